Source: an optimization exercise on an open RTL-to-GDS flow (aim: small area and few clock cycles). Production flows keep margins and buffers that such runs may drop. In this exercise RTL edits were held to simulation tests only and were not proved equivalent to the original. The runs stand in the order in which they began. Some may have run side by side, so a run need not build on the results above it, and the first need not be the original design. Some runs may be left out. An edit can pass the tests and still lose a function that they never use.

==> flow/design.v <==
module pvd_core (
    input  wire         clk,
    input  wire         rst,
    input  wire         ev_valid,
    output wire         ev_ready,
    input  wire [175:0] ev,
    input  wire [1:0]   range_sel,
    output wire         ann_valid,
    input  wire         ann_ready,
    output wire [149:0] ann
);
    localparam TS = 64;
    localparam [2:0] K_VOLT  = 3'd0;
    localparam [2:0] K_REGID = 3'd1;
    localparam [2:0] K_CHB   = 3'd2;
    localparam [2:0] K_CHA   = 3'd3;
    localparam [2:0] K_RLBL  = 3'd4;
    localparam [2:0] K_QUAD  = 3'd5;
    wire [3:0]    hdr      = ev[3:0];
    wire [TS-1:0] ev_start = ev[67:4];
    wire [TS-1:0] ev_end   = ev[131:68];
    wire [5:0]    rx_len   = ev[137:132];
    wire [15:0]   rx_vec   = ev[153:138];
    wire [5:0]    tx_len   = ev[159:154];
    wire [15:0]   tx_vec   = ev[175:160];
    wire is_bits = (hdr[0] == 1'b0);
    wire is_rise = (hdr == 4'b1001);
    reg  [16:0]   acc_rx;
    reg  [16:0]   acc_tx;
    reg           frame_start_valid;
    reg  [TS-1:0] frame_start_ts;
    reg  [TS-1:0] frame_end_ts;
    reg  [TS-1:0] bit_width_ts;
    reg           rx_present;
    reg           tx_present;
    reg  [149:0]  slot [0:5];
    reg  [5:0]    pend;
    assign ev_ready  = !rst && (pend == 6'd0);
    assign ann_valid = !rst && (pend != 6'd0);
    wire accept = ev_valid && ev_ready;
    wire [15:0] rx_mask = (rx_len >= 6'd16) ? 16'hffff : ((16'd1 << rx_len[3:0]) - 16'd1);
    wire [15:0] tx_mask = (tx_len >= 6'd16) ? 16'hffff : ((16'd1 << tx_len[3:0]) - 16'd1);
    wire [16:0] acc_rx_next = (acc_rx << rx_len) | {(rx_vec & rx_mask), 1'b0};
    wire [16:0] acc_tx_next = (acc_tx << tx_len) | {(tx_vec & tx_mask), 1'b0};
    wire rx_has = (rx_len != 6'd0);
    wire tx_has = (tx_len != 6'd0);
    function [TS-1:0] div_small;
        input [TS-1:0] num;
        input [4:0]    den;
        reg   [4:0]    r;
        reg   [5:0]    t;
        integer        i;
        begin
            r = 5'd0;
            for (i = TS - 1; i >= 0; i = i - 1) begin
                t = {r, num[i]};
                if (t >= {1'b0, den}) begin
                    div_small[i] = 1'b1;
                    r = t[4:0] - den;
                end else begin
                    div_small[i] = 1'b0;
                    r = t[4:0];
                end
            end
        end
    endfunction
    wire [TS-1:0] duration   = ev_end - ev_start;
    wire [4:0]    width_div  = tx_has ? tx_len[4:0] : rx_len[4:0];
    wire [TS-1:0] width_next = div_small(duration, width_div);
    wire [15:0] raw_rx = acc_rx[16:1];
    wire [15:0] raw_tx = acc_tx[16:1];
    reg  [13:0] rm;
    always @(*) begin
        case (range_sel)
            2'b01:   rm = 14'd2500;
            2'b10:   rm = 14'd10000;
            default: rm = 14'd5000;
        endcase
    end
    wire [29:0] volt_prod = raw_rx * rm;
    wire [31:0] volt_num  = {1'b0, volt_prod, 1'b0} + 32'd32767;
    wire [31:0] volt_q   = volt_num / 32'd65534;
    wire [15:0] mv       = volt_q[15:0];
    wire [5:0] ctl_reg  = raw_tx[14:9];
    wire       is_chsel = (ctl_reg == 6'd3);
    wire       is_range = (ctl_reg >= 6'd4) && (ctl_reg <= 6'd7);
    wire [TS-1:0] fs  = frame_start_ts;
    wire [TS-1:0] w   = bit_width_ts;
    wire [TS-1:0] c8  = fs + w * 64'd8;
    wire [TS-1:0] c10 = fs + w * 64'd10;
    wire [TS-1:0] c12 = fs + w * 64'd12;
    wire [TS-1:0] c14 = fs + w * 64'd14;
    wire [TS-1:0] c16 = fs + w * 64'd16;
    function [149:0] rec;
        input [TS-1:0] s;
        input [TS-1:0] e;
        input          cls;
        input [2:0]    kind;
        input [1:0]    aux;
        input [15:0]   val;
        rec = {val, aux, kind, cls, e, s};
    endfunction
    wire [149:0] r_volt = rec(fs, frame_end_ts, 1'b0, K_VOLT, 2'd0, mv);
    wire [149:0] r_label = is_chsel
        ? rec(fs, c8, 1'b1, K_REGID, 2'd0, {10'd0, ctl_reg})
        : rec(fs, c8, 1'b1, K_RLBL,  2'd0, {14'd0, ctl_reg[1:0]});
    wire [149:0] r_s2 = is_chsel
        ? rec(c8,  c12, 1'b1, K_CHB,  2'd0, {12'd0, raw_tx[7:4]})
        : rec(c8,  c10, 1'b1, K_QUAD, 2'd0, {14'd0, raw_tx[7:6]});
    wire [149:0] r_s3 = is_chsel
        ? rec(c12, c16, 1'b1, K_CHA,  2'd0, {12'd0, raw_tx[3:0]})
        : rec(c10, c12, 1'b1, K_QUAD, 2'd1, {14'd0, raw_tx[5:4]});
    wire [149:0] r_s4 = rec(c12, c14, 1'b1, K_QUAD, 2'd2, {14'd0, raw_tx[3:2]});
    wire [149:0] r_s5 = rec(c14, c16, 1'b1, K_QUAD, 2'd3, {14'd0, raw_tx[1:0]});
    wire ctl_emit = tx_present && (is_chsel || is_range);
    wire [5:0] new_pend = {ctl_emit && is_range,
                           ctl_emit && is_range,
                           ctl_emit,
                           ctl_emit,
                           ctl_emit,
                           rx_present};
    reg [2:0] head;
    always @(*) begin
        if      (pend[0]) head = 3'd0;
        else if (pend[1]) head = 3'd1;
        else if (pend[2]) head = 3'd2;
        else if (pend[3]) head = 3'd3;
        else if (pend[4]) head = 3'd4;
        else              head = 3'd5;
    end
    assign ann = slot[head];
    always @(posedge clk) begin
        if (rst) begin
            acc_rx            <= 17'd0;
            acc_tx            <= 17'd0;
            frame_start_valid <= 1'b0;
            frame_end_ts      <= {TS{1'b0}};
            bit_width_ts      <= {TS{1'b0}};
            rx_present        <= 1'b0;
            tx_present        <= 1'b0;
            pend              <= 6'd0;
        end else begin
            if (ann_valid && ann_ready)
                pend[head] <= 1'b0;
            if (accept) begin
                if (is_bits) begin
                    rx_present   <= rx_has;
                    tx_present   <= tx_has;
                    frame_end_ts <= ev_end;
                    if (!frame_start_valid) begin
                        frame_start_ts    <= ev_start;
                        frame_start_valid <= 1'b1;
                    end
                    if (rx_has)
                        acc_rx <= acc_rx_next;
                    if (tx_has)
                        acc_tx <= acc_tx_next;
                    if (rx_has || tx_has)
                        bit_width_ts <= width_next;
                end else if (is_rise) begin
                    slot[0] <= r_volt;
                    slot[1] <= r_label;
                    slot[2] <= r_s2;
                    slot[3] <= r_s3;
                    slot[4] <= r_s4;
                    slot[5] <= r_s5;
                    pend    <= new_pend;
                    acc_rx            <= 17'd0;
                    acc_tx            <= 17'd0;
                    frame_start_valid <= 1'b0;
                    rx_present        <= 1'b0;
                    tx_present        <= 1'b0;
                end
            end
        end
    end
endmodule
==> flow/run.sh <==
#!/bin/bash
# synth_recipe.tcl (not shown) runs the flow's synth.tcl, then flattens the netlist and writes it again
# the make line also repeats each setting of config.mk as NAME=value (left out here)
make -C /OpenROAD-flow-scripts/flow DESIGN_CONFIG=/design/flow/config.mk WORK_HOME=/design/flow/orfs CLKGATE_MAP_FILE= SYNTH_SCRIPT=/design/flow/synth_recipe.tcl finish
==> flow/config.mk <==
export PLATFORM = sky130hd
export DESIGN_NAME = pvd_core
export DESIGN_NICKNAME = pvd_core
export VERILOG_FILES = /design/flow/design.v
export SDC_FILE = /design/flow/constraint.sdc
export NUM_CORES = 4
export LEC_CHECK = 0
export CAP_MARGIN = 20
export CORE_MARGIN = 2
export CORE_UTILIZATION = 40
export SLEW_MARGIN = 20
==> flow/constraint.sdc <==
create_clock -name core_clock -period 240.0 [get_ports {clk}]
set_input_delay 48.0000 -clock core_clock [delete_from_list [all_inputs] [get_ports {clk}]]
set_output_delay 48.0000 -clock core_clock [all_outputs]
set_load 0.01 [all_outputs]
==> metrics.md, run 1 <==
| Metric | Value |
|---|---|
| Setup CP Type | input port to flop |
| Most frequent cells in the layout | a21oi_1, ha_1, nand2_1, inv_1, nor2_1 |
| Slowest cell on crit path | nor4_1 |
| H-tree lvl count | 3 |
| Drt total wl | 292000 um |
| Post-CTS Setup Inserts | 0 |
| Max cap viols | 0 |
| DRT antenna net count | 0 |
| CTS resizes | 0 |
| Biggest cell delay along the critical path | 0.95 ns |
| Tot GR Track Use | 25.0% |
| CP Launch Point | ev[38] |
| WP data arrival | 188.06 ns |
| CTS buffer count | 95 |
| Number of synthesized flops with an enable pin | 599 |
| FP Rows | 173 |
| Largest net degree at the start of global routing | 162 |
| #FFs+latches synth | 768 |
| Crit path buf inv count | 32 |
| Post-CTS Hold Buffers | 0 |
| Fin. max-slew vios | 0 |
| Fill cell count | 21700 |
| Final Cycle Share | 78.1% |
| Seq/Total Area, Yosys | 24.0% |
| Die X | 476 um |
| Worst min-delay path startpoint | frame_start_ts[0] |
| Setup crit start kind | input port |
| Drt drc | 0 |
| Vias per cell | 5.83 |
| Most numerous cell on the critical path | a21oi_1 |
| Critical path peak fanout | 17 |
| Clk buf depth | 3 |
| CTS tree | built |
| Synth top area share | 20.2% |
| Yosys cell types | 150 |
| GP Congestion | 0.952 |
| Most common cell after layout, fill and taps aside | a21oi_1 |
| Hold EP | slot[0][0] |
| Fraction of registers with async set/reset | 0% |
| Status | complete, no violations |
| Clock Latency Late Sink | 0.76 ns |
| CP endpoint | bit_width_ts[0] |
| Worst R2R Setup Slack | 210.54 ns |
| Initial antenna violation count | 40 |
| FF-to-FF path depth | 84 |
| Final net count | 11900 |
| Final setup fails | 0 |
| Synth area leader | edfxtp_1 |
| DRT iter0 DRCs | 6196 |
| Vias in the first global route | 77200 |
| Hold crit path type | flop to flop |
| Delay-heaviest family, CP | compound AO/OA/AOI/OAI gates |
| HPWL Detailed | 227000 um |
| Slew HR | 21.5% |
| Reg-to-Reg End | slot[0][134] |
| Share of cells above drive strength 1 | 5.19% |
| Hold Vio Cnt, Final | 0 |
| CTS Root Cell | clkbuf_16 |
| Routed vias | 78900 |
| Port Buffer Count | 332 |
| TritonRoute pass-1 iters | 6 |
| Core area | 222000 um^2 |
| # IOs | 334 |
| Synth warnings | 2 |
| Top_reg_cell synth | edfxtp_1 |
| Max Fclk | 0.00533 GHz |
| Setup TNS | 0 ns |
| Chip height | 476 um |
| Leading post-synthesis cells by cell area | edfxtp_1, ha_1, a21oi_1, xnor2_1, fa_1 |
| Setup crit end kind | flop |
| Syn avg cell area | 8.67 um^2 |
| Worst EP required | 240.60 ns |
| RSZ-0062 raised after global routing | false |
| Area Growth Syn to Fin | 10.9% |
| Mapped Cells | 10300 |
| Worst flop-to-flop path startpoint | acc_rx[6] |
| Clk slew on worst S/H paths | 0.06 ns |
| Clock period minus worst slack | 187.47 ns |
| CP Depth | 578 |
| Worst-margin pin slew | 1.18 ns |
| Worst Skew | 0.0411 ns |
| Die area | 226000 um^2 |
| Syn Std Cell Area | 89000 um^2 |
| Initial Util | 40.2% |
| Gr ovfl total | 0 |
| WHS Path Cells | 0 |
| Clock sink count | 768 |
| Drt wl/cell | 21.6 um |
| First-pass GRT wire length | 446000 um |
[how the worst max path moves through the flow]
stage | end | depth (start not counted)
after global placement | bit_width_ts[0] | 577
after floorplan | bit_width_ts[0] | 594
[cells in the mapped netlist (34+ instances only)]
| cell | n |
|---|---|
| nor2_1 | 615 |
| a21oi_1 | 1119 |
| edfxtp_1 | 599 |
| clkbuf_1 | 252 |
| inv_1 | 846 |
| a211oi_1 | 105 |
| nand2b_1 | 69 |
| fa_1 | 242 |
| and3_1 | 64 |
| nor3_1 | 147 |
| xor2_1 | 213 |
| o21bai_1 | 360 |
| ha_1 | 1052 |
| a221o_1 | 78 |
| a21o_1 | 283 |
| xnor2_1 | 597 |
| o211ai_1 | 62 |
| o21ai_0 | 379 |
| nand4_1 | 83 |
| nand3_1 | 136 |
| a21boi_0 | 55 |
| a31oi_1 | 80 |
| o22ai_1 | 35 |
| or3_1 | 40 |
| nor2b_1 | 87 |
| and2_1 | 148 |
| o21ai_1 | 34 |
| mux2i_1 | 143 |
| mux2_2 | 73 |
| dfxtp_1 | 169 |
| a2bb2oi_1 | 74 |
| nand2_1 | 909 |
| or2_2 | 40 |
| o31ai_1 | 72 |
| nor4_1 | 50 |
| a22oi_1 | 216 |
[layout make-up]
class	count	area (um^2)	share of cell area [%]
Antenna cell	22	55.1	0.0558
Clock buffer	120	2620	2.66
Clock inverter	59	583	0.590
Inverter	860	3230	3.27
Multi-Input combinational cell	8311	63200	64.0
Sequential cell	768	21400	21.6
Tap cell	2975	3720	3.77
Timing Repair Buffer	411	3960	4.01
[per-stage QoR]
step / util, % / setup slack [ns] / cell area (um^2) / std cells / hold WS, ns
final: 44.5 / 52.53 / 98700 / 13500 / 0.413
after global routing: 44.5 / 41.82 / 98700 / 13500 / 0.434
after CTS: 44.5 / 53.57 / 98700 / 13500 / 0.419
after detailed placement: 43.1 / 53.28 / 95500 / 13300 / 0.406
after global placement: 43.1 / 55.05 / 95500 / 13300 / 0.404
after floorplan: - / 69.35 / 89000 / 10300 / 0.400
[flip-flops by register name, indices dropped and copies added (netlist names)]
register           count
acc_rx                17
bit_width_ts          63
rx_present             1
slot                 535
frame_end_ts          64
frame_start_valid      1
frame_start_ts        64
acc_tx                16
pend                   6
tx_present             1
[logic make-up (layout without fill, tap and decap cells)]
| group | Yosys count | count (layout) | synth area share, % |
|---|---|---|---|
| multiplexers | 236 | 236 | 2.96 |
| buffers and inverters | 1190 | 1450 | 5.15 |
| adder cells (fa/ha/maj) | 1296 | 1296 | 20.3 |
| AO/OA/AOI/OAI | 3409 | 3409 | 25.8 |
| other | 1 | 26 | 0.00421 |
| flip-flops | 768 | 768 | 24.0 |
| XOR/XNOR | 814 | 814 | 8.04 |
| AND/OR/NAND/NOR | 2552 | 2552 | 13.8 |
[per-layer routing]
metal	part of all wire, %	vias to the layer above	global-route usage [%]	routed length (um)
li1	-	38200	-	-
met3	5.4	396	2.66	15700
met5	0.017	-	0	50
met4	4.1	8	10.4	12000
met1	45	38100	33.9	132000
met2	45	2229	40.3	132000
Testbench counts, summed over its fixed seeds: cycles 20,000.
Power of run 1 is not shown: the default activity estimate is doubtful for this run.
==> run 2: changes to the inputs <==
==> flow/design.v (replaced) <==
module pvd_core (
    input  wire         clk,
    input  wire         rst,
    input  wire         ev_valid,
    output wire         ev_ready,
    input  wire [175:0] ev,
    input  wire [1:0]   range_sel,
    output wire         ann_valid,
    input  wire         ann_ready,
    output wire [149:0] ann
);
    localparam TS = 64;
    function [TS-1:0] add64;             
        input [TS-1:0] a;
        input [TS-1:0] b;
        input          ci;
        reg            c;
        integer        i;
        begin
            c = ci;
            for (i = 0; i < TS; i = i + 1) begin
                add64[i] = a[i] ^ b[i] ^ c;
                c = (a[i] & b[i]) | (c & (a[i] ^ b[i]));
            end
        end
    endfunction
    function [31:0] add32;               
        input [31:0] a;
        input [31:0] b;
        input        ci;
        reg          c;
        integer      i;
        begin
            c = ci;
            for (i = 0; i < 32; i = i + 1) begin
                add32[i] = a[i] ^ b[i] ^ c;
                c = (a[i] & b[i]) | (c & (a[i] ^ b[i]));
            end
        end
    endfunction
    wire [3:0]    hdr      = ev[3:0];
    wire [TS-1:0] ev_start = ev[67:4];
    wire [TS-1:0] ev_end   = ev[131:68];
    wire [4:0]    rx_len   = ev[136:132];
    wire [15:0]   rx_vec   = ev[153:138];
    wire [4:0]    tx_len   = ev[158:154];
    wire [15:0]   tx_vec   = ev[175:160];
    wire is_bits = !hdr[0];
    wire is_rise = (hdr == 4'b1001);
    reg  [15:0]   acc_rx;
    reg  [15:0]   acc_tx;
    reg           frame_start_valid;
    reg  [TS-1:0] frame_start_ts;
    reg  [TS-1:0] frame_end_ts;
    reg  [TS-1:0] dur_ts;       
    reg  [4:0]    dur_n;        
    reg           rx_present;
    reg           tx_present;
    reg  [TS-1:0] span_s;       
    reg  [TS-1:0] span_w;       
    reg  [3:0]    div_rem;      
    reg           div_half;     
    reg  [7:0]    ctl_bits;     
    reg  [1:0]    ctl_lbl;      
    reg           ctl_chsel;    
    reg           volt_pend;    
    reg  [2:0]    ctl_cnt;      
    reg  [1:0]    volt_rs;      
    reg           fin_pend;     
    reg  [1:0]    fin_rs;       
    wire busy      = volt_pend || (ctl_cnt != 3'd0);
    assign ann_valid = !rst && (volt_pend || (ctl_cnt != 3'd0 && !div_half));
    wire take      = ann_valid && ann_ready;
    wire last      = take && (volt_pend ? (ctl_cnt == 3'd0) : (ctl_cnt == 3'd1));
    wire seq_free  = !busy || last;
    assign ev_ready = !rst && (is_bits ? (!fin_pend && (!volt_pend || ann_ready))
                                       : !(is_rise && fin_pend));
    wire accept   = ev_valid && ev_ready;
    wire acc_bits = accept && is_bits;
    wire acc_rise = accept && is_rise;
    wire fin_req  = fin_pend || acc_rise;
    wire do_fin   = fin_req && seq_free;
    wire [15:0] rx_mask = rx_len[4] ? 16'hffff : ((16'd1 << rx_len[3:0]) - 16'd1);
    wire [15:0] tx_mask = tx_len[4] ? 16'hffff : ((16'd1 << tx_len[3:0]) - 16'd1);
    wire [15:0] rx_base = frame_start_valid ? acc_rx : 16'd0;
    wire [15:0] tx_base = frame_start_valid ? acc_tx : 16'd0;
    wire [15:0] acc_rx_next = (rx_base << rx_len) | (rx_vec & rx_mask);
    wire [15:0] acc_tx_next = (tx_base << tx_len) | (tx_vec & tx_mask);
    wire rx_has = (rx_len != 5'd0);
    wire tx_has = (tx_len != 5'd0);
    function [35:0] div_pass;
        input [31:0] num;
        input [3:0]  rem_in;
        input [4:0]  den;
        reg   [3:0]  r;
        reg   [4:0]  t;
        reg   [4:0]  d;
        reg          b;
        integer      i, j;
        begin
            r = rem_in;
            for (i = 31; i >= 0; i = i - 1) begin
                t = {r, num[i]};
                b = 1'b0;
                for (j = 0; j < 5; j = j + 1) begin
                    d[j] = t[j] ^ den[j] ^ b;
                    b = (~t[j] & den[j]) | (b & ~(t[j] ^ den[j]));
                end
                div_pass[i] = ~b;
                r = b ? t[3:0] : d[3:0];
            end
            div_pass[35:32] = r;
        end
    endfunction
    wire [TS-1:0] duration   = add64(ev_end, ~ev_start, 1'b1);
    wire [4:0]    width_div  = tx_has ? tx_len : rx_len;
    wire [31:0] p113 = add32({9'd0, acc_rx, 7'd0}, ~{12'd0, acc_rx, 4'd0}, 1'b1);
    wire [31:0] p625 = add32(add32({7'd0, acc_rx, 9'd0}, {16'd0, acc_rx}, 1'b0), p113, 1'b0);
    reg  [31:0] prod;
    always @(*) begin
        case (volt_rs)
            2'b01:   prod = {p625[29:0], 2'b00};
            2'b10:   prod = {p625[27:0], 4'b0000};
            default: prod = {p625[28:0], 3'b000};
        endcase
    end
    wire [31:0] vy   = add32(prod, 32'd16383, 1'b0);
    wire [31:0] vab  = add32({17'd0, vy[29:15]}, {17'd0, vy[14:0]}, 1'b0);
    wire        ge1  = vab[16] | (&vab[14:0]) | vab[15];
    wire        ge2  = vab[16] | (vab[15] & (&vab[14:1]));
    wire [15:0] mv   = add32({17'd0, vy[29:15]}, {30'd0, ge2, ge1 & ~ge2}, 1'b0);
    wire [5:0] ctl_reg  = acc_tx[14:9];
    wire       is_chsel = (ctl_reg == 6'd3);
    wire       is_range = (ctl_reg[5:2] == 4'd1);
    wire [31:0] div_num = div_half ? span_w[31:0] : dur_ts[63:32];
    wire [3:0]  div_ri  = div_half ? div_rem : 4'd0;
    wire [35:0] div_o   = div_pass(div_num, div_ri, dur_n);
    wire          is_label = !volt_pend && (ctl_cnt == (ctl_chsel ? 3'd3 : 3'd5));
    wire [1:0]    sh       = is_label ? 2'd3 : (ctl_chsel ? 2'd2 : 2'd1);
    wire [TS-1:0] span_e   = add64(span_s, span_w << sh, 1'b0);
    wire [TS-1:0] r_end = volt_pend ? frame_end_ts : span_e;
    reg  [2:0]    r_kind;
    reg  [15:0]   r_val;
    always @(*) begin
        if (volt_pend) begin
            r_kind = 3'd0;
            r_val  = mv;
        end else if (is_label) begin
            r_kind = ctl_chsel ? 3'd1 : 3'd4;
            r_val  = ctl_chsel ? 16'd3 : {14'd0, ctl_lbl};
        end else if (ctl_chsel) begin
            r_kind = ctl_cnt[1] ? 3'd2 : 3'd3;
            r_val  = {12'd0, ctl_bits[7:4]};
        end else begin
            r_kind = 3'd5;
            r_val  = {14'd0, ctl_bits[7:6]};
        end
    end
    wire [1:0] r_aux = (volt_pend || is_label || ctl_chsel) ? 2'd0 : (2'd0 - ctl_cnt[1:0]);
    assign ann = {r_val, r_aux, r_kind, !volt_pend, r_end, span_s};
    always @(posedge clk) begin
        if (rst) begin
            frame_start_valid <= 1'b0;
            rx_present        <= 1'b0;
            tx_present        <= 1'b0;
            volt_pend         <= 1'b0;
            ctl_cnt           <= 3'd0;
            fin_pend          <= 1'b0;
            div_half          <= 1'b0;
        end else begin
            if (take) begin
                if (volt_pend) begin
                    volt_pend <= 1'b0;
                end else begin
                    ctl_cnt <= ctl_cnt - 3'd1;
                    span_s  <= span_e;
                    if (!is_label)
                        ctl_bits <= ctl_chsel ? {ctl_bits[3:0], 4'd0} : {ctl_bits[5:0], 2'd0};
                end
            end
            if (div_half) begin
                div_half     <= 1'b0;
                span_w[31:0] <= div_o[31:0];
            end
            if (acc_rise && !seq_free) begin
                fin_pend <= 1'b1;
                fin_rs   <= range_sel;
            end
            if (do_fin) begin
                fin_pend          <= 1'b0;
                span_s            <= frame_start_ts;
                span_w            <= {div_o[31:0], dur_ts[31:0]};
                div_rem           <= div_o[35:32];
                div_half          <= tx_present && (is_chsel || is_range);
                ctl_bits          <= acc_tx[7:0];
                ctl_lbl           <= acc_tx[10:9];
                ctl_chsel         <= is_chsel;
                volt_pend         <= rx_present;
                ctl_cnt           <= !tx_present ? 3'd0 : is_chsel ? 3'd3 : is_range ? 3'd5 : 3'd0;
                volt_rs           <= fin_pend ? fin_rs : range_sel;
                frame_start_valid <= 1'b0;
                rx_present        <= 1'b0;
                tx_present        <= 1'b0;
            end
            if (acc_bits) begin
                rx_present   <= rx_has;
                tx_present   <= tx_has;
                frame_end_ts <= ev_end;
                acc_rx       <= acc_rx_next;
                acc_tx       <= acc_tx_next;
                frame_start_valid <= 1'b1;
                if (!frame_start_valid)
                    frame_start_ts <= ev_start;
                if (rx_has || tx_has) begin
                    dur_ts <= duration;
                    dur_n  <= width_div;
                end
            end
        end
    end
endmodule
==> metrics.md, run 2 <==
| Metric | Value |
|---|---|
| Status | complete, no violations |
| Final net count | 3485 (-71%) |
| Setup CP Type | input port to output pin |
| Clock sink count | 383 (-50%) |
| Mapped Cells | 2603 (-75%) |
| CTS resizes | 0 (unchanged) |
| CP Launch Point | rst |
| Initial antenna violation count | 8 (-80%) |
| Final setup fails | 0 (unchanged) |
| DRT antenna net count | 0 (unchanged) |
| Setup crit end kind | output pin |
| Routed vias | 20400 (-74%) |
| Clock period minus worst slack | 97.93 ns (-89.53 ns) |
| Die area | 73100 um^2 (-68%) |
| Initial Util | 40.5% (+0.33 points) |
| Clk slew on worst S/H paths | 0.05 ns (about the same) |
| HPWL Detailed | 57200 um (-75%) |
| H-tree lvl count | 2 (-1) |
| CTS Root Cell | clkbuf_16 |
| Fin area | 34100 um^2 (-65%) |
| Hold crit path type | flop to flop |
| DRT iter0 DRCs | 1498 (-76%) |
| Worst flop-to-flop path startpoint | div_half |
| Drt total wl | 78800 um (-73%) |
| Synth area leader | edfxtp_1 |
| Gr ovfl total | 0 (unchanged) |
| Setup crit start kind | input port |
| Post-CTS Setup Inserts | 0 (unchanged) |
| Share of cells above drive strength 1 | 5.22% (+0.033 points) |
| Clk buf depth | 3 (unchanged) |
| Most common cell after layout, fill and taps aside | edfxtp_1 |
| Delay-heaviest family, CP | buffers and inverters |
| Synth warnings | 1 (-1) |
| Tot GR Track Use | 21.6% (-3.3 points) |
| WP data arrival | 49.93 ns (-138.13 ns) |
| Core area | 70100 um^2 (-68%) |
| GP Congestion | 0.889 (-6.6%) |
| Vias in the first global route | 21600 (-72%) |
| Area Growth Syn to Fin | 20.2% |
| Clock Latency Late Sink | 0.59 ns (-0.17 ns) |
| Max cap viols | 0 (unchanged) |
| Seq/Total Area, Yosys | 40.2% (+16 points) |
| Syn Std Cell Area | 28400 um^2 (-68%) |
| CTS tree | built |
| Fraction of registers with async set/reset | 0% (unchanged) |
| First-pass GRT wire length | 124000 um (-72%) |
| Port Buffer Count | 330 (-0.60%) |
| TritonRoute pass-1 iters | 7 (+1) |
| Slowest cell on crit path | clkdlybuf4s50_1 |
| Most numerous cell on the critical path | clkdlybuf4s50_1 |
| Largest net degree at the start of global routing | 86 (-47%) |
| Post-synth top cells | edfxtp_1, inv_1, nand2_1, fa_1, o21ai_0 |
| Worst EP required | 192.00 ns (-48.60 ns) |
| Synth top area share | 39.5% (+19 points) |
| Post-CTS Hold Buffers | 0 (unchanged) |
| CTS buffer count | 47 (-51%) |
| Final Cycle Share | 40.8% (-37 points) |
| RSZ-0062 raised after global routing | false |
| Worst Skew | 0.0114 ns (-0.0297 ns) |
| Max Fclk | 0.0102 GHz (+91%) |
| Drt drc | 0 (unchanged) |
| Setup TNS | 0 ns (unchanged) |
| Biggest cell delay along the critical path | 0.95 ns (about the same) |
| Drt wl/cell | 20.3 um (-5.9%) |
| #FFs+latches synth | 383 (-50%) |
| Worst min-delay path startpoint | rx_present |
| Fin. max-slew vios | 0 (unchanged) |
| Top_reg_cell synth | edfxtp_1 |
| Critical path peak fanout | 19 (+2) |
| Slew HR | 28.2% (+6.7 points) |
| Die X | 270 um (-43%) |
| Syn avg cell area | 10.9 um^2 (+26%) |
| Crit path buf inv count | 2 (-94%) |
| Leading post-synthesis cells by cell area | edfxtp_1, fa_1, ha_1, mux2i_1, inv_1 |
| Worst path cell trace | clkdlybuf4s50_1 > a21oi_1 > clkdlybuf4s50_1 |
| Number of synthesized flops with an enable pin | 374 (-38%) |
| Yosys cell types | 73 (-51%) |
| Hold Vio Cnt, Final | 0 (unchanged) |
| Vias per cell | 5.27 (-9.6%) |
| Placement Cell Area | 32700 um^2 (-66%) |
| FP Rows | 97 (-44%) |
| # IOs | 334 (unchanged) |
| Most frequent cells in the layout | edfxtp_1, inv_1, clkdlybuf4s50_1, nand2_1, fa_1 |
| Worst-margin pin slew | 1.08 ns (-0.100 ns) |
| Chip height | 270 um (-43%) |
[run 2: cell types whose count changed in the layout (fill, tap and decap cells not counted), sizes merged, moves of 225 or more]
| cell | previous run | this run |
|---|---|---|
| a21oi | 1135 | 135 |
| ha | 1052 | 132 |
| nand2 | 910 | 302 |
| xnor2 | 600 | 8 |
| inv | 863 | 376 |
| nor2 | 622 | 147 |
| o21bai | 360 | 3 |
| a21o | 283 | 33 |
| edfxtp | 599 | 374 |
[run 2: path summary, 6_finish.rpt]
path	to	slack [ns]	cells past startpoint
worst max-delay path	ann_valid	142.07	3
worst min-delay path	rx_present	0.48	2
worst max register to register	div_rem[2]	182.51	199
worst min register to register	rx_present	0.48	2
[run 2: worst reg2reg max path, delay by kind of cell (launching register included)]
kind | cells | cell delay [ns]
AND/OR/NAND/NOR | 12 | 2.48
multiplexers | 3 | 1.19
buffers and inverters | 33 | 3.05
adder cells (fa/ha/maj) | 95 | 37.85
flip-flops | 1 | 0.90
AO/OA/AOI/OAI | 56 | 11.78
[run 2: per-layer routing]
metal  vias up  share of wire, %  track usage (%)
li1       9542                 -                -
met1     10200                44             28.9
met2       582                47             35.6
met3       136               6.3             4.46
met4        10               2.6             6.35
met5         -             0.080                0
[run 2: kinds of logic (layout without fill, tap and decap cells)]
kind of cell	count (synthesis)	in the layout	synth area share, %
compound gates	561	561	11.8
simple gates	561	561	8.48
buf+inv	493	822	6.85
fa+ha+maj	406	406	25.1
flops	383	383	40.2
mux	188	188	7.19
xor+xnor	10	10	0.308
other cells	1	4	0.0132
[run 2: stage by stage]
step / util [%] / hold slack, ns / setup slack [ns] / instances
after global placement: 46.6 / 0.456 / 142.15 / 3787
after floorplan: - / 0.444 / 143.42 / 2603
final: 48.7 / 0.478 / 142.07 / 3875
after detailed placement: 46.6 / 0.465 / 142.10 / 3788
after CTS: 48.7 / 0.479 / 142.08 / 3872
after global routing: 48.7 / 0.499 / 142.00 / 3875
[run 2: area by class of cell]
type	count	area [um^2]
clock buffer	64	1260
sequential	383	11400
antenna	3	7.51
tap	940	1180
inverter	376	1410
fill	6435	36000
timing repair buffer	362	3580
clock inverter	20	186
multi-input combinational	1727	15100
Testbench counts for the RTL of run 2, summed over its fixed seeds: cycles 11,710.
Power of run 2 is not shown: default switching activity piles up to over one toggle a cycle in this logic, so the estimate is an artifact.
==> run 3: changes to the inputs <==
--- a/flow/design.v
+++ b/flow/design.v
@@ -52,14 +52,13 @@
     reg           frame_start_valid;
     reg  [TS-1:0] frame_start_ts;
     reg  [TS-1:0] frame_end_ts;
-    reg  [TS-1:0] dur_ts;       
-    reg  [4:0]    dur_n;        
+    reg  [TS-1:0] wid_ts;
+    reg  [3:0]    wid_rem;      
+    reg  [4:0]    wid_n;        
     reg           rx_present;
     reg           tx_present;
     reg  [TS-1:0] span_s;       
     reg  [TS-1:0] span_w;       
-    reg  [3:0]    div_rem;      
-    reg           div_half;     
     reg  [7:0]    ctl_bits;     
     reg  [1:0]    ctl_lbl;      
     reg           ctl_chsel;    
@@ -69,7 +68,7 @@
     reg           fin_pend;     
     reg  [1:0]    fin_rs;       
     wire busy      = volt_pend || (ctl_cnt != 3'd0);
-    assign ann_valid = !rst && (volt_pend || (ctl_cnt != 3'd0 && !div_half));
+    assign ann_valid = !rst && busy;
     wire take      = ann_valid && ann_ready;
     wire last      = take && (volt_pend ? (ctl_cnt == 3'd0) : (ctl_cnt == 3'd1));
     wire seq_free  = !busy || last;
@@ -91,23 +90,24 @@
     function [35:0] div_pass;
         input [31:0] num;
         input [3:0]  rem_in;
-        input [4:0]  den;
+        input [4:0]  nd;        
         reg   [3:0]  r;
         reg   [4:0]  t;
-        reg   [4:0]  d;
-        reg          b;
+        reg   [3:0]  s;
+        reg          c;
         integer      i, j;
         begin
             r = rem_in;
             for (i = 31; i >= 0; i = i - 1) begin
                 t = {r, num[i]};
-                b = 1'b0;
-                for (j = 0; j < 5; j = j + 1) begin
-                    d[j] = t[j] ^ den[j] ^ b;
-                    b = (~t[j] & den[j]) | (b & ~(t[j] ^ den[j]));
+                c = 1'b0;
+                for (j = 0; j < 4; j = j + 1) begin
+                    s[j] = t[j] ^ nd[j] ^ c;
+                    c = (t[j] & nd[j]) | (c & (t[j] ^ nd[j]));
                 end
-                div_pass[i] = ~b;
-                r = b ? t[3:0] : d[3:0];
+                c = (t[4] & nd[4]) | (c & (t[4] ^ nd[4]));
+                div_pass[i] = c;
+                r = c ? s : t[3:0];
             end
             div_pass[35:32] = r;
         end
@@ -125,16 +125,23 @@
         endcase
     end
     wire [31:0] vy   = add32(prod, 32'd16383, 1'b0);
-    wire [31:0] vab  = add32({17'd0, vy[29:15]}, {17'd0, vy[14:0]}, 1'b0);
-    wire        ge1  = vab[16] | (&vab[14:0]) | vab[15];
-    wire        ge2  = vab[16] | (vab[15] & (&vab[14:1]));
-    wire [15:0] mv   = add32({17'd0, vy[29:15]}, {30'd0, ge2, ge1 & ~ge2}, 1'b0);
+    reg         vc;
+    integer     vi;
+    always @(*) begin
+        vc = 1'b1;
+        for (vi = 0; vi < 15; vi = vi + 1)
+            vc = (vy[15 + vi] & vy[vi]) | (vc & (vy[15 + vi] | vy[vi]));
+    end
+    wire [31:0] mv_w = add32({17'd0, vy[29:15]}, 32'd0, vc);
+    wire [15:0] mv   = mv_w[15:0];
     wire [5:0] ctl_reg  = acc_tx[14:9];
     wire       is_chsel = (ctl_reg == 6'd3);
     wire       is_range = (ctl_reg[5:2] == 4'd1);
-    wire [31:0] div_num = div_half ? span_w[31:0] : dur_ts[63:32];
-    wire [3:0]  div_ri  = div_half ? div_rem : 4'd0;
-    wire [35:0] div_o   = div_pass(div_num, div_ri, dur_n);
+    wire [31:0] div_num = acc_bits ? duration[63:32] : wid_ts[31:0];
+    wire [3:0]  div_ri  = acc_bits ? 4'd0 : wid_rem;
+    wire [4:0]  div_den = acc_bits ? width_div : wid_n;
+    wire [4:0]  div_nd  = ~div_den + 5'd1;
+    wire [35:0] div_o   = div_pass(div_num, div_ri, div_nd);
     wire          is_label = !volt_pend && (ctl_cnt == (ctl_chsel ? 3'd3 : 3'd5));
     wire [1:0]    sh       = is_label ? 2'd3 : (ctl_chsel ? 2'd2 : 2'd1);
     wire [TS-1:0] span_e   = add64(span_s, span_w << sh, 1'b0);
@@ -166,7 +173,6 @@
             volt_pend         <= 1'b0;
             ctl_cnt           <= 3'd0;
             fin_pend          <= 1'b0;
-            div_half          <= 1'b0;
         end else begin
             if (take) begin
                 if (volt_pend) begin
@@ -178,10 +184,6 @@
                         ctl_bits <= ctl_chsel ? {ctl_bits[3:0], 4'd0} : {ctl_bits[5:0], 2'd0};
                 end
             end
-            if (div_half) begin
-                div_half     <= 1'b0;
-                span_w[31:0] <= div_o[31:0];
-            end
             if (acc_rise && !seq_free) begin
                 fin_pend <= 1'b1;
                 fin_rs   <= range_sel;
@@ -189,9 +191,7 @@
             if (do_fin) begin
                 fin_pend          <= 1'b0;
                 span_s            <= frame_start_ts;
-                span_w            <= {div_o[31:0], dur_ts[31:0]};
-                div_rem           <= div_o[35:32];
-                div_half          <= tx_present && (is_chsel || is_range);
+                span_w            <= {wid_ts[63:32], div_o[31:0]};
                 ctl_bits          <= acc_tx[7:0];
                 ctl_lbl           <= acc_tx[10:9];
                 ctl_chsel         <= is_chsel;
@@ -212,8 +212,9 @@
                 if (!frame_start_valid)
                     frame_start_ts <= ev_start;
                 if (rx_has || tx_has) begin
-                    dur_ts <= duration;
-                    dur_n  <= width_div;
+                    wid_ts  <= {div_o[31:0], duration[31:0]};
+                    wid_rem <= div_o[35:32];
+                    wid_n   <= width_div;
                 end
             end
         end
==> flow/flow/run.sh (new file) <==
#!/bin/bash
# The standard layout (standard.sh) with two changes:
#  - the port buffers that global placement inserts are the smallest buffer,
#    sky130_fd_sc_hd__buf_1, instead of the tool's default choice;
#  - clock tree synthesis uses clkbuf_8 buffers over sink clusters of up to 15
#    flip-flops, without dummy loads.
# Synthesis, floorplan, power grid, placement, routing and the rest are the
# standard flow unchanged. The full make output goes to standard_flow.log; the
# per-step ORFS logs are under orfs/logs/.
export BUFFER_PORTS_ARGS="-buffer_cell sky130_fd_sc_hd__buf_1"
export CTS_ARGS="-sink_clustering_enable -repair_clock_nets -dont_use_dummy_load -buf_list sky130_fd_sc_hd__clkbuf_8 -sink_clustering_size 15 -sink_clustering_max_diameter 50"
bash standard.sh > standard_flow.log 2>&1
==> flow/standard.sh (new file) <==
#!/bin/bash
# synth_recipe.tcl (not shown) runs the flow's synth.tcl, then flattens the netlist and writes it again
# the make line also repeats each setting of config.mk as NAME=value (left out here)
make -C /OpenROAD-flow-scripts/flow DESIGN_CONFIG=/design/flow/config.mk WORK_HOME=/design/flow/orfs CLKGATE_MAP_FILE= SYNTH_SCRIPT=/design/flow/synth_recipe.tcl "${@:-finish}"
--- a/flow/config.mk
+++ b/flow/config.mk
@@ -7,5 +7,5 @@
 export LEC_CHECK = 0
 export CAP_MARGIN = 20
 export CORE_MARGIN = 2
-export CORE_UTILIZATION = 40
+export CORE_UTILIZATION = 70
 export SLEW_MARGIN = 20
removed: flow/run.sh
==> metrics.md, run 3 <==
| Metric | Value |
|---|---|
| Status | complete, no violations |
| Slowest cell on crit path | a21oi_1 |
| Post-CTS Setup Inserts | 0 (unchanged) |
| Initial antenna violation count | 2 (-6) |
| DRT antenna net count | 0 (unchanged) |
| Largest net degree at the start of global routing | 110 (+28%) |
| Most frequent cells in the layout | edfxtp_1, buf_1, inv_1, fa_1, a21oi_1 |
| Top_reg_cell synth | edfxtp_1 |
| Share of cells above drive strength 1 | 7.00% (+1.8 points) |
| Initial Util | 71.2% (+31 points) |
| Max cap viols | 0 (unchanged) |
| Delay-heaviest family, CP | adder cells |
| Number of synthesized flops with an enable pin | 373 (-0.27%) |
| Clk buf depth | 3 (unchanged) |
| Slew HR | 26.3% (-1.8 points) |
| Most numerous cell on the critical path | fa_1 |
| Mapped Cells | 2483 (-4.6%) |
| Worst Skew | 0.0673 ns (+0.0559 ns) |
| Routed vias | 20000 (-1.9%) |
| Fill cell count | 2611 (-59%) |
| Count leader, synth | edfxtp_1 |
| Fraction of registers with async set/reset | 0% (unchanged) |
| Die X | 203 um (-25%) |
| Synth warnings | 1 (unchanged) |
| CTS resizes | 0 (unchanged) |
| Crit path buf inv count | 54 (+52) |
| Fin. max-slew vios | 0 (unchanged) |
| Syn avg cell area | 11.1 um^2 (+2.0%) |
| Post-CTS Hold Buffers | 0 (unchanged) |
| Die area | 41100 um^2 (-44%) |
| Final Cycle Share | 54.8% (+14 points) |
| Setup CP Type | input port to flop |
| Seq/Total Area, Yosys | 41.1% (+0.92 points) |
| HPWL Detailed | 51700 um (-9.6%) |
| Vias in the first global route | 20000 (-7.2%) |
| Clk slew on worst S/H paths | 0.09 ns (+0.04 ns) |
| Biggest cell delay along the critical path | 0.57 ns (-0.38 ns) |
| Area Growth Syn to Fin | 8.46% |
| Synth area leader | edfxtp_1 |
| Yosys cell types | 70 (-4.1%) |
| Post-synth top cells | edfxtp_1, inv_1, fa_1, a21oi_1, nor2_1 |
| Chip height | 203 um (-25%) |
| Drt wl/cell | 21.1 um (+3.7%) |
| Setup crit start kind | input port |
| Gr ovfl total | 0 (unchanged) |
| H-tree lvl count | 2 (unchanged) |
| CTS Root Cell | clkbuf_8 |
| Clock sink count | 381 (-0.52%) |
| Setup crit end kind | flop |
| FP Rows | 72 (-26%) |
| GP Congestion | 0.907 (+2.0%) |
| Worst EP required | 240.47 ns (+48.47 ns) |
| Tot GR Track Use | 34.6% (+13 points) |
| Clock Latency Late Sink | 0.63 ns (+0.04 ns) |
| Leading post-synthesis cells by cell area | edfxtp_1, fa_1, ha_1, inv_1, mux2i_1 |
| Final net count | 3348 (-3.9%) |
| Setup TNS | 0 ns (unchanged) |
| # IOs | 334 (unchanged) |
| CTS tree | built |
| Multi-input logic area | 14700 um^2 (-2.8%) |
| Synth top area share | 40.5% (+0.97 points) |
| TritonRoute pass-1 iters | 8 (+1) |
| DRT iter0 DRCs | 1993 (+33%) |
| Worst-margin pin slew | 1.10 ns (+0.0277 ns) |
| CTS buffer count | 41 (-13%) |
| Drt total wl | 69300 um (-12%) |
| RSZ-0062 raised after global routing | false |
| Port Buffer Count | 330 (unchanged) |
| WP data arrival | 131.95 ns (+82.02 ns) |
| #FFs+latches synth | 381 (-0.52%) |
| Largest regs | frame_end_ts x64, frame_start_ts x64, span_s x64 |
| Syn Std Cell Area | 27600 um^2 (-2.7%) |
| Drt drc | 0 (unchanged) |
| Clock period minus worst slack | 131.48 ns (+33.54 ns) |
| Diode count | 0 (-3) |
| Critical path peak fanout | 8 (-11) |
| Vias per cell | 6.09 (+16%) |
| Seq. cell area | 11400 um^2 (-0.45%) |
| Max Fclk | 0.00761 GHz (-26%) |
| Hold crit path type | flop to flop |
| Most common cell after layout, fill and taps aside | edfxtp_1 |
| Final setup fails | 0 (unchanged) |
| Core area | 38800 um^2 (-45%) |
| First-pass GRT wire length | 109000 um (-12%) |
| Hold Vio Cnt, Final | 0 (unchanged) |
[run 3: layout make-up]
type	count	area share [%]
clock buffers	41	1.88
inverters	327	4.10
repair buffers	364	4.98
flip-flops and latches	381	37.9
well taps	518	2.16
multi-input cells	1658	49.0
[run 3: worst register-to-register path, delay by kind of cell, from the launching register on]
kind,cells,cell delay (ns)
DFF,1,0.43
and+or+nand+nor,37,5.72
AOI/OAI and AO/OA,43,11.72
adders and majority gates,97,37.83
muxes,10,3.53
buffers and inverters,39,3.90
[run 3: path summary, 6_finish.rpt]
check                                start          to  slack [ns]  cells after the start
worst max-delay path                ev[68]  wid_rem[3]      108.52                    304
worst min-delay path            wid_ts[55]  span_w[55]        0.35                      0
worst max register to register    fin_pend  wid_rem[3]      176.75                    226
worst min register to register  wid_ts[55]  span_w[55]        0.35                      0
[run 3: logic make-up (layout without fill, tap and decap cells)]
logic type / after synthesis / count (layout) / synth area share [%]
compound gates: 508 / 508 / 10.5
xor+xnor: 13 / 13 / 0.466
fa+ha+maj: 396 / 396 / 25.0
buf+inv: 444 / 732 / 6.13
flops: 381 / 381 / 41.1
mux: 198 / 198 / 8.14
other cells: 1 / 1 / 0.0136
simple gates: 542 / 542 / 8.69
[run 3: layer usage]
layer  routed length, um  global-route usage, %  vias to the layer above
li1                    -                      -                     9118
met2               32000                   53.6                      984
met5                  25                      0                        -
met4                1940                   10.5                        4
met1               28700                   50.5                     9791
met3                6750                   6.58                      130
[run 3: metrics by stage]
step	util, %	instance area [um^2]	worst slack (ns)	cells	hold slack, ns
detailed placement	75.8	29400	108.31	3248	0.405
CTS	77.2	30000	108.76	3289	0.353
floorplan	-	27600	115.73	2483	0.400
global placement	75.8	29400	110.29	3248	0.401
global route	77.2	30000	103.96	3289	0.353
finish	77.2	30000	108.52	3289	0.355
Testbench counts for the RTL of run 3, summed over its fixed seeds: cycles 11,637.
Power of run 3 is left out for the same reason.
==> run 4: changes to the inputs <==
==> flow/flow/run.sh (replaced) <==
#!/bin/bash
# The standard layout (standard.sh) with three changes:
#  - synthesis is the standard flow's script (synth_recipe.tcl) unchanged except that ABC
#    maps the logic with flow/abc_map.script (area-oriented amap) instead of
#    ORFS's speed script; registers are mapped before ABC, so they are the
#    standard synthesis's;
#  - the port buffers that global placement inserts are the smallest buffer,
#    sky130_fd_sc_hd__buf_1;
#  - clock tree synthesis uses clkbuf_8 buffers over sink clusters of up to 15
#    flip-flops, without dummy loads.
# The full make output goes to standard_flow.log; the per-step ORFS logs are
# under orfs/logs/.
set -euo pipefail
here=$(pwd)
{ head -n 1 synth_recipe.tcl; cat flow/abc_override.tcl; tail -n +2 synth_recipe.tcl; } > my_synth.tcl
sed "s#SYNTH_SCRIPT=[^ ]*#SYNTH_SCRIPT=$here/my_synth.tcl#" standard.sh > my_standard.sh
export MY_ABC_SCRIPT="$here/flow/abc_map.script"
export BUFFER_PORTS_ARGS="-buffer_cell sky130_fd_sc_hd__buf_1"
export CTS_ARGS="-sink_clustering_enable -repair_clock_nets -dont_use_dummy_load -buf_list sky130_fd_sc_hd__clkbuf_8 -sink_clustering_size 15 -sink_clustering_max_diameter 50"
bash my_standard.sh > standard_flow.log 2>&1
==> flow/flow/abc_map.script (new file) <==
strash
&get -n
&st
&syn2
&dch -f
&put
dch -f
amap -m -F 4 -A 8
topo
==> flow/flow/abc_override.tcl (new file) <==
# Run ABC's technology mapping with flow/abc_map.script (area-oriented
# standard-cell mapping with amap) in place of ORFS's abc_speed.script.
# Everything else in the synthesis is the standard script.
proc abc {args} {
  set i [lsearch -exact $args -script]
  if {$i >= 0} { lset args [expr {$i + 1}] $::env(MY_ABC_SCRIPT) }
  yosys abc {*}$args
}
==> metrics.md, run 4 <==
| Metric | Value |
|---|---|
| HPWL Detailed | 49500 um (-4.2%) |
| Most common cell after layout, fill and taps aside | clkinv_1 |
| Die X | 195 um (-3.7%) |
| CTS tree | built |
| Setup crit end kind | flop |
| Initial Util | 70.5% (-0.73 points) |
| Slew HR | 25.7% (-0.68 points) |
| Chip height | 195 um (-3.7%) |
| Initial antenna violation count | 4 (+2) |
| Max Fclk | 0.00755 GHz (-0.79%) |
| Syn avg cell area | 11.7 um^2 (+5.1%) |
| Vias in the first global route | 20300 (+1.2%) |
| Synth warnings | 1 (unchanged) |
| Clk buf depth | 3 (unchanged) |
| RSZ-0062 raised after global routing | false |
| Worst R2R Setup Slack | 175.16 ns (-1.59 ns) |
| Clock sink count | 381 (unchanged) |
| Syn Std Cell Area | 25600 um^2 (-7.3%) |
| Share of cells above drive strength 1 | 3.32% (-3.7 points) |
| Seq/Total Area, Yosys | 44.4% (+3.3 points) |
| Final Cycle Share | 55.2% (+0.43 points) |
| # IOs | 334 (unchanged) |
| CTS Root Cell | clkbuf_8 |
| Port Buffer Count | 330 (unchanged) |
| Gr ovfl total | 0 (unchanged) |
| Hold Vio Cnt, Final | 0 (unchanged) |
| FP Rows | 70 (-2.8%) |
| Most numerous cell on the critical path | fa_1 |
| Routed vias | 19800 (-1.0%) |
| Setup TNS | 0 ns (unchanged) |
| Most frequent cells in the layout | clkinv_1, edfxtp_1, buf_1, fa_1, o21ai_0 |
| Core area | 36300 um^2 (-6.4%) |
| Leading post-synthesis cells by cell area | edfxtp_1, fa_1, ha_1, clkinv_1, o21ai_0 |
| First-pass GRT wire length | 108000 um (-0.94%) |
| Setup CP Type | input port to flop |
| WP data arrival | 132.91 ns (+0.96 ns) |
| Largest regs | frame_end_ts x64, frame_start_ts x64, span_s x64 |
| Post-synth top cells | clkinv_1, edfxtp_1, fa_1, o21ai_0, nor2_1 |
| Worst Skew | 0.0629 ns (-0.00438 ns) |
| Drt total wl | 68000 um (-1.9%) |
| Slowest cell on crit path | fa_1 |
| Post-CTS Setup Inserts | 0 (unchanged) |
| Fin. max-slew vios | 0 (unchanged) |
| Setup crit start kind | input port |
| Synth area leader | edfxtp_1 |
| Fraction of registers with async set/reset | 0% (unchanged) |
| Largest net degree at the start of global routing | 110 (unchanged) |
| Vias per cell | 6.47 (+6.3%) |
| Drt wl/cell | 22.2 um (+5.4%) |
| Biggest cell delay along the critical path | 0.48 ns (-0.09 ns) |
| Place WS | 107.63 ns (-0.681 ns) |
| Post-CTS Hold Buffers | 0 (unchanged) |
| Yosys cell types | 37 (-47%) |
| Status | complete, no violations |
| GP Congestion | 0.907 (about the same) |
| Post-route setup slack | 107.48 ns (-1.04 ns) |
| Clock period minus worst slack | 132.52 ns (+1.04 ns) |
| Tot GR Track Use | 36.8% (+2.2 points) |
| Synth top area share | 43.7% (+3.2 points) |
| Mapped Cells | 2188 (-12%) |
| Worst EP required | 240.39 ns (-0.08 ns) |
| Final net count | 3168 (-5.4%) |
| Max cap viols | 0 (unchanged) |
| Worst-margin pin slew | 1.11 ns (+0.0102 ns) |
| Number of synthesized flops with an enable pin | 373 (unchanged) |
| DRT antenna net count | 0 (unchanged) |
| Area Growth Syn to Fin | 10.6% |
| Die area | 38100 um^2 (-7.2%) |
| Count leader, synth | clkinv_1 |
| H-tree lvl count | 2 (unchanged) |
| CTS buffer count | 40 (-2.4%) |
| Clk slew on worst S/H paths | 0.10 ns (about the same) |
| Clock Latency Late Sink | 0.64 ns (about the same) |
| Drt drc | 0 (unchanged) |
| #FFs+latches synth | 381 (unchanged) |
| DRT iter0 DRCs | 2089 (+4.8%) |
| Final setup fails | 0 (unchanged) |
| TritonRoute pass-1 iters | 7 (-1) |
| CTS resizes | 0 (unchanged) |
| Top_reg_cell synth | edfxtp_1 |
| Critical path peak fanout | 7 (-1) |
| Hold crit path type | flop to flop |
-- run 4: changes by cell type in the layout (fill, tap and decap cells not counted), sizes merged, moves of 37 or more --
cell / change
mux2: -76
nor2: -57
nand2: -43
clkinv: +406
nand3: -37
inv: -322
mux2i: -110
a221o: +61
o22ai: +117
a21oi: -80
-- run 4: worst paths after layout --
kind / startpoint / endpoint / depth (start not counted)
worst max-delay path: ev[68] / wid_rem[1] / 322
worst min-delay path: wid_ts[34] / span_w[34] / 0
worst max register to register: volt_pend / wid_rem[1] / 245
worst min register to register: wid_ts[34] / span_w[34] / 0
-- run 4: cell type report --
type / count / area (um^2)
sequential: 381 / 11400
tap: 468 / 586
multi-input combinational: 1396 / 12800
clock buffer: 40 / 551
antenna: 3 / 7.51
fill: 2286 / 8010
inverter: 411 / 1540
timing repair buffer: 363 / 1490
-- run 4: stage by stage --
stage | instances | hold WS [ns] | util (%) | cell area (um^2)
2_1_floorplan | 2188 | 0.400 | - | 25600
3_5_place_dp | 3019 | 0.405 | 76.4 | 27800
6_report | 3062 | 0.359 | 78.0 | 28300
3_3_place_gp | 3019 | 0.400 | 76.4 | 27800
5_1_grt | 3060 | 0.371 | 77.9 | 28300
4_1_cts | 3059 | 0.360 | 77.9 | 28300
-- run 4: per-layer routing --
layer  global-route usage [%]  up-vias  part of all wire [%]
met1                     48.4     9812                    37
met5                        0        -                 0.019
met4                     16.2        2                   4.0
li1                         -     8801                     -
met2                     60.8     1046                    49
met3                     6.82      165                   9.4
-- run 4: worst max-delay path: cells and delay by family --
family,cells,cell delay [ns]
compound gates,66,20.33
fa+ha+maj,160,50.58
buf+inv,94,13.66
simple gates,2,0.28
-- run 4: cell families (layout without fill, tap and decap cells) --
group / count (synthesis) / after routing / synth area share, %
adder cells (fa/ha/maj): 393 / 393 / 26.8
other: 1 / 4 / 0.0146
flip-flops: 381 / 381 / 44.4
AO/OA/AOI/OAI: 678 / 678 / 17.7
AND/OR/NAND/NOR: 324 / 324 / 5.07
buffers and inverters: 411 / 814 / 6.02
Power of run 4 is left out for the same reason.
==> run 5: changes to the inputs <==
--- a/flow/design.v
+++ b/flow/design.v
@@ -54,7 +54,7 @@
     reg  [TS-1:0] frame_end_ts;
     reg  [TS-1:0] wid_ts;
     reg  [3:0]    wid_rem;      
-    reg  [4:0]    wid_n;        
+    reg  [3:0]    wid_m;        
     reg           rx_present;
     reg           tx_present;
     reg  [TS-1:0] span_s;       
@@ -79,41 +79,57 @@
     wire acc_rise = accept && is_rise;
     wire fin_req  = fin_pend || acc_rise;
     wire do_fin   = fin_req && seq_free;
-    wire [15:0] rx_mask = rx_len[4] ? 16'hffff : ((16'd1 << rx_len[3:0]) - 16'd1);
-    wire [15:0] tx_mask = tx_len[4] ? 16'hffff : ((16'd1 << tx_len[3:0]) - 16'd1);
     wire [15:0] rx_base = frame_start_valid ? acc_rx : 16'd0;
     wire [15:0] tx_base = frame_start_valid ? acc_tx : 16'd0;
-    wire [15:0] acc_rx_next = (rx_base << rx_len) | (rx_vec & rx_mask);
-    wire [15:0] acc_tx_next = (tx_base << tx_len) | (tx_vec & tx_mask);
+    function [15:0] fold;
+        input [15:0] base;
+        input [4:0]  n;
+        input [15:0] vec;
+        reg   [15:0] s;
+        integer      i;
+        begin
+            s = base;
+            if (n[0]) s = {s[14:0], 1'b0};
+            if (n[1]) s = {s[13:0], 2'b0};
+            if (n[2]) s = {s[11:0], 4'b0};
+            if (n[3]) s = {s[7:0], 8'b0};
+            for (i = 0; i < 16; i = i + 1)
+                fold[i] = (n[4] || n[3:0] > i) ? vec[i] : s[i];
+        end
+    endfunction
+    wire [15:0] acc_rx_next = fold(rx_base, rx_len, rx_vec);
+    wire [15:0] acc_tx_next = fold(tx_base, tx_len, tx_vec);
     wire rx_has = (rx_len != 5'd0);
     wire tx_has = (tx_len != 5'd0);
     function [35:0] div_pass;
         input [31:0] num;
         input [3:0]  rem_in;
-        input [4:0]  nd;        
+        input [3:0]  m;
         reg   [3:0]  r;
-        reg   [4:0]  t;
+        reg   [3:0]  u;
         reg   [3:0]  s;
         reg          c;
+        reg          q;
         integer      i, j;
         begin
             r = rem_in;
             for (i = 31; i >= 0; i = i - 1) begin
-                t = {r, num[i]};
+                u = {r[2:0], num[i]};
                 c = 1'b0;
                 for (j = 0; j < 4; j = j + 1) begin
-                    s[j] = t[j] ^ nd[j] ^ c;
-                    c = (t[j] & nd[j]) | (c & (t[j] ^ nd[j]));
+                    s[j] = u[j] ^ m[j] ^ c;
+                    c = (u[j] & m[j]) | (c & (u[j] ^ m[j]));
                 end
-                c = (t[4] & nd[4]) | (c & (t[4] ^ nd[4]));
-                div_pass[i] = c;
-                r = c ? s : t[3:0];
+                q = r[3] | c;
+                div_pass[i] = q;
+                r = q ? s : u;
             end
             div_pass[35:32] = r;
         end
     endfunction
     wire [TS-1:0] duration   = add64(ev_end, ~ev_start, 1'b1);
     wire [4:0]    width_div  = tx_has ? tx_len : rx_len;
+    wire [3:0]    width_m    = 4'd0 - width_div[3:0];
     wire [31:0] p113 = add32({9'd0, acc_rx, 7'd0}, ~{12'd0, acc_rx, 4'd0}, 1'b1);
     wire [31:0] p625 = add32(add32({7'd0, acc_rx, 9'd0}, {16'd0, acc_rx}, 1'b0), p113, 1'b0);
     reg  [31:0] prod;
@@ -139,9 +155,8 @@
     wire       is_range = (ctl_reg[5:2] == 4'd1);
     wire [31:0] div_num = acc_bits ? duration[63:32] : wid_ts[31:0];
     wire [3:0]  div_ri  = acc_bits ? 4'd0 : wid_rem;
-    wire [4:0]  div_den = acc_bits ? width_div : wid_n;
-    wire [4:0]  div_nd  = ~div_den + 5'd1;
-    wire [35:0] div_o   = div_pass(div_num, div_ri, div_nd);
+    wire [3:0]  div_m   = acc_bits ? width_m : wid_m;
+    wire [35:0] div_o   = div_pass(div_num, div_ri, div_m);
     wire          is_label = !volt_pend && (ctl_cnt == (ctl_chsel ? 3'd3 : 3'd5));
     wire [1:0]    sh       = is_label ? 2'd3 : (ctl_chsel ? 2'd2 : 2'd1);
     wire [TS-1:0] span_e   = add64(span_s, span_w << sh, 1'b0);
@@ -214,7 +229,7 @@
                 if (rx_has || tx_has) begin
                     wid_ts  <= {div_o[31:0], duration[31:0]};
                     wid_rem <= div_o[35:32];
-                    wid_n   <= width_div;
+                    wid_m   <= width_m;
                 end
             end
         end
==> metrics.md, run 5 <==
| Metric | Value |
|---|---|
| Yosys cell types | 40 (+8.1%) |
| DRT antenna net count | 0 (unchanged) |
| CTS Root Cell | clkbuf_8 |
| Synth area leader | edfxtp_1 |
| WP data arrival | 140.38 ns (+7.47 ns) |
| Hold Vio Cnt, Final | 0 (unchanged) |
| Post-CTS Hold Buffers | 0 (unchanged) |
| Setup CP Type | input port to flop |
| FF-to-FF path depth | 213 (-13%) |
| Simple-Gate Fraction of Synth Area | 5.30% (+0.23 points) |
| Vias in the first global route | 19600 (-3.5%) |
| Worst min-delay path startpoint | wid_ts[46] |
| Worst-margin pin slew | 1.12 ns (+0.00596 ns) |
| TritonRoute pass-1 iters | 9 (+2) |
| CP endpoint | wid_rem[3] |
| Most numerous cell on the critical path | fa_1 |
| Final net count | 3009 (-5.0%) |
| DRT iter0 DRCs | 2270 (+8.7%) |
| Die area | 37000 um^2 (-3.0%) |
| Clock sink count | 380 (-0.26%) |
| Combinational family with the most area after synthesis | adder cells |
| Top_reg_cell synth | edfxtp_1 |
| FP Rows | 68 (-2.9%) |
| Synth top area share | 45.0% (+1.2 points) |
| Gr ovfl total | 0 (unchanged) |
| Setup TNS | 0 ns (unchanged) |
| GP Congestion | 0.925 (+2.0%) |
| RSZ-0062 raised after global routing | false |
| Port Buffer Count | 330 (unchanged) |
| Synthesized-area fraction occupied by adder cells | 25.9% (-0.88 points) |
| CTS buffer count | 40 (unchanged) |
| Compound-gate portion of the synthesized area | 17.8% (+0.050 points) |
| Post-Layout Cell Count | 2923 (-4.5%) |
| HPWL Detailed | 49500 um (about the same) |
| Area Growth Syn to Fin | 11.0% |
| Clock Latency Late Sink | 0.65 ns (about the same) |
| Largest net degree at the start of global routing | 85 (-23%) |
| Tot GR Track Use | 37.9% (+1.1 points) |
| Dpl cells | 2879 (-4.6%) |
| Fraction of registers with async set/reset | 0% (unchanged) |
| Post-synthesis mux area share | 0.0453% (+0.045 points) |
| Most common cell after layout, fill and taps aside | edfxtp_1 |
| Seq/Total Area, Yosys | 45.6% (+1.3 points) |
| Count leader, synth | edfxtp_1 |
| Vias per cell | 6.62 (+2.3%) |
| Share of cells above drive strength 1 | 3.45% (+0.13 points) |
| Final setup fails | 0 (unchanged) |
| Post-CTS Setup Inserts | 0 (unchanged) |
| Biggest cell delay along the critical path | 0.65 ns (+0.17 ns) |
| Syn avg cell area | 12.0 um^2 (+2.7%) |
| Critical path peak fanout | 8 (+1) |
| Die X | 192 um (-1.5%) |
| CTS resizes | 0 (unchanged) |
| Post-synth top cells | edfxtp_1, clkinv_1, fa_1, o21ai_0, nand2_1 |
| # IOs | 334 (unchanged) |
| WHS Path Cells | 0 (unchanged) |
| Xor/xnor share of the synthesized area | 0% (unchanged) |
| Number of synthesized flops with an enable pin | 372 (-0.27%) |
| Drt total wl | 68600 um (+0.75%) |
| Slew HR | 25.3% (-0.40 points) |
| Clock period minus worst slack | 140.02 ns (+7.50 ns) |
| Initial Util | 71.6% (+1.1 points) |
| Post-route setup slack | 99.98 ns (-7.50 ns) |
| Core area | 34700 um^2 (-4.5%) |
| Place WS | 100.88 ns (-6.75 ns) |
| #FFs+latches synth | 380 (-0.26%) |
| Max cap viols | 0 (unchanged) |
| Synth warnings | 1 (unchanged) |
| Worst R2R Setup Slack | 168.38 ns (-6.78 ns) |
| Worst EP required | 240.36 ns (-0.03 ns) |
| Status | complete, no violations |
| Fin. max-slew vios | 0 (unchanged) |
| Slowest cell on crit path | a221oi_1 |
| Setup crit end kind | flop |
| Syn Std Cell Area | 24800 um^2 (-3.0%) |
| Setup crit start kind | input port |
| CP Launch Point | ev[68] |
| Routed vias | 19400 (-2.3%) |
| Initial antenna violation count | 4 (unchanged) |
| Largest regs | frame_end_ts x64, frame_start_ts x64, span_s x64 |
| Worst flop-to-flop path startpoint | volt_pend |
| Drt wl/cell | 23.5 um (+5.5%) |
| CTS tree | built |
| Worst Skew | 0.0703 ns (+0.00743 ns) |
| Leading post-synthesis cells by cell area | edfxtp_1, fa_1, clkinv_1, o21ai_0, ha_1 |
| H-tree lvl count | 2 (unchanged) |
| Hold crit path type | flop to flop |
| Clk buf depth | 3 (unchanged) |
| Clk slew on worst S/H paths | 0.09 ns (about the same) |
| Most frequent cells in the layout | edfxtp_1, clkinv_1, buf_1, fa_1, o21ai_0 |
| Chip height | 192 um (-1.5%) |
| Drt drc | 0 (unchanged) |
| Reg-to-Reg End | wid_rem[3] |
| First-pass GRT wire length | 105000 um (-2.3%) |
| Mapped Cells | 2066 (-5.6%) |
| Max Fclk | 0.00714 GHz (-5.4%) |
| Final Cycle Share | 58.3% (+3.1 points) |
-- run 5: cell types whose count changed in the layout (fill, tap and decap cells not counted), sizes merged, moves of 4 or more --
cell	before	now
a221oi	2	19
o22a	36	43
nor2	152	98
a21oi	135	43
nand2	129	184
ha	133	99
a32oi	5	1
a22oi	5	20
clkinv	409	348
nor3	13	22
o22ai	120	84
o21ai	178	248
a222oi	30	24
nand3	10	4
-- run 5: layout make-up --
class / count / area (um^2)
multi-input cells: 1335 / 12300
flip-flops and latches: 380 / 11300
fillers: 2094 / 7150
repair buffers: 360 / 1500
inverters: 351 / 1320
well taps: 455 / 569
clock buffers: 40 / 551
diodes: 2 / 5.00
-- run 5: worst min path at each step --
stage / endpoint / slack, ns
after floorplan: span_w[32] / 0.40
after global placement: span_w[36] / 0.40
after detailed placement: span_w[40] / 0.40
after CTS: span_w[46] / 0.38
after global routing: span_w[46] / 0.38
final: span_w[46] / 0.39
-- run 5: through the flow --
stage / hold slack [ns] / utilization, % / cell area, um^2
after CTS: 0.384 / 79.2 / 27500
after floorplan: 0.400 / - / 24800
after detailed placement: 0.405 / 77.6 / 27000
after global routing: 0.384 / 79.4 / 27600
final: 0.386 / 79.4 / 27600
after global placement: 0.400 / 77.6 / 27000
-- run 5: critical path, delay by kind of cell --
kind | cells | cell delay, ns
compound gates | 50 | 18.19
fa+ha+maj | 152 | 57.22
buf+inv | 70 | 12.67
simple gates | 18 | 4.23
-- run 5: cells by family after synthesis --
logic type | count (synthesis)
compound gates | 646
flops | 380
fa+ha+maj | 359
buf+inv | 351
simple gates | 328
mux | 1
other cells | 1
-- run 5: metal layers --
| metal | track usage (%) | vias to the layer above | part of all wire (%) |
|---|---|---|---|
| li1 | - | 8419 | - |
| met2 | 62.2 | 1218 | 49 |
| met5 | 0 | - | 0.022 |
| met3 | 8.51 | 204 | 11 |
| met4 | 15.9 | 2 | 4.2 |
| met1 | 49.5 | 9520 | 36 |
Testbench counts for the RTL of run 5, summed over its fixed seeds: cycles 11,637.
Power of run 5 is left out for the same reason.
==> run 6: changes to the inputs <==
--- a/flow/design.v
+++ b/flow/design.v
@@ -158,8 +158,9 @@
     wire [3:0]  div_m   = acc_bits ? width_m : wid_m;
     wire [35:0] div_o   = div_pass(div_num, div_ri, div_m);
     wire          is_label = !volt_pend && (ctl_cnt == (ctl_chsel ? 3'd3 : 3'd5));
-    wire [1:0]    sh       = is_label ? 2'd3 : (ctl_chsel ? 2'd2 : 2'd1);
-    wire [TS-1:0] span_e   = add64(span_s, span_w << sh, 1'b0);
+    wire [TS-1:0] step_c   = ctl_chsel ? {span_w[61:0], 2'b0} : {span_w[62:0], 1'b0};
+    wire [TS-1:0] step     = is_label ? {span_w[60:0], 3'b0} : step_c;
+    wire [TS-1:0] span_e   = add64(step, span_s, 1'b0);
     wire [TS-1:0] r_end = volt_pend ? frame_end_ts : span_e;
     reg  [2:0]    r_kind;
     reg  [15:0]   r_val;
==> metrics.md, run 6 <==
| Metric | Value |
|---|---|
| CTS tree | built |
| TritonRoute pass-1 iters | 9 (unchanged) |
| Fin. max-slew vios | 0 (unchanged) |
| Clk slew on worst S/H paths | 0.10 ns (about the same) |
| Most frequent cells in the layout | edfxtp_1, clkinv_1, buf_1, fa_1, o21ai_0 |
| Clk buf depth | 3 (unchanged) |
| Worst R2R Setup Slack | 168.48 ns (+0.10 ns) |
| CTS Root Cell | clkbuf_8 |
| Max Fclk | 0.00716 GHz (+0.23%) |
| Hold Vio Cnt, Final | 0 (unchanged) |
| Synth area leader | edfxtp_1 |
| Initial antenna violation count | 4 (unchanged) |
| Post-CTS Hold Buffers | 0 (unchanged) |
| CTS resizes | 0 (unchanged) |
| Metal2 WL | 31500 um (-5.6%) |
| WP data arrival | 140.06 ns (-0.32 ns) |
| Post-synth top cells | edfxtp_1, clkinv_1, fa_1, o21ai_0, nand2_1 |
| CP Launch Point | ev[68] |
| Slowest cell on crit path | a221oi_1 |
| Synth top area share | 45.1% (+0.084 points) |
| Post-Layout Cell Count | 2909 (-0.48%) |
| Setup crit start kind | input port |
| Largest net degree at the start of global routing | 83 (-2.4%) |
| Worst flop-to-flop path startpoint | volt_pend |
| WHS Path Cells | 0 (unchanged) |
| Slew HR | 31.3% (+6.0 points) |
| Biggest cell delay along the critical path | 0.60 ns (-0.05 ns) |
| Final Cycle Share | 58.2% (-0.13 points) |
| Fraction of registers with async set/reset | 0% (unchanged) |
| Worst-margin pin slew | 1.03 ns (-0.0921 ns) |
| Area Growth Syn to Fin | 11.0% (about the same) |
| CTS buffer count | 42 (+5.0%) |
| Status | complete, no violations |
| Share of cells above drive strength 1 | 3.47% (+0.023 points) |
| Initial Util | 71.4% (-0.13 points) |
| DRT iter0 DRCs | 2128 (-6.3%) |
| Syn avg cell area | 12.1 um^2 (+0.54%) |
| Largest regs | frame_end_ts x64, frame_start_ts x64, span_s x64 |
| Leading post-synthesis cells by cell area | edfxtp_1, fa_1, clkinv_1, ha_1, o21ai_0 |
| Met3 wire length | 6160 um (-17%) |
| Yosys cell types | 39 (-2.5%) |
| Worst EP required | 240.36 ns (about the same) |
| Die X | 192 um (about the same) |
| Number of synthesized flops with an enable pin | 372 (unchanged) |
| Syn Std Cell Area | 24800 um^2 (-0.19%) |
| Worst Skew | 0.0833 ns (+0.0129 ns) |
| Hold crit path type | flop to flop |
| Setup TNS | 0 ns (unchanged) |
| Seq/Total Area, Yosys | 45.7% (+0.085 points) |
| Reg-to-Reg End | wid_rem[3] |
| H-tree lvl count | 2 (unchanged) |
| Most common cell after layout, fill and taps aside | edfxtp_1 |
| Core area | 34700 um^2 (unchanged) |
| FP Rows | 68 (unchanged) |
| Synth warnings | 1 (unchanged) |
| Vias in the first global route | 19300 (-1.4%) |
| Drt wl/cell | 22.5 um (-4.1%) |
| Clock period minus worst slack | 139.70 ns (-0.322 ns) |
| Fill cell count | 2148 (+2.6%) |
| Drt drc | 0 (unchanged) |
| Clock Latency Late Sink | 0.64 ns (about the same) |
| Final net count | 2992 (-0.56%) |
| Post-route setup slack | 100.30 ns (+0.322 ns) |
| Met1 wire length | 25300 um (+2.1%) |
| Chip height | 192 um (about the same) |
| Die area | 36900 um^2 (-0.18%) |
| Post-CTS Setup Inserts | 0 (unchanged) |
| Top_reg_cell synth | edfxtp_1 |
| Port Buffer Count | 330 (unchanged) |
| Place WS | 100.79 ns (-0.0910 ns) |
| Final setup fails | 0 (unchanged) |
| # IOs | 334 (unchanged) |
| Clock sink count | 380 (unchanged) |
| Uppermost routed layer | met5 |
| Gr ovfl total | 0 (unchanged) |
| Worst min-delay path startpoint | wid_ts[46] |
| Drt total wl | 65400 um (-4.6%) |
| Routed vias | 18900 (-2.5%) |
| Hold EP | span_w[46] |
| Tot GR Track Use | 36.6% (-1.3 points) |
| Setup CP Type | input port to flop |
| Dpl cells | 2862 (-0.59%) |
| Mapped Cells | 2051 (-0.73%) |
| DRT antenna net count | 0 (unchanged) |
| Vias per cell | 6.49 (-2.0%) |
| Setup crit end kind | flop |
| RSZ-0062 raised after global routing | false |
| Most numerous cell on the critical path | fa_1 |
| Critical path peak fanout | 8 (unchanged) |
| Count leader, synth | edfxtp_1 |
| HPWL Detailed | 47400 um (-4.2%) |
| First-pass GRT wire length | 102000 um (-2.8%) |
| Max cap viols | 0 (unchanged) |
| #FFs+latches synth | 380 (unchanged) |
| FF-to-FF path depth | 214 (+0.47%) |
| GP Congestion | 0.945 (+2.1%) |
-- run 6: changes by cell type after synthesis, moves of 5 or more --
cell / previous run / this run
a211oi_1: 6 / 1
a221oi_1: 19 / 14
nor3_1: 22 / 17
nand2_1: 184 / 190
a21oi_1: 43 / 38
nor2_1: 98 / 80
-- run 6: cell type report --
| cell class | instances | area [um^2] | area share [%] |
|---|---|---|---|
| antenna | 4 | 10.0 | 0.0364 |
| sequential | 380 | 11300 | 41.2 |
| multi-input combinational | 1315 | 12200 | 44.4 |
| timing repair buffer | 358 | 1480 | 5.38 |
| inverter | 355 | 1330 | 4.84 |
| clock buffer | 42 | 578 | 2.10 |
| tap | 455 | 569 | 2.07 |
-- run 6: worst max path at each step --
stage | to | slack [ns] | cells after the start
2_1_floorplan | wid_rem[0] | 109.61 | 210
3_5_place_dp | wid_rem[0] | 100.79 | 290
3_3_place_gp | wid_rem[0] | 103.87 | 290
5_1_grt | wid_rem[3] | 94.98 | 290
4_1_cts | wid_rem[3] | 100.82 | 290
6_report | wid_rem[3] | 100.30 | 290
-- run 6: logic make-up (layout without fill, tap and decap cells) --
group           Yosys count  in the layout  synth area share [%]
buf+inv                 356            755                  5.39
flops                   380            380                  45.7
compound gates          640            640                  17.8
mux                       1              1                0.0454
simple gates            316            316                  5.14
other cells               0              4                     0
fa+ha+maj               358            358                  25.9
-- run 6: through the flow --
step / hold WS, ns / util (%) / instance area [um^2]
detailed placement: 0.405 / 77.5 / 26900
floorplan: 0.400 / - / 24800
global route: 0.406 / 79.3 / 27500
CTS: 0.394 / 79.2 / 27500
global placement: 0.400 / 77.5 / 26900
finish: 0.394 / 79.3 / 27500
-- run 6: per-layer routing --
layer  vias up  GRT usage, %
met3       179          6.08
met2      1003          59.4
li1       8360             -
met1      9330          50.3
met4         4          14.4
met5         -             0
-- run 6: critical path: cells and delay by family --
family	cells	cell delay [ns]
adders and majority gates	152	56.96
AOI/OAI and AO/OA	50	18.20
and+or+nand+nor	18	4.25
buffers and inverters	70	12.49
Testbench counts for the RTL of run 6, summed over its fixed seeds: cycles 11,637.
Power of run 6 is left out for the same reason.
==> run 7: changes to the inputs <==
--- a/flow/flow/run.sh
+++ b/flow/flow/run.sh
@@ -6,7 +6,7 @@
 #    standard synthesis's;
 #  - the port buffers that global placement inserts are the smallest buffer,
 #    sky130_fd_sc_hd__buf_1;
-#  - clock tree synthesis uses clkbuf_8 buffers over sink clusters of up to 15
+#  - clock tree synthesis uses clkbuf_4 buffers over sink clusters of up to 10
 #    flip-flops, without dummy loads.
 # The full make output goes to standard_flow.log; the per-step ORFS logs are
 # under orfs/logs/.
@@ -16,5 +16,5 @@
 sed "s#SYNTH_SCRIPT=[^ ]*#SYNTH_SCRIPT=$here/my_synth.tcl#" standard.sh > my_standard.sh
 export MY_ABC_SCRIPT="$here/flow/abc_map.script"
 export BUFFER_PORTS_ARGS="-buffer_cell sky130_fd_sc_hd__buf_1"
-export CTS_ARGS="-sink_clustering_enable -repair_clock_nets -dont_use_dummy_load -buf_list sky130_fd_sc_hd__clkbuf_8 -sink_clustering_size 15 -sink_clustering_max_diameter 50"
+export CTS_ARGS="-sink_clustering_enable -repair_clock_nets -dont_use_dummy_load -buf_list sky130_fd_sc_hd__clkbuf_4 -sink_clustering_size 10 -sink_clustering_max_diameter 40"
 bash my_standard.sh > standard_flow.log 2>&1
==> metrics.md, run 7 <==
| Metric | Value |
|---|---|
| Clock Latency Late Sink | 0.83 ns (+0.19 ns) |
| FP Rows | 68 (unchanged) |
| Most frequent cells in the layout | edfxtp_1, clkinv_1, buf_1, fa_1, o21ai_0 |
| Vias per cell | 6.49 (about the same) |
| Share of cells above drive strength 1 | 4.02% (+0.55 points) |
| Tot GR Track Use | 36.8% (+0.11 points) |
| Count leader, synth | edfxtp_1 |
| Worst-margin pin slew | 1.03 ns (+0.00522 ns) |
| Seq/Total Area, Yosys | 45.7% (unchanged) |
| Clk slew on worst S/H paths | 0.09 ns (about the same) |
| Vias in the first global route | 19300 (+0.27%) |
| Crit path buf inv count | 70 (unchanged) |
| H-tree lvl count | 2 (unchanged) |
| Mapped Cells | 2051 (unchanged) |
| TritonRoute pass-1 iters | 7 (-2) |
| Delay-heaviest family, CP | adder cells |
| CTS buffer count | 56 (+33%) |
| Worst R2R Setup Slack | 168.51 ns (+0.03 ns) |
| Clk buf depth | 3 (unchanged) |
| Synth area leader | edfxtp_1 |
| Max Fclk | 0.00717 GHz (+0.16%) |
| HPWL Detailed | 47400 um (unchanged) |
| CTS tree | built |
| Post-CTS Hold Buffers | 0 (unchanged) |
| Critical path peak fanout | 8 (unchanged) |
| #FFs+latches synth | 380 (unchanged) |
| Largest regs | frame_end_ts x64, frame_start_ts x64, span_s x64 |
| Number of synthesized flops with an enable pin | 372 (unchanged) |
| Most common cell after layout, fill and taps aside | edfxtp_1 |
| Worst EP required | 240.57 ns (+0.21 ns) |
| RSZ-0062 raised after global routing | false |
| Initial Util | 71.4% (unchanged) |
| Fin. max-slew vios | 0 (unchanged) |
| Post-synth top cells | edfxtp_1, clkinv_1, fa_1, o21ai_0, nand2_1 |
| Syn Std Cell Area | 24800 um^2 (unchanged) |
| Leading post-synthesis cells by cell area | edfxtp_1, fa_1, clkinv_1, ha_1, o21ai_0 |
| Post-CTS Setup Inserts | 0 (unchanged) |
| Fraction of registers with async set/reset | 0% (unchanged) |
| Final setup fails | 0 (unchanged) |
| Setup crit end kind | flop |
| Syn avg cell area | 12.1 um^2 (unchanged) |
| Synth warnings | 1 (unchanged) |
| Worst Skew | 0.0996 ns (+0.0163 ns) |
| Slowest cell on crit path | a221oi_1 |
| Biggest cell delay along the critical path | 0.61 ns (about the same) |
| CTS resizes | 0 (unchanged) |
| Setup crit start kind | input port |
| Final net count | 3006 (+0.47%) |
| Status | complete, no violations |
| DRT antenna net count | 0 (unchanged) |
| Port Buffer Count | 330 (unchanged) |
| Gr ovfl total | 0 (unchanged) |
| GP Congestion | 0.945 (unchanged) |
| WP data arrival | 140.05 ns (about the same) |
| Synth top area share | 45.1% (unchanged) |
| Final Cycle Share | 58.1% (-0.091 points) |
| Hold Vio Cnt, Final | 0 (unchanged) |
| Initial antenna violation count | 7 (+3) |
| Core area | 34700 um^2 (unchanged) |
| Setup TNS | 0 ns (unchanged) |
| CTS Root Cell | clkbuf_4 |
| Drt wl/cell | 22.3 um (-0.73%) |
| # IOs | 334 (unchanged) |
| Yosys cell types | 39 (unchanged) |
| Chip height | 192 um (unchanged) |
| Routed vias | 19000 (+0.57%) |
| Largest net degree at the start of global routing | 83 (unchanged) |
| Most numerous cell on the critical path | fa_1 |
| Slew HR | 31.0% (-0.35 points) |
| Drt drc | 0 (unchanged) |
| First-pass GRT wire length | 103000 um (+0.41%) |
| Die area | 36900 um^2 (unchanged) |
| Die X | 192 um (unchanged) |
| Max cap viols | 0 (unchanged) |
| Setup CP Type | input port to flop |
| Hold crit path type | flop to flop |
| Clock period minus worst slack | 139.48 ns (-0.219 ns) |
| Drt total wl | 65300 um (-0.22%) |
| Area Growth Syn to Fin | 10.4% |
| Clock sink count | 380 (unchanged) |
| Top_reg_cell synth | edfxtp_1 |
| DRT iter0 DRCs | 2059 (-3.2%) |
-- run 7: layout make-up --
| cell class | instances | area, um^2 |
|---|---|---|
| well taps | 455 | 569 |
| diodes | 5 | 12.5 |
| flip-flops and latches | 380 | 11300 |
| inverters | 355 | 1330 |
| multi-input cells | 1315 | 12200 |
| clock buffers | 56 | 420 |
| fillers | 2186 | 7350 |
| repair buffers | 358 | 1480 |
-- run 7: path summary, 6_finish.rpt --
path                end  startpoint  cells past startpoint
max reg2reg  wid_rem[0]   volt_pend                    214
min          span_w[45]  wid_ts[45]                      0
min reg2reg  span_w[45]  wid_ts[45]                      0
max          wid_rem[0]      ev[68]                    290
-- run 7: metrics by stage --
| step | utilization (%) | setup WS [ns] | cells | hold WS, ns | area, um^2 |
|---|---|---|---|---|---|
| floorplan | - | 109.61 | 2051 | 0.400 | 24800 |
| global placement | 77.5 | 103.87 | 2862 | 0.400 | 26900 |
| detailed placement | 77.5 | 100.79 | 2862 | 0.405 | 26900 |
| CTS | 78.7 | 101.17 | 2918 | 0.380 | 27300 |
| global route | 78.8 | 95.19 | 2923 | 0.403 | 27400 |
| finish | 78.8 | 100.52 | 2924 | 0.389 | 27400 |
-- run 7: worst register-to-register path, delay by kind of cell (launching register included) --
kind / cells / cell delay (ns)
DFF: 1 / 0.76
AOI/OAI and AO/OA: 50 / 18.34
and+or+nand+nor: 19 / 4.50
adders and majority gates: 89 / 34.95
buffers and inverters: 56 / 12.77
-- run 7: kinds of logic (layout without fill, tap and decap cells) --
group | Yosys count | after routing | synth area share, %
AO/OA/AOI/OAI | 640 | 640 | 17.8
flip-flops | 380 | 380 | 45.7
adder cells (fa/ha/maj) | 358 | 358 | 25.9
buffers and inverters | 356 | 769 | 5.39
AND/OR/NAND/NOR | 316 | 316 | 5.14
multiplexers | 1 | 1 | 0.0454
other | 0 | 5 | 0
-- run 7: metal layers --
| layer | share of wire, % | up-vias | global-route usage (%) |
|---|---|---|---|
| met3 | 10 | 172 | 7.24 |
| met2 | 48 | 1080 | 58.7 |
| met4 | 3.8 | 4 | 15.0 |
| li1 | - | 8403 | - |
| met1 | 38 | 9325 | 50.2 |
| met5 | 0.044 | - | 0 |
Power of run 7 is left out for the same reason.
==> run 8: changes to the inputs <==
==> flow/flow/run.sh (replaced) <==
#!/bin/bash
# The standard layout (standard.sh) with three changes:
#  - synthesis is the standard flow's script (synth_recipe.tcl) unchanged except for the
#    step before ABC: flow/fa_flip_il.py picks the polarity of each full-adder
#    chain to save inverters, and ABC maps the logic with flow/abc_map.script
#    (area-oriented amap) instead of ORFS's speed script; registers are mapped
#    before that step, so they are the standard synthesis's;
#  - the port buffers that global placement inserts are the smallest buffer,
#    sky130_fd_sc_hd__buf_1;
#  - clock tree synthesis uses clkbuf_4 buffers over sink clusters of up to 10
#    flip-flops, without dummy loads.
# The full make output goes to standard_flow.log; the per-step ORFS logs are
# under orfs/logs/.
set -euo pipefail
here=$(pwd)
{ head -n 1 synth_recipe.tcl; cat flow/abc_override.tcl; tail -n +2 synth_recipe.tcl; } > my_synth.tcl
sed "s#SYNTH_SCRIPT=[^ ]*#SYNTH_SCRIPT=$here/my_synth.tcl#" standard.sh > my_standard.sh
export MY_ABC_SCRIPT="$here/flow/abc_map.script"
export FA_FLIP="$here/flow/fa_flip_il.py"
export BUFFER_PORTS_ARGS="-buffer_cell sky130_fd_sc_hd__buf_1"
export CTS_ARGS="-sink_clustering_enable -repair_clock_nets -dont_use_dummy_load -buf_list sky130_fd_sc_hd__clkbuf_4 -sink_clustering_size 10 -sink_clustering_max_diameter 40"
bash my_standard.sh > standard_flow.log 2>&1
==> flow/flow/abc_override.tcl (replaced) <==
# Before ABC's technology mapping: write the design out, let
# flow/fa_flip_il.py choose the polarity of each full-adder chain (a full
# adder is self-dual, so a chain can be swapped to its complement form to
# save inverters ABC cannot absorb), and read the rewritten top module back.
# Then run ABC with flow/abc_map.script (area-oriented mapping with amap) in
# place of ORFS's abc_speed.script. Everything else in the synthesis is
# the standard script, and the flip-flops are mapped before this step.
proc abc {args} {
  set pre $::env(RESULTS_DIR)/pre_abc.il
  yosys write_rtlil $pre
  exec python3 $::env(FA_FLIP) $pre $pre.flip.il $::env(DESIGN_NAME) 2>@ stderr
  yosys delete $::env(DESIGN_NAME)
  yosys read_rtlil $pre.flip.il
  yosys hierarchy -top $::env(DESIGN_NAME)
  set i [lsearch -exact $args -script]
  if {$i >= 0} { lset args [expr {$i + 1}] $::env(MY_ABC_SCRIPT) }
  yosys abc {*}$args
}
==> flow/flow/fa_flip_il.py (new file) <==
#!/usr/bin/env python3
"""Choose the polarity of full-adder chains before ABC maps the logic.

The netlist is the design just before ABC's technology mapping: full and
half adders (sky130 fa_1/ha_1), flip-flops, and Yosys's generic gates.
A full adder is self-dual: FA(~a, ~b, ~c) = (~sum, ~cout). A chain of full
adders linked carry-out to carry-in can be swapped to its complement form:
each outside input taken inverted, each output inverted.

ABC absorbs an inverter into the generic logic around it, but not one that
sits between two cells it cannot see into (adders, flip-flops, ports). Such
"hard" inverters end up as inverter cells. This script swaps each chain whose
swap lowers the number of hard inverters, until none does. The netlist's
function is unchanged.

usage: fa_flip_il.py in.il out.il top

in.il is Yosys's RTLIL of the design; out.il holds only the rewritten top module.
"""
import re
import sys

FA = '\\sky130_fd_sc_hd__fa_1'
NOT = '$_NOT_'
OUT_PINS = {'Y', 'Q', 'SUM', 'COUT', 'X', 'HI', 'LO'}
HARD = ('\\sky130_fd_sc_hd__',)          # cells ABC does not see into

src = open(sys.argv[1]).read()
mstart = src.index('module \\' + sys.argv[3] + '\n')
mend = src.index('\nend\n', mstart) + 5
lines = src[mstart:mend].split('\n')
cells, order = {}, []
keep = []            # module lines other than cells, in order
ports = set()
pending_attr = []
k = 0
while k < len(lines):
    ln = lines[k]
    st = ln.strip()
    if st.startswith('cell '):
        _, typ, name = st.split(None, 2)
        pins = {}
        k += 1
        while lines[k].strip() != 'end':
            t = lines[k].strip()
            if t.startswith('connect '):
                _, p, n = t.split(None, 2)
                pins[p.lstrip('\\')] = n
            elif t.startswith('parameter '):
                pins.setdefault('__params__', []).append(t)
            k += 1
        params = pins.pop('__params__', [])
        cells[name] = [typ, pins, pending_attr, params]
        order.append(name)
        pending_attr = []
    elif st.startswith('attribute '):
        pending_attr.append(ln)
    else:
        if pending_attr:
            keep.extend(pending_attr)
            pending_attr = []
        keep.append(ln)
        if st.startswith('wire ') and (' input ' in st or ' output ' in st):
            toks = st.split()
            nm = toks[-1]
            w = int(toks[toks.index('width') + 1]) if 'width' in toks else 1
            if w == 1:
                ports.add(nm)
            else:
                for b in range(w):
                    ports.add('%s [%d]' % (nm, b))
        if st.startswith('connect '):
            # module-level connection: pin every bit named on it
            for tok in re.findall(r'(\\\S+(?: \[\d+\])?|\$\S+)', st[8:]):
                ports.add(tok)
    k += 1

counter = [0]


def index(cells):
    drv, loads = {}, {}
    for name, (typ, pins, *_r) in cells.items():
        for p, n in pins.items():
            if p in OUT_PINS:
                drv[n] = name
            else:
                loads.setdefault(n, []).append((name, p))
    return drv, loads


def hard_cell(cells, name):
    return name is None or cells[name][0].startswith(HARD)


def cost(cells):
    drv, loads = index(cells)
    c = 0
    for name, (typ, pins, *_r) in cells.items():
        if typ != NOT:
            continue
        a, y = pins['A'], pins['Y']
        src_hard = a in ports or hard_cell(cells, drv.get(a))
        sink_hard = y in ports or any(hard_cell(cells, l) for l, _ in loads.get(y, []))
        if src_hard and sink_hard:
            c += 1
    return c


def groups(cells):
    drv, loads = index(cells)
    fas = [n for n, v in cells.items() if v[0] == FA]
    parent = {n: n for n in fas}

    def find(x):
        while parent[x] != x:
            parent[x] = parent[parent[x]]
            x = parent[x]
        return x
    for n in fas:
        for (l, p) in loads.get(cells[n][1]['COUT'], []):
            if p == 'CIN' and cells[l][0] == FA:
                parent[find(l)] = find(n)
    g = {}
    for n in fas:
        g.setdefault(find(n), []).append(n)
    return list(g.values())


def new_net():
    counter[0] += 1
    return '\\_fafp%d_' % counter[0]


def add_not(cells, a, y):
    counter[0] += 1
    cells['\\_fafp_not%d_' % counter[0]] = [NOT, {'A': a, 'Y': y}, [], []]


def flip(cells, grp):
    cells = {k: [v[0], dict(v[1])] + v[2:] for k, v in cells.items()}
    drv, loads = index(cells)
    gs = set(grp)
    out_map = {}
    for c in grp:
        pins = cells[c][1]
        for p in ('COUT', 'SUM'):
            y = pins[p]
            yn = new_net()
            out_map[y] = yn
            pins[p] = yn
    inv_made = {}
    for c in grp:
        pins = cells[c][1]
        for p in ('A', 'B', 'CIN'):
            n = pins[p]
            if n in out_map:
                pins[p] = out_map[n]
                continue
            d = drv.get(n)
            if d is not None and cells[d][0] == NOT:
                pins[p] = cells[d][1]['A']
            else:
                if n not in inv_made:
                    inv_made[n] = new_net()
                    add_not(cells, n, inv_made[n])
                pins[p] = inv_made[n]
    drv, loads = index(cells)
    for y, yn in out_map.items():
        need_true = y in ports
        for (l, p) in list(loads.get(y, [])):
            if cells[l][0] == NOT and cells[l][1]['Y'] not in ports:
                z = cells[l][1]['Y']
                for (l2, p2) in loads.get(z, []):
                    cells[l2][1][p2] = yn
                del cells[l]
            else:
                need_true = True
        if need_true:
            add_not(cells, yn, y)
    changed = True
    while changed:
        changed = False
        drv, loads = index(cells)
        for name in list(cells):
            t, pins = cells[name][0], cells[name][1]
            if t == NOT and pins['Y'] not in ports and not loads.get(pins['Y']):
                del cells[name]
                changed = True
    return cells


before = cost(cells)
cur = before
improved = True
while improved:
    improved = False
    for grp in groups(cells):
        if any(g not in cells for g in grp):
            continue
        trial = flip(cells, grp)
        c = cost(trial)
        if c < cur:
            cells, cur = trial, c
            improved = True

names = [n for n in order if n in cells] + [n for n in cells if n not in set(order)]
used = set()
for v in cells.values():
    used.update(v[1].values())
out = []
for ln in keep:
    if ln.strip() == 'end':
        break
    out.append(ln)
for n in sorted(used):
    if n.startswith('\\_fafp'):
        out.append('  wire %s' % n)
for n in names:
    t, pins, attrs, params = cells[n]
    out.extend(attrs)
    out.append('  cell %s %s' % (t, n))
    for pr in params:
        out.append('    ' + pr)
    for p, v in pins.items():
        out.append('    connect \\%s %s' % (p, v))
    out.append('  end')
out.append('end')
open(sys.argv[2], 'w').write('\n'.join(out) + '\n')
print('fa_flip_il: hard inverters %d -> %d' % (before, cur), file=sys.stderr)
==> metrics.md, run 8 <==
| Metric | Value |
|---|---|
| Final setup fails | 0 (unchanged) |
| CTS buffer count | 56 (unchanged) |
| HPWL Detailed | 49300 um (+4.0%) |
| Syn Std Cell Area | 24700 um^2 (-0.40%) |
| Setup crit end kind | flop |
| CTS resizes | 0 (unchanged) |
| Clk buf depth | 3 (unchanged) |
| Crit path buf inv count | 46 (-34%) |
| Max Fclk | 0.00719 GHz (+0.24%) |
| Drt wl/cell | 23.2 um (+3.8%) |
| Initial Util | 71.3% (-0.11 points) |
| Final net count | 3030 (+0.80%) |
| Hold Vio Cnt, Final | 0 (unchanged) |
| Port Buffer Count | 330 (unchanged) |
| RSZ-0062 raised after global routing | false |
| Drt drc | 0 (unchanged) |
| Count leader, synth | edfxtp_1 |
| Status | complete, no violations |
| Most frequent cells in the layout | edfxtp_1, buf_1, clkinv_1, fa_1, o21ai_0 |
| Slowest cell on crit path | a221oi_1 |
| Clk slew on worst S/H paths | 0.10 ns (about the same) |
| DRT iter0 DRCs | 1650 (-20%) |
| Top_reg_cell synth | edfxtp_1 |
| Post-CTS Hold Buffers | 0 (unchanged) |
| # IOs | 334 (unchanged) |
| Routed vias | 19400 (+2.0%) |
| GP Congestion | 0.927 (-1.9%) |
| Most common cell after layout, fill and taps aside | edfxtp_1 |
| Worst EP required | 240.56 ns (about the same) |
| Clock sink count | 380 (unchanged) |
| Met1 wire length | 24700 um (-0.94%) |
| Max cap viols | 0 (unchanged) |
| Chip height | 192 um (-0.20%) |
| TritonRoute pass-1 iters | 6 (-1) |
| Clock Latency Late Sink | 0.83 ns (about the same) |
| Largest net degree at the start of global routing | 90 (+8.4%) |
| First-pass GRT wire length | 106000 um (+3.1%) |
| Leading post-synthesis cells by cell area | edfxtp_1, fa_1, ha_1, clkinv_1, o21ai_0 |
| Seq/Total Area, Yosys | 45.9% (+0.18 points) |
| #FFs+latches synth | 380 (unchanged) |
| Share of cells above drive strength 1 | 4.02% (about the same) |
| Synth warnings | 1 (unchanged) |
| Slew HR | 24.5% (-6.5 points) |
| CP Depth | 275 (-5.2%) |
| Syn avg cell area | 11.9 um^2 (-1.9%) |
| Die area | 36800 um^2 (-0.39%) |
| Vias per cell | 6.57 (+1.2%) |
| Worst Skew | 0.0880 ns (-0.0115 ns) |
| Mapped Cells | 2082 (+1.5%) |
| Largest regs | frame_end_ts x64, frame_start_ts x64, span_s x64 |
| Gr ovfl total | 0 (unchanged) |
| Setup TNS | 0 ns (unchanged) |
| Drt total wl | 68300 um (+4.7%) |
| Die X | 192 um (-0.20%) |
| Synth top area share | 45.2% (+0.18 points) |
| Setup crit start kind | input port |
| WHS Path Cells | 0 (unchanged) |
| Most numerous cell on the critical path | fa_1 |
| FF-to-FF path depth | 213 (-0.47%) |
| Tot GR Track Use | 38.1% (+1.4 points) |
| Post-CTS Setup Inserts | 0 (unchanged) |
| Fin. max-slew vios | 0 (unchanged) |
| FP Rows | 68 (unchanged) |
| H-tree lvl count | 2 (unchanged) |
| Fraction of registers with async set/reset | 0% (unchanged) |
| Uppermost routed layer | met4 |
| Final Cycle Share | 58.0% (-0.14 points) |
| Metal2 WL | 33500 um (+7.2%) |
| Number of synthesized flops with an enable pin | 372 (unchanged) |
| Synth area leader | edfxtp_1 |
| Critical path peak fanout | 8 (unchanged) |
| Post-synth top cells | edfxtp_1, clkinv_1, fa_1, o21ai_0, nand2_1 |
| WP data arrival | 139.71 ns (-0.34 ns) |
| CTS Root Cell | clkbuf_4 |
| Area Growth Syn to Fin | 10.2% |
| Delay-heaviest family, CP | adder cells |
| Met3 wire length | 6950 um (+5.7%) |
| Setup CP Type | input port to flop |
| Clock period minus worst slack | 139.15 ns (-0.330 ns) |
| Vias in the first global route | 20000 (+3.4%) |
| Core area | 34600 um^2 (-0.25%) |
| Yosys cell types | 40 (+2.6%) |
| Biggest cell delay along the critical path | 0.62 ns (about the same) |
| Worst-margin pin slew | 1.13 ns (+0.0990 ns) |
| DRT antenna net count | 0 (unchanged) |
| Initial antenna violation count | 5 (-2) |
| Hold crit path type | flop to flop |
| CTS tree | built |
run 8: changes by cell type after synthesis, moves of 9 or more:
cell | previous run | this run
o22ai_1 | 81 | 158
clkinv_1 | 355 | 292
a221o_1 | 65 | 5
a21oi_1 | 38 | 86
nor2_1 | 80 | 119
o21ai_0 | 245 | 207
a222oi_1 | 28 | 4
a22oi_1 | 18 | 30
buf_1 | 1 | 10
nor3_1 | 17 | 26
run 8: kinds of logic after synthesis:
group           Yosys count  synth area share, %
compound gates          668                 17.4
flops                   380                 45.9
simple gates            373                 6.08
fa+ha+maj               358                 26.0
buf+inv                 302                 4.59
mux                       1               0.0456
run 8: final cells by class:
cell class	instances	area [um^2]
multi-input combinational	1400	12300
tap	455	569
fill	2153	7420
inverter	292	1100
clock buffer	56	420
antenna	6	15.0
sequential	380	11300
timing repair buffer	360	1460
run 8: routing by layer:
layer  track usage (%)  vias up
met4              18.9        0
met5                 0        -
li1                  -     8492
met3              8.19      216
met2              63.2     1137
met1              48.1     9527
run 8: worst paths after layout:
path	from	endpoint	slack, ns
max	ev[4]	wid_rem[0]	100.85
min	wid_ts[58]	span_w[58]	0.37
max reg2reg	volt_pend	wid_rem[0]	171.32
min reg2reg	wid_ts[58]	span_w[58]	0.37
run 8: through the flow:
step / instances / cell area (um^2) / utilization, % / hold WS, ns / setup slack, ns
6_report: 2949 / 27200 / 78.6 / 0.370 / 100.85
2_1_floorplan: 2082 / 24700 / - / 0.400 / 108.70
4_1_cts: 2943 / 27200 / 78.5 / 0.389 / 101.67
5_1_grt: 2948 / 27200 / 78.6 / 0.405 / 96.61
3_3_place_gp: 2887 / 26800 / 77.3 / 0.400 / 104.14
3_5_place_dp: 2887 / 26800 / 77.3 / 0.405 / 101.25
Power of run 8 is left out for the same reason.
==> run 9: changes to the inputs <==
--- a/flow/flow/run.sh
+++ b/flow/flow/run.sh
@@ -3,7 +3,7 @@
 #  - synthesis is the standard flow's script (synth_recipe.tcl) unchanged except for the
 #    step before ABC: flow/fa_flip_il.py picks the polarity of each full-adder
 #    chain to save inverters, and ABC maps the logic with flow/abc_map.script
-#    (area-oriented amap) instead of ORFS's speed script; registers are mapped
+#    (logic restructuring with &syn3 and &dch, then area-oriented amap) instead of ORFS's speed script; registers are mapped
 #    before that step, so they are the standard synthesis's;
 #  - the port buffers that global placement inserts are the smallest buffer,
 #    sky130_fd_sc_hd__buf_1;
==> flow/flow/abc_map.script (replaced) <==
strash
&get -n
&st
&syn3
&dch -f
&put
dch -f
amap -m -F 4 -A 8
topo
--- a/flow/flow/abc_override.tcl
+++ b/flow/flow/abc_override.tcl
@@ -2,7 +2,7 @@
 # flow/fa_flip_il.py choose the polarity of each full-adder chain (a full
 # adder is self-dual, so a chain can be swapped to its complement form to
 # save inverters ABC cannot absorb), and read the rewritten top module back.
-# Then run ABC with flow/abc_map.script (area-oriented mapping with amap) in
+# Then run ABC with flow/abc_map.script (restructuring with &syn3 and &dch, then area-oriented mapping with amap) in
 # place of ORFS's abc_speed.script. Everything else in the synthesis is
 # the standard script, and the flip-flops are mapped before this step.
 proc abc {args} {
==> metrics.md, run 9 <==
| Metric | Value |
|---|---|
| Status | complete, no violations |
| Max Fclk | 0.00720 GHz (+0.25%) |
| GP Congestion | 0.954 (+2.9%) |
| Worst R2R Setup Slack | 171.84 ns (+0.52 ns) |
| Post-CTS Setup Inserts | 0 (unchanged) |
| Mapped Cells | 2045 (-1.8%) |
| Fraction of registers with async set/reset | 0% (unchanged) |
| Worst Skew | 0.114 ns (+0.0258 ns) |
| Place WS | 101.12 ns (-0.130 ns) |
| Clock period minus worst slack | 138.80 ns (-0.353 ns) |
| Max cap viols | 0 (unchanged) |
| Yosys cell types | 40 (unchanged) |
| FP Rows | 68 (unchanged) |
| Initial Util | 71.1% (-0.24 points) |
| Drt total wl | 63200 um (-7.5%) |
| Tot GR Track Use | 35.5% (-2.6 points) |
| Largest net degree at the start of global routing | 96 (+6.7%) |
| CTS buffer count | 54 (-3.6%) |
| # IOs | 334 (unchanged) |
| Syn avg cell area | 12.0 um^2 (+1.2%) |
| Worst-margin pin slew | 1.11 ns (-0.0260 ns) |
| Most numerous cell on the critical path | fa_1 |
| Setup TNS | 0 ns (unchanged) |
| WP data arrival | 139.32 ns (-0.39 ns) |
| Die area | 36600 um^2 (-0.57%) |
| Synth top area share | 45.5% (+0.27 points) |
| RSZ-0062 raised after global routing | false |
| Synth area leader | edfxtp_1 |
| TritonRoute pass-1 iters | 8 (+2) |
| Clock sink count | 380 (unchanged) |
| Synth warnings | 1 (unchanged) |
| Setup CP Type | input port to flop |
| Setup crit end kind | flop |
| Syn Std Cell Area | 24500 um^2 (-0.59%) |
| Post-route setup slack | 101.20 ns (+0.353 ns) |
| Gr ovfl total | 0 (unchanged) |
| Final setup fails | 0 (unchanged) |
| First-pass GRT wire length | 98400 um (-7.1%) |
| Core area | 34500 um^2 (-0.25%) |
| Final Cycle Share | 57.8% (-0.15 points) |
| Slew HR | 26.2% (+1.7 points) |
| Most frequent cells in the layout | edfxtp_1, buf_1, clkinv_1, fa_1, nand2_1 |
| Seq/Total Area, Yosys | 46.2% (+0.27 points) |
| Drt wl/cell | 21.7 um (-6.1%) |
| Port Buffer Count | 330 (unchanged) |
| Slowest cell on crit path | a221oi_1 |
| Hold Vio Cnt, Final | 0 (unchanged) |
| Hold crit path type | flop to flop |
| Worst EP required | 240.53 ns (-0.03 ns) |
| DRT iter0 DRCs | 1890 (+15%) |
| Area Growth Syn to Fin | 10.1% |
| Top_reg_cell synth | edfxtp_1 |
| Number of synthesized flops with an enable pin | 372 (unchanged) |
| Dpl cells | 2845 (-1.5%) |
| Biggest cell delay along the critical path | 0.62 ns (about the same) |
| Leading post-synthesis cells by cell area | edfxtp_1, fa_1, ha_1, clkinv_1, o22ai_1 |
| CTS tree | built |
| Largest regs | frame_end_ts x64, frame_start_ts x64, span_s x64 |
| Chip height | 191 um (-0.29%) |
| Clk buf depth | 3 (unchanged) |
| DRT antenna net count | 0 (unchanged) |
| Routed vias | 18800 (-2.9%) |
| Vias per cell | 6.48 (-1.4%) |
| Clk slew on worst S/H paths | 0.10 ns (about the same) |
| Post-CTS Hold Buffers | 0 (unchanged) |
| Initial antenna violation count | 9 (+4) |
| Most common cell after layout, fill and taps aside | edfxtp_1 |
| CTS resizes | 0 (unchanged) |
| Count leader, synth | edfxtp_1 |
| Vias in the first global route | 18800 (-5.8%) |
| Setup crit start kind | input port |
| Critical path peak fanout | 8 (unchanged) |
| HPWL Detailed | 46200 um (-6.4%) |
| Post-Layout Cell Count | 2904 (-1.5%) |
| H-tree lvl count | 2 (unchanged) |
| Final net count | 2986 (-1.5%) |
| Delay-heaviest family, CP | adder cells |
| #FFs+latches synth | 380 (unchanged) |
| Fill cell count | 2243 (+4.2%) |
| Share of cells above drive strength 1 | 3.81% (-0.21 points) |
| Post-synth top cells | edfxtp_1, clkinv_1, fa_1, nand2_1, o21ai_0 |
| Crit path buf inv count | 42 (-8.7%) |
| CTS Root Cell | clkbuf_4 |
| Fin. max-slew vios | 0 (unchanged) |
| Drt drc | 0 (unchanged) |
| Die X | 191 um (-0.29%) |
| Clock Latency Late Sink | 0.86 ns (+0.03 ns) |
run 9: worst register-to-register path: cells and delay by family (launching register included):
family	cells	cell delay, ns
adder cells (fa/ha/maj)	94	40.15
AO/OA/AOI/OAI	51	14.17
flip-flops	1	0.65
buffers and inverters	45	8.73
AND/OR/NAND/NOR	18	4.15
run 9: path summary, 6_finish.rpt:
kind	startpoint	to	cells past startpoint
max	ev[4]	wid_rem[0]	269
min	wid_ts[51]	span_w[51]	0
max reg2reg	volt_pend	wid_rem[0]	208
min reg2reg	wid_ts[51]	span_w[51]	0
run 9: layout make-up:
class,count,area (um^2),area share (%)
Clock buffer,54,405,1.50
Timing Repair Buffer,355,1430,5.28
Multi-Input combinational cell,1367,12200,45.1
Tap cell,455,569,2.11
Inverter,288,1080,4.01
Sequential cell,380,11300,41.9
Antenna cell,5,12.5,0.0463
run 9: per-layer routing:
metal	up-vias	track usage [%]	wire (um)
met3	162	7.01	6010
li1	8379	-	-
met1	9210	47.1	23700
met4	8	14.3	2250
met2	1050	58.5	31100
met5	-	0	57
run 9: stage by stage:
stage	cell area [um^2]	util (%)	hold WS, ns
floorplan	24500	-	0.400
global placement	26600	77.0	0.400
detailed placement	26600	77.0	0.405
CTS	27000	78.2	0.387
global route	27000	78.2	0.399
finish	27000	78.2	0.388
run 9: logic make-up after synthesis:
group	after synthesis	synth area share, %
AO/OA/AOI/OAI	638	17.1
buffers and inverters	298	4.56
flip-flops	380	46.2
XOR/XNOR	1	0.0357
AND/OR/NAND/NOR	370	6.01
adder cells (fa/ha/maj)	358	26.2
Power of run 9 is left out for the same reason.
==> run 10: changes to the inputs <==
--- a/flow/design.v
+++ b/flow/design.v
@@ -66,7 +66,6 @@
     reg  [2:0]    ctl_cnt;      
     reg  [1:0]    volt_rs;      
     reg           fin_pend;     
-    reg  [1:0]    fin_rs;       
     wire busy      = volt_pend || (ctl_cnt != 3'd0);
     assign ann_valid = !rst && busy;
     wire take      = ann_valid && ann_ready;
@@ -173,11 +172,20 @@
             r_val  = ctl_chsel ? 16'd3 : {14'd0, ctl_lbl};
         end else if (ctl_chsel) begin
             r_kind = ctl_cnt[1] ? 3'd2 : 3'd3;
-            r_val  = {12'd0, ctl_bits[7:4]};
+            r_val  = {12'd0, ctl_cnt[1] ? ctl_bits[7:4] : ctl_bits[3:0]};
         end else begin
             r_kind = 3'd5;
-            r_val  = {14'd0, ctl_bits[7:6]};
-        end
+            r_val  = {14'd0, ctl_q};
+        end
+    end
+    reg  [1:0] ctl_q;           
+    always @(*) begin
+        case (ctl_cnt[1:0])
+            2'd0:    ctl_q = ctl_bits[7:6];
+            2'd3:    ctl_q = ctl_bits[5:4];
+            2'd2:    ctl_q = ctl_bits[3:2];
+            default: ctl_q = ctl_bits[1:0];
+        endcase
     end
     wire [1:0] r_aux = (volt_pend || is_label || ctl_chsel) ? 2'd0 : (2'd0 - ctl_cnt[1:0]);
     assign ann = {r_val, r_aux, r_kind, !volt_pend, r_end, span_s};
@@ -196,14 +204,12 @@
                 end else begin
                     ctl_cnt <= ctl_cnt - 3'd1;
                     span_s  <= span_e;
-                    if (!is_label)
-                        ctl_bits <= ctl_chsel ? {ctl_bits[3:0], 4'd0} : {ctl_bits[5:0], 2'd0};
                 end
             end
-            if (acc_rise && !seq_free) begin
+            if (acc_rise && !seq_free)
                 fin_pend <= 1'b1;
-                fin_rs   <= range_sel;
-            end
+            if (acc_rise && (!volt_pend || take))
+                volt_rs <= range_sel;
             if (do_fin) begin
                 fin_pend          <= 1'b0;
                 span_s            <= frame_start_ts;
@@ -213,7 +219,6 @@
                 ctl_chsel         <= is_chsel;
                 volt_pend         <= rx_present;
                 ctl_cnt           <= !tx_present ? 3'd0 : is_chsel ? 3'd3 : is_range ? 3'd5 : 3'd0;
-                volt_rs           <= fin_pend ? fin_rs : range_sel;
                 frame_start_valid <= 1'b0;
                 rx_present        <= 1'b0;
                 tx_present        <= 1'b0;
==> metrics.md, run 10 <==
| Metric | Value |
|---|---|
| Status | complete, no violations |
| Slowest cell on crit path | a221oi_1 |
| Setup crit end kind | flop |
| Multi-input logic area | 12200 um^2 (-0.14%) |
| Setup TNS | 0 ns (unchanged) |
| Max cap viols | 0 (unchanged) |
| Routed vias | 18800 (+0.016%) |
| Mapped Cells | 2041 (-0.20%) |
| Post-CTS Setup Inserts | 0 (unchanged) |
| Seq. cell area | 11300 um^2 (-0.53%) |
| Hold Vio Cnt, Final | 0 (unchanged) |
| Fill cell count | 2221 (-0.98%) |
| Fraction of registers with async set/reset | 0% (unchanged) |
| GP Congestion | 0.929 (-2.6%) |
| Initial antenna violation count | 7 (-2) |
| Tot GR Track Use | 36.1% (+0.58 points) |
| Fin. max-slew vios | 0 (unchanged) |
| Synth area leader | edfxtp_1 |
| Vias in the first global route | 19100 (+1.3%) |
| Hold crit path type | flop to flop |
| Leading post-synthesis cells by cell area | edfxtp_1, fa_1, ha_1, clkinv_1, o21ai_0 |
| CTS resizes | 0 (unchanged) |
| Setup CP Type | input port to flop |
| Max Fclk | 0.00722 GHz (+0.20%) |
| Final Cycle Share | 57.7% (-0.11 points) |
| Synth top area share | 45.4% (-0.094 points) |
| Vias per cell | 6.49 (+0.15%) |
| Die area | 36500 um^2 (-0.33%) |
| Setup crit start kind | input port |
| CTS buffer count | 53 (-1.9%) |
| Drt drc | 0 (unchanged) |
| Most common cell after layout, fill and taps aside | edfxtp_1 |
| Most frequent cells in the layout | edfxtp_1, buf_1, clkinv_1, fa_1, o21ai_0 |
| CTS Root Cell | clkbuf_4 |
| Worst-margin pin slew | 1.13 ns (+0.0212 ns) |
| Chip height | 191 um (-0.16%) |
| Critical path peak fanout | 8 (unchanged) |
| Gr ovfl total | 0 (unchanged) |
| Final net count | 2984 (-0.067%) |
| DRT iter0 DRCs | 1912 (+1.2%) |
| Synth warnings | 1 (unchanged) |
| H-tree lvl count | 2 (unchanged) |
| Drt total wl | 63900 um (+1.2%) |
| First-pass GRT wire length | 100000 um (+1.6%) |
| Syn avg cell area | 12.0 um^2 (-0.14%) |
| Number of synthesized flops with an enable pin | 370 (-0.54%) |
| Clock Latency Late Sink | 0.81 ns (-0.05 ns) |
| Worst EP required | 240.54 ns (about the same) |
| Clock sink count | 378 (-0.53%) |
| Yosys cell types | 43 (+7.5%) |
| Most numerous cell on the critical path | fa_1 |
| FP Rows | 68 (unchanged) |
| Count leader, synth | edfxtp_1 |
| WP data arrival | 139.07 ns (-0.25 ns) |
| Slew HR | 24.8% (-1.4 points) |
| Share of cells above drive strength 1 | 3.77% (-0.033 points) |
| Die X | 191 um (-0.16%) |
| Post-CTS Hold Buffers | 0 (unchanged) |
| #FFs+latches synth | 378 (-0.53%) |
| Port Buffer Count | 330 (unchanged) |
| Initial Util | 71.0% (about the same) |
| Post-synth top cells | edfxtp_1, clkinv_1, fa_1, o21ai_0, nand2_1 |
| Seq/Total Area, Yosys | 46.1% (-0.092 points) |
| Drt wl/cell | 22.0 um (+1.4%) |
| Top_reg_cell synth | edfxtp_1 |
| Worst Skew | 0.0788 ns (-0.0350 ns) |
| Final setup fails | 0 (unchanged) |
| Largest regs | frame_end_ts x64, frame_start_ts x64, span_s x64 |
| Area Growth Syn to Fin | 10.1% (about the same) |
| CTS tree | built |
| Clk slew on worst S/H paths | 0.10 ns (about the same) |
| Clk buf depth | 3 (unchanged) |
| Core area | 34500 um^2 (-0.25%) |
| Clock period minus worst slack | 138.52 ns (-0.272 ns) |
| HPWL Detailed | 47100 um (+2.0%) |
| Syn Std Cell Area | 24500 um^2 (-0.33%) |
| Largest net degree at the start of global routing | 76 (-21%) |
| RSZ-0062 raised after global routing | false |
| # IOs | 334 (unchanged) |
| Biggest cell delay along the critical path | 0.60 ns (-0.02 ns) |
| DRT antenna net count | 0 (unchanged) |
| TritonRoute pass-1 iters | 6 (-2) |
## run 10: area by class of cell
class	count	area share, %
timing repair buffer	355	5.30
antenna	6	0.0557
clock buffer	53	1.48
multi-input combinational	1366	45.2
tap	455	2.11
sequential	378	41.9
inverter	287	4.01
## run 10: final timing paths
path	from	end	slack (ns)	depth (start not counted)
max	ev[68]	wid_rem[0]	101.48	270
min	wid_ts[35]	span_w[35]	0.37	0
max reg2reg	volt_pend	wid_rem[0]	171.93	207
min reg2reg	wid_ts[35]	span_w[35]	0.37	0
## run 10: cell families after synthesis
logic type      after synthesis  share of synthesized area, %
fa+ha+maj                   361                          26.4
buf+inv                     297                          4.56
simple gates                372                          6.08
xor+xnor                      1                        0.0358
compound gates              631                          16.8
flops                       378                          46.1
mux                           1                        0.0460
## run 10: routing by layer
metal	global-route usage (%)	vias to the layer above	wire [um]
li1	-	8336	-
met1	46.9	9276	23700
met2	60.0	1034	31700
met3	7.55	162	6260
met4	14.8	4	2260
met5	0	-	24
## run 10: per-stage QoR
stage / std cells / area, um^2 / hold WS, ns / utilization [%] / setup slack (ns)
2_1_floorplan: 2041 / 24500 / 0.400 / - / 109.74
3_3_place_gp: 2841 / 26500 / 0.401 / 77.0 / 104.17
3_5_place_dp: 2841 / 26500 / 0.406 / 77.0 / 101.43
4_1_cts: 2894 / 26900 / 0.378 / 78.1 / 102.01
5_1_grt: 2897 / 26900 / 0.376 / 78.1 / 96.89
6_report: 2900 / 26900 / 0.370 / 78.2 / 101.48
## run 10: critical path, delay by kind of cell
family,cells,cell delay [ns]
AOI/OAI and AO/OA,51,14.04
adders and majority gates,159,66.36
and+or+nand+nor,16,3.64
xor gates and xnor gates,1,0.21
buffers and inverters,43,6.73
Testbench counts for the RTL of run 10, summed over its fixed seeds: cycles 11,637.
Power of run 10 is left out for the same reason.

-- re-timing with driven ports --
The flow's constraints put no driver on any port. The routed layouts listed below were extracted and timed again, unchanged, in two steps.
Step 1 (the two cells are an assumption about what drives the block):
set clk [get_ports {clk}]
set_driving_cell -lib_cell sky130_fd_sc_hd__clkbuf_16 $clk
set_driving_cell -lib_cell sky130_fd_sc_hd__buf_2 [delete_from_list [all_inputs] $clk]
Step 2 moves the port delays by t, midway between the first and last clock arrival at a register: inputs arrive t later, outputs are due t later. That takes back most of the time a late clock gives input paths.
Three values: ideal, step 1, step 2; two values: the first two.
run	shift t [ns]	setup slack, ns	worst data-port slew with drivers (ns)	pins driven straight from the clock port
run 1	0.837	52.534 / 52.602 / 51.766	0.21	1
run 2	0.641	142.066 / 142.038 / 142.038	0.10	1
run 3	0.653	108.522 / 108.555 / 107.901	0.08	1
run 4	0.660	107.479 / 107.507 / 106.847	0.08	1
run 5	0.666	99.980 / 100.007 / 99.341	0.12	1
run 6	0.648	100.302 / 100.332 / 99.683	0.10	1
run 7	0.824	100.521 / 100.552 / 99.728	0.10	1
run 8	0.842	100.851 / 100.881 / 100.039	0.08	1
run 9	0.858	101.204 / 101.231 / 100.373	0.11	1
run 10	0.829	101.476 / 101.509 / 100.681	0.08	1
After both steps every run listed still meets setup and hold. For run 9, which loses most, drivers alone change the setup slack by +0.027 ns; drivers and shift together by -0.831 ns.
